This design comes from an exercise in tuning for small area, a short achievable clock period and few clock cycles on the open sky130 flow, not from production work. RTL that was checked went through simulation tests only; none was proved equivalent to the original. Order is by start time. A run may have started before the one above it ended, and the first run may already hold edits. The series may have gaps, and a smaller design here may also do less where the tests do not look. Only the layout flow was run in runs 1, 2 and 4; the RTL was not checked for function there. Power figures rest on the tool's default switching activity, not on a simulated workload.

--- design/flow/design.v ---
module svm_core (
    input  wire        clk,
    input  wire        rst,
    input  wire [1:0]  cfg_policy,    
    input  wire [31:0] cfg_quantum,   
    input  wire        cmd_valid,
    output wire        cmd_ready,
    input  wire [3:0]  cmd_op,
    input  wire [31:0] cmd_a,
    input  wire [31:0] cmd_b,
    input  wire [31:0] cmd_c,
    output reg         rsp_valid,
    output reg         rsp_err,
    output reg         rsp_trace,
    output reg  [31:0] rsp_data,
    output wire [1:0]  phase,
    output wire [7:0]  halt_reason
);
    localparam OP_WRITE   = 4'd1, OP_CREATE  = 4'd2, OP_START   = 4'd3,
               OP_STEP    = 4'd4, OP_TIMER   = 4'd5, OP_SWI     = 4'd6,
               OP_ACQUIRE = 4'd7, OP_RELEASE = 4'd8, OP_OBSERVE = 4'd9;
    localparam PH_CONSTRUCT = 2'd0, PH_RUN = 2'd1, PH_HALTED = 2'd2;
    localparam POL_FCFS = 2'd0, POL_SJF = 2'd1, POL_RR = 2'd2, POL_PRIO = 2'd3;
    localparam ST_NEW = 3'd0, ST_READY = 3'd1, ST_RUNNING = 3'd2;
    localparam H_NO_PROCESS = 8'd1, H_NO_FRAME = 8'd2, H_PID_EXHAUSTED = 8'd3,
               F_FETCH_RANGE = 8'd16, F_VA_RANGE = 8'd17, F_UNDEF_INT = 8'd18,
               F_UNDEF_SYSCALL = 8'd19, F_BAD_RELEASE = 8'd21;
    localparam S_IDLE = 4'd0, S_CMD = 4'd1, S_F0 = 4'd2, S_F1 = 4'd3, S_X = 4'd4,
               S_MEM = 4'd5, S_SWI = 4'd6, S_DISP = 4'd7, S_TMR = 4'd8, S_TMR2 = 4'd9;
    localparam NPROC = 4;
    localparam [31:0] SENTINEL = 32'hFFFFFFFF;
    reg [1:0]  policy;
    reg [31:0] quantum;
    reg [31:0] ram [0:63];
    reg [31:0] ra, rb, rc, rip;
    reg [1:0]  ph;
    reg [7:0]  hreason;
    reg [2:0]  pool [0:7];       
    reg [3:0]  pool_cnt;
    reg [2:0]  nprocs;
    reg [1:0]  cur;
    reg [1:0]  live_pid;
    reg        live_none;
    reg [2:0]  next_pid;
    reg [31:0] ticks;
    reg [1:0]  p_pid   [0:NPROC-1];
    reg [2:0]  p_state [0:NPROC-1];
    reg [31:0] p_prio  [0:NPROC-1];
    reg [31:0] p_burst [0:NPROC-1];
    reg [31:0] p_a     [0:NPROC-1];
    reg [31:0] p_b     [0:NPROC-1];
    reg [31:0] p_c     [0:NPROC-1];
    reg [31:0] p_ip    [0:NPROC-1];
    reg        pt_v    [0:NPROC*8-1];    
    reg [2:0]  pt_f    [0:NPROC*8-1];
    reg [3:0]  state;
    reg [3:0]  op;
    reg [31:0] arg_a, arg_b, arg_c;
    reg [31:0] w0, w1;
    reg [5:0]  pa;
    reg [1:0]  ridx;
    reg        is_store;
    reg [1:0]  old_cur;
    wire [3:0] pool_top = pool_cnt - 4'd1;
    wire [3:0] pool_obs = pool_cnt - 4'd1 - {1'b0, arg_a[2:0]};
    assign cmd_ready   = (state == S_IDLE);
    assign phase       = ph;
    assign halt_reason = hreason;
    integer i, k;
    reg [1:0] top_idx;
    reg [1:0] short_idx;
    always @* begin
        top_idx = 2'd0;
        for (i = 1; i < NPROC; i = i + 1)
            if (i < nprocs && $signed(p_prio[i]) > $signed(p_prio[top_idx]))
                top_idx = i[1:0];
        short_idx = 2'd0;
        for (i = 1; i < NPROC; i = i + 1)
            if (i < nprocs && p_burst[i] < p_burst[short_idx])
                short_idx = i[1:0];
    end
    reg in_pool;
    always @* begin
        in_pool = 1'b0;
        for (i = 0; i < 8; i = i + 1)
            if (i < pool_cnt && pool[i] == arg_a[5:3])
                in_pool = 1'b1;
    end
    wire dec_mov  = (w0 == 32'h10) || (w0 == 32'h11) || (w0 == 32'h12);
    wire dec_jmp  = (w0 == 32'h20);
    wire dec_int  = (w0 == 32'h30);
    wire dec_ld   = (w0 == 32'h21) || (w0 == 32'h22);
    wire dec_st   = (w0 == 32'h31) || (w0 == 32'h32);
    wire [1:0] dec_r = w0[1:0];
    wire [2:0] va_page = w1[5:3];
    reg  [5:0]  ram_raddr;
    always @* begin
        case (state)
            S_F0:    ram_raddr = rip[5:0];
            S_F1:    ram_raddr = rip[5:0] + 6'd1;
            S_MEM:   ram_raddr = pa;
            default: ram_raddr = arg_a[5:0];
        endcase
    end
    wire [31:0] ram_rdata = ram[ram_raddr];
    reg [31:0] reg_sel;
    always @* begin
        case (ridx)
            2'd0: reg_sel = ra;
            2'd1: reg_sel = rb;
            default: reg_sel = rc;
        endcase
    end
    wire        ram_we    = (state == S_CMD && op == OP_WRITE && ph == PH_CONSTRUCT && arg_a < 32'd64) ||
                            (state == S_MEM && is_store);
    wire [5:0]  ram_waddr = (state == S_MEM) ? pa : arg_a[5:0];
    wire [31:0] ram_wdata = (state == S_MEM) ? reg_sel : arg_b;
    reg [31:0] obs;
    reg [1:0]  op_p;
    reg [2:0]  op_k;
    always @* begin
        obs  = 32'd0;
        op_p = arg_a[4:3];
        op_k = arg_a[2:0];
        if (arg_a[31:8] == 24'd0) begin
            if (arg_a[7:6] == 2'b00)
                obs = ram_rdata;
            else if (arg_a[7:4] == 4'h4) begin
                case (arg_a[3:0])
                    4'h0: obs = ra;
                    4'h1: obs = rb;
                    4'h2: obs = rc;
                    4'h4: obs = rip;
                    4'h8: obs = {29'd0, nprocs};
                    4'h9: obs = {30'd0, cur};
                    4'hA: obs = live_none ? SENTINEL : {30'd0, live_pid};
                    4'hB: obs = {29'd0, next_pid};
                    4'hC: obs = {28'd0, pool_cnt};
                    default: obs = 32'd0;
                endcase
            end else if (arg_a[7:4] == 4'h5) begin
                if (arg_a[3] == 1'b0 && {1'b0, arg_a[2:0]} < pool_cnt)
                    obs = {26'd0, pool[pool_obs[2:0]], 3'd0};
                else if (arg_a[3] == 1'b0)
                    obs = SENTINEL;
            end else if (arg_a[7:5] == 3'b011) begin
                if ({1'b0, op_p} < nprocs)
                    obs = pt_v[{op_p, op_k}] ? {26'd0, pt_f[{op_p, op_k}], 3'd0} : SENTINEL;
            end else if (arg_a[7:5] == 3'b100) begin
                if ({1'b0, op_p} < nprocs) begin
                    case (op_k)
                        3'd0: obs = {30'd0, p_pid[op_p]};
                        3'd1: obs = {29'd0, p_state[op_p]};
                        3'd2: obs = p_prio[op_p];
                        3'd3: obs = p_burst[op_p];
                        3'd4: obs = p_a[op_p];
                        3'd5: obs = p_b[op_p];
                        3'd6: obs = p_c[op_p];
                        default: obs = p_ip[op_p];
                    endcase
                end
            end
        end
    end
    task automatic finish(input err, input trace, input [31:0] data);
        begin
            rsp_valid <= 1'b1;
            rsp_err   <= err;
            rsp_trace <= trace;
            rsp_data  <= data;
            state     <= S_IDLE;
        end
    endtask
    task automatic stop(input [7:0] code);
        begin
            ph      <= PH_HALTED;
            hreason <= code;
        end
    endtask
    task automatic dispatch(input [1:0] idx);
        begin
            ra <= p_a[idx];
            rb <= p_b[idx];
            rc <= p_c[idx];
            rip <= p_ip[idx];
            live_pid <= p_pid[idx];
            live_none <= 1'b0;
            p_state[idx] <= ST_RUNNING;
            cur <= idx;
            ticks <= 32'd0;
        end
    endtask
    task automatic save_cur;
        begin
            p_a[cur] <= ra;
            p_b[cur] <= rb;
            p_c[cur] <= rc;
            p_ip[cur] <= rip;
            p_state[cur] <= ST_READY;
        end
    endtask
    task automatic retire(input [1:0] idx);
        integer j, m;
        begin
            for (j = 0; j < NPROC - 1; j = j + 1) begin
                if (j >= idx) begin
                    p_pid[j]   <= p_pid[j+1];
                    p_state[j] <= p_state[j+1];
                    p_prio[j]  <= p_prio[j+1];
                    p_burst[j] <= p_burst[j+1];
                    p_a[j]     <= p_a[j+1];
                    p_b[j]     <= p_b[j+1];
                    p_c[j]     <= p_c[j+1];
                    p_ip[j]    <= p_ip[j+1];
                    for (m = 0; m < 8; m = m + 1) begin
                        pt_v[j*8+m] <= pt_v[(j+1)*8+m];
                        pt_f[j*8+m] <= pt_f[(j+1)*8+m];
                    end
                end
            end
            nprocs <= nprocs - 3'd1;
        end
    endtask
    always @(posedge clk) begin
        if (rst) begin
            policy  <= cfg_policy;
            quantum <= cfg_quantum;
            for (i = 0; i < 64; i = i + 1)
                ram[i] <= 32'd0;
            ra <= 32'd0; rb <= 32'd0; rc <= 32'd0; rip <= 32'd0;
            ph <= PH_CONSTRUCT;
            hreason <= 8'd0;
            for (i = 0; i < 8; i = i + 1)
                pool[i] <= i[2:0];
            pool_cnt <= 4'd8;
            nprocs <= 3'd0;
            cur <= 2'd0;
            live_pid <= 2'd0;
            live_none <= 1'b1;
            next_pid <= 3'd0;
            ticks <= 32'd0;
            for (i = 0; i < NPROC; i = i + 1) begin
                p_pid[i] <= 2'd0;
                p_state[i] <= ST_NEW;
                p_prio[i] <= 32'd0;
                p_burst[i] <= 32'd0;
                p_a[i] <= 32'd0;
                p_b[i] <= 32'd0;
                p_c[i] <= 32'd0;
                p_ip[i] <= 32'd0;
                for (k = 0; k < 8; k = k + 1) begin
                    pt_v[i*8+k] <= 1'b0;
                    pt_f[i*8+k] <= 3'd0;
                end
            end
            state <= S_IDLE;
            op <= 4'd0;
            arg_a <= 32'd0; arg_b <= 32'd0; arg_c <= 32'd0;
            w0 <= 32'd0; w1 <= 32'd0;
            pa <= 6'd0;
            ridx <= 2'd0;
            is_store <= 1'b0;
            old_cur <= 2'd0;
            rsp_valid <= 1'b0;
            rsp_err <= 1'b0;
            rsp_trace <= 1'b0;
            rsp_data <= 32'd0;
        end else begin
            rsp_valid <= 1'b0;
            if (ram_we)
                ram[ram_waddr] <= ram_wdata;
            case (state)
            S_IDLE: begin
                if (cmd_valid) begin
                    op    <= cmd_op;
                    arg_a <= cmd_a;
                    arg_b <= cmd_b;
                    arg_c <= cmd_c;
                    state <= S_CMD;
                end
            end
            S_CMD: begin
                case (op)
                OP_WRITE:
                    if (ph == PH_CONSTRUCT && arg_a < 32'd64)
                        finish(1'b0, 1'b0, 32'd0);
                    else
                        finish(1'b1, 1'b0, 32'd0);
                OP_CREATE:
                    if (ph != PH_CONSTRUCT)
                        finish(1'b1, 1'b0, 32'd0);
                    else if (next_pid == 3'd4) begin
                        stop(H_PID_EXHAUSTED);
                        finish(1'b0, 1'b0, 32'd0);
                    end else begin
                        p_pid[nprocs[1:0]]   <= next_pid[1:0];
                        p_state[nprocs[1:0]] <= ST_NEW;
                        p_prio[nprocs[1:0]]  <= arg_c;
                        p_burst[nprocs[1:0]] <= arg_b;
                        p_a[nprocs[1:0]]     <= 32'd0;
                        p_b[nprocs[1:0]]     <= 32'd0;
                        p_c[nprocs[1:0]]     <= 32'd0;
                        p_ip[nprocs[1:0]]    <= arg_a;
                        for (k = 0; k < 8; k = k + 1)
                            pt_v[{nprocs[1:0], k[2:0]}] <= 1'b0;
                        nprocs <= nprocs + 3'd1;
                        next_pid <= next_pid + 3'd1;
                        finish(1'b0, 1'b0, {29'd0, next_pid});
                    end
                OP_START:
                    if (ph != PH_CONSTRUCT)
                        finish(1'b1, 1'b0, 32'd0);
                    else begin
                        if (nprocs == 3'd0)
                            stop(H_NO_PROCESS);
                        else begin
                            ph <= PH_RUN;
                            dispatch(2'd0);
                        end
                        finish(1'b0, 1'b0, 32'd0);
                    end
                OP_STEP:
                    if (ph != PH_RUN)
                        finish(1'b1, 1'b0, 32'd0);
                    else
                        state <= S_F0;
                OP_TIMER:
                    if (ph != PH_RUN)
                        finish(1'b1, 1'b0, 32'd0);
                    else
                        state <= S_TMR;
                OP_SWI:
                    if (ph != PH_RUN)
                        finish(1'b1, 1'b0, 32'd0);
                    else
                        state <= S_SWI;
                OP_ACQUIRE:
                    if (ph == PH_HALTED)
                        finish(1'b1, 1'b0, 32'd0);
                    else if (pool_cnt == 4'd0)
                        finish(1'b0, 1'b0, SENTINEL);
                    else begin
                        pool_cnt <= pool_cnt - 4'd1;
                        finish(1'b0, 1'b0, {26'd0, pool[pool_top[2:0]], 3'd0});
                    end
                OP_RELEASE:
                    if (ph == PH_HALTED)
                        finish(1'b1, 1'b0, 32'd0);
                    else begin
                        if (arg_a[2:0] != 3'd0 || arg_a >= 32'd64 || in_pool)
                            stop(F_BAD_RELEASE);
                        else begin
                            pool[pool_cnt[2:0]] <= arg_a[5:3];
                            pool_cnt <= pool_cnt + 4'd1;
                        end
                        finish(1'b0, 1'b0, 32'd0);
                    end
                OP_OBSERVE:
                    finish(1'b0, 1'b0, obs);
                default:
                    finish(1'b1, 1'b0, 32'd0);
                endcase
            end
            S_F0: begin
                if (rip >= 32'd63) begin
                    stop(F_FETCH_RANGE);
                    finish(1'b0, 1'b0, 32'd0);
                end else begin
                    w0 <= ram_rdata;
                    state <= S_F1;
                end
            end
            S_F1: begin
                w1 <= ram_rdata;
                state <= S_X;
            end
            S_X: begin
                if (dec_mov) begin
                    case (dec_r)
                        2'd0: ra <= w1;
                        2'd1: rb <= w1;
                        default: rc <= w1;
                    endcase
                    rip <= rip + 32'd2;
                    finish(1'b0, 1'b0, 32'd0);
                end else if (dec_jmp) begin
                    rip <= rip + w1;
                    finish(1'b0, 1'b0, 32'd0);
                end else if (dec_int) begin
                    if (w1 == 32'd1)
                        state <= S_SWI;
                    else begin
                        stop(F_UNDEF_INT);
                        finish(1'b0, 1'b0, 32'd0);
                    end
                end else if (dec_ld || dec_st) begin
                    if (w1 >= 32'd64) begin
                        stop(F_VA_RANGE);
                        finish(1'b0, 1'b0, 32'd0);
                    end else if (!pt_v[{cur, va_page}]) begin
                        if (pool_cnt == 4'd0)
                            stop(H_NO_FRAME);
                        else begin
                            pt_v[{cur, va_page}] <= 1'b1;
                            pt_f[{cur, va_page}] <= pool[pool_top[2:0]];
                            pool_cnt <= pool_cnt - 4'd1;
                        end
                        finish(1'b0, 1'b0, 32'd0);
                    end else begin
                        pa <= {pt_f[{cur, va_page}], w1[2:0]};
                        ridx <= dec_r;
                        is_store <= dec_st;
                        state <= S_MEM;
                    end
                end else begin
                    rip <= rip + 32'd2;
                    finish(1'b0, 1'b1, 32'd0);
                end
            end
            S_MEM: begin
                if (!is_store) begin
                    case (ridx)
                        2'd0: ra <= ram_rdata;
                        2'd1: rb <= ram_rdata;
                        default: rc <= ram_rdata;
                    endcase
                end
                rip <= rip + 32'd2;
                finish(1'b0, 1'b0, 32'd0);
            end
            S_SWI: begin
                old_cur <= cur;
                if (policy == POL_PRIO && ra == 32'd2) begin
                    p_prio[cur] <= rb;
                    finish(1'b0, 1'b0, 32'd0);
                end else if (policy == POL_PRIO && ra != 32'd1) begin
                    stop(F_UNDEF_SYSCALL);
                    finish(1'b0, 1'b0, 32'd0);
                end else begin
                    retire(cur);
                    state <= S_DISP;
                end
            end
            S_DISP: begin
                if (nprocs == 3'd0)
                    stop(H_NO_PROCESS);
                else begin
                    case (policy)
                        POL_FCFS: dispatch(2'd0);
                        POL_SJF:  dispatch(short_idx);
                        POL_RR:   dispatch(({1'b0, old_cur} == nprocs) ? 2'd0 : old_cur);
                        default:  dispatch(top_idx);
                    endcase
                end
                finish(1'b0, 1'b0, 32'd0);
            end
            S_TMR: begin
                if (policy == POL_RR) begin
                    ticks <= ticks + 32'd1;
                    if (ticks + 32'd1 >= quantum && nprocs > 3'd1) begin
                        save_cur;
                        dispatch(({1'b0, cur} + 3'd1 == nprocs) ? 2'd0 : cur + 2'd1);
                    end
                    finish(1'b0, 1'b0, 32'd0);
                end else if (policy == POL_PRIO) begin
                    ticks <= ticks + 32'd1;
                    if (ticks + 32'd1 >= quantum) begin
                        save_cur;
                        p_prio[cur] <= p_prio[cur] - 32'd1;
                        state <= S_TMR2;
                    end else
                        finish(1'b0, 1'b0, 32'd0);
                end else
                    finish(1'b0, 1'b0, 32'd0);
            end
            S_TMR2: begin
                p_prio[top_idx] <= p_prio[top_idx] + 32'd1;
                dispatch(top_idx);
                finish(1'b0, 1'b0, 32'd0);
            end
            default: state <= S_IDLE;
            endcase
        end
    end
endmodule
--- design/flow/run.sh ---
#!/bin/bash
# synth_recipe.tcl (not shown) runs the flow's synth.tcl, then flattens the netlist and writes it again
# the make line also repeats each setting of config.mk as NAME=value (left out here)
make -C /OpenROAD-flow-scripts/flow DESIGN_CONFIG=/design/flow/config.mk WORK_HOME=/design/flow/orfs CLKGATE_MAP_FILE= SYNTH_SCRIPT=/design/flow/synth_recipe.tcl finish
--- design/flow/config.mk ---
export PLATFORM = sky130hd
export DESIGN_NAME = svm_core
export DESIGN_NICKNAME = svm_core
export VERILOG_FILES = /design/flow/design.v
export SDC_FILE = /design/flow/constraint.sdc
export NUM_CORES = 8
export LEC_CHECK = 0
export CAP_MARGIN = 20
export CORE_MARGIN = 2
export CORE_UTILIZATION = 40
export PLACE_DENSITY = 0.5
export SLEW_MARGIN = 20
export SYNTH_MEMORY_MAX_BITS = 4096
--- design/flow/constraint.sdc ---
create_clock -name core_clock -period 12.0 [get_ports {clk}]
set_input_delay 2.4000 -clock core_clock [delete_from_list [all_inputs] [get_ports {clk}]]
set_output_delay 2.4000 -clock core_clock [all_outputs]
set_load 0.01 [all_outputs]
==> results of run 1 <==
through the flow:
| stage | cells | power (W) | setup WS [ns] |
|---|---|---|---|
| after floorplan | 19849 | 0.01563 | 0.03357 |
| after global placement | 25194 | 0.01756 | 0.2267 |
| after detailed placement | 25201 | 0.01757 | 0.2038 |
| after CTS | 25944 | 0.02996 | 0.1701 |
| after global routing | 25961 | 0.03066 | 0.02763 |
| final | 26000 | 0.03010 | 0.4780 |
sequential cells by signal, indices dropped and copies added (netlist names), 24 cells and up, named ones only:
name,cells
arg_c,32
rsp_data,32
w0,32
ticks,32
pt_f,96
pt_v,32
arg_a,32
ra,32
quantum,32
rc,32
p_burst,128
rip,32
p_b,128
pool,24
ram,2048
p_ip,128
p_prio,128
p_a,128
arg_b,32
w1,32
rb,32
p_c,128
worst paths after layout:
check	start	endpoint	slack (ns)	depth (start not counted)
max reg2reg	p_prio[1][11]	p_prio[3][22]	0.48	37
min	hreason[6]	hreason[6]	0.46	1
max	p_prio[1][11]	p_prio[3][22]	0.48	37
min reg2reg	hreason[6]	hreason[6]	0.46	1
cells by family after synthesis:
group	share of synthesized area (%)
buffers and inverters	4.249
AOI/OAI and AO/OA	15.19
adders and majority gates	1.815
muxes	8.207
and+or+nand+nor	18.72
DFF	51.10
xor gates and xnor gates	0.7190
cells in the final DEF, fill, tap and decap left out, types with 296 or more instances in the layout:
| master | count |
|---|---|
| nand2_1 | 3128 |
| nor2_1 | 3040 |
| edfxtp_1 | 2978 |
| nand3_1 | 1192 |
| a21oi_1 | 989 |
| o21ai_0 | 790 |
| mux2i_1 | 716 |
| buf_4 | 664 |
| dfxtp_1 | 433 |
| clkbuf_16 | 411 |
| mux4_2 | 347 |
| a32o_1 | 296 |
routing by layer:
metal  GRT usage [%]  vias to the layer above  share of wire, %
met5          0.1471                        -             0.043
met4           27.43                       50               8.6
met3           11.55                     3131                12
met2           56.08                    11937                42
met1           48.92                    87252                38
li1                -                    71954                 -
timing repair:
action                                 4_1_cts  5_1_grt
setup endpoints to repair                    0       31
resized for setup                            0        3
setup buffers                                0        0
endpoints found under the hold margin        0        0
area by class of cell:
cell class              count  area share [%]
clock buffers             541           5.068
well taps                6400           3.712
repair buffers            903           3.648
multi-input cells       14298           40.62
clock inverters           202          0.9657
flip-flops and latches   3424           45.61
inverters                 189          0.3323
diodes                     43         0.04988
power groups by stage:
stage / registers (W) / logic [W] / clock network (W)
final: 0.0137 / 0.00382 / 0.0126
after global routing: 0.0137 / 0.00387 / 0.0131
after CTS: 0.0137 / 0.00365 / 0.0126
after detailed placement: 0.0139 / 0.00364 / 0
after global placement: 0.0139 / 0.00363 / 0
after floorplan: 0.0138 / 0.00188 / 0
==> flow_summary.toml, run 1 <==
[pwr]
switchingPower_w = 0.008664
clkPwrFrac_pct = 41.7
irDropWorstVdd_uv = 151.5
power_frac_comb_pct = 12.7
p_leak_nw = 73.82
power_density_mw_per_mm2 = 139.5
swShare_pct = 28.79
seqPwrFrac_pct = 45.6
p_int_w = 0.02143

[drt]
vias_per_cell = 6.705
drt_iter0_drc = 27141
wl_per_cell_um = 37.47
route.detailed.drc = 0
finalWirelength_um = 974200
vias = 174324
drtPass1Iterations = 10
drtAntennaViolNets = 0

[critical_path]
critPathLaunchType = "flip-flop"
crit_buf_inv = 4
cp_slowest_stage_delay_ns = 0.71
slowest_stage = "or4b_1"
crit_top_cell = "ha_1"
worstPathRequired_ns = 12.78
worst-path-max-fanout = 38
critical_path_class = "reg -> reg"
crit_family = "simple AND/OR/NAND/NOR gates"
cp.arrival_ns = 12.30
end_kind = "flip-flop"

[final_layout]
nFillCells = 45677
final_area_mm2 = 0.2157
multi_input_area_mm2 = 0.08763
fin_util_pct = 45.04
area.growth.synth_to_final_pct = 12.08
nets = 19633
drive_gt1_share_pct = 10.42
seqCellArea_mm2 = 0.09838

[yosys]
ys_types = 98
seq_area_frac_synth_pct = 51.10
yosysTopAreaCell = "edfxtp_1"
synth_edf_count = 2978
yosys-top-cells-area = "edfxtp_1 (46%), nand2_1 (6.2%), nor2_1 (6.0%)"
netlist_instances = 19849
synth_common_cells = "nand2_1 (3201), nor2_1 (3068), edfxtp_1 (2978)"
yosysMostFrequentCell = "nand2_1"
synth_top_cell_area_share_pct = 46.46
async_flop_share_pct = 0
ys_warn_count = 1
ys_seq_elements = 3424
syn_avg_cell_area_um2 = 9.697
ys.flop_type = "edfxtp_1"
synth_area_mm2 = 0.1925

[outcome]
outcome = "no timing/DRC/antenna violations"

[grt]
grt_use_total_pct = 38.57
overflow = 0
grt_pass1_wl_um = 1340000
grt_pass1_vias = 159989
grt_max_degree = 138
grt_antenna_before_repair = 86

[clock_tree]
cts_buffers = 402
cts_max_level = 5
clockBufferDepth = 4
cts_tree = "built"
clock_latency_ns = 1.08
path_clk_slew_ns = 0.06
cts_sinks = 3424
cts_root_buf = "clkbuf_16"
ctsHoldBuffers = 0

[sta]
fin_tns_setup_ns = 0
fmax_mhz = 86.79
setup_viol = 0
clock_skew_ns = 0.08434
rsz0062_at_grt = "false"
worst_pin_slew_ns = 1.347
period_minus_slack_ns = 11.52
final_max_slew_viol_count = 0
hold_viol_final = 0
finalCritPeriodShare_pct = 96.02
whs_ns = 0.4564
max_slew_margin_pct = 10.18

[floorplanning]
die_area_mm2 = 0.4868
die_h_um = 697.7
start_util_pct = 40.19
die_w_um = 697.7
coreArea_mm2 = 0.4789
rows = 254
ios = 183

[placed_design]
port-buffer-count = 182
hpwl_um = 604300
gp_congestion = 1.022
placed_area_mm2 = 0.2024

[flow_run]
maxCapViolations = 0

[hold_path]
hold_class = "reg -> reg"
==> run 2: changes to the inputs <==
==> design/flow/design.v (replaced) <==
module svm_core (
    input  wire        clk,
    input  wire        rst,
    input  wire [1:0]  cfg_policy,    
    input  wire [31:0] cfg_quantum,   
    input  wire        cmd_valid,
    output wire        cmd_ready,
    input  wire [3:0]  cmd_op,
    input  wire [31:0] cmd_a,
    input  wire [31:0] cmd_b,
    input  wire [31:0] cmd_c,
    output reg         rsp_valid,
    output reg         rsp_err,
    output reg         rsp_trace,
    output reg  [31:0] rsp_data,
    output wire [1:0]  phase,
    output wire [7:0]  halt_reason
);
    localparam OP_WRITE   = 4'd1, OP_CREATE  = 4'd2, OP_START   = 4'd3,
               OP_STEP    = 4'd4, OP_TIMER   = 4'd5, OP_SWI     = 4'd6,
               OP_ACQUIRE = 4'd7, OP_RELEASE = 4'd8, OP_OBSERVE = 4'd9;
    localparam PH_CONSTRUCT = 2'd0, PH_RUN = 2'd1, PH_HALTED = 2'd2;
    localparam POL_FCFS = 2'd0, POL_SJF = 2'd1, POL_RR = 2'd2, POL_PRIO = 2'd3;
    localparam ST_NEW = 2'd0, ST_READY = 2'd1, ST_RUNNING = 2'd2;
    localparam H_NO_PROCESS = 5'd1, H_NO_FRAME = 5'd2, H_PID_EXHAUSTED = 5'd3,
               F_FETCH_RANGE = 5'd16, F_VA_RANGE = 5'd17, F_UNDEF_INT = 5'd18,
               F_UNDEF_SYSCALL = 5'd19, F_BAD_RELEASE = 5'd21;
    localparam B_LOAD = 2'd0, B_DISP = 2'd1, B_PTMR = 2'd2;
    localparam [31:0] SENTINEL = 32'hFFFFFFFF;
    reg [1:0]  policy;
    reg [31:0] quantum;
    reg [31:0] memE [0:31];
    reg [31:0] memO [0:31];
    reg [31:0] mvE, mvO;
    reg [31:0] ra, rb, rc, rip;
    reg [1:0]  ph;
    reg [4:0]  hr;
    reg [2:0]  pool [0:7];       
    reg [3:0]  pcnt;
    reg [3:0]  alive;            
    reg [1:0]  lpid;             
    reg        lnone;            
    reg [2:0]  npid;
    reg [31:0] ticks;
    reg [31:0] s_prio  [0:3];
    reg [31:0] s_burst [0:3];
    reg [31:0] s_a     [0:3];
    reg [31:0] s_b     [0:3];
    reg [31:0] s_c     [0:3];
    reg [31:0] s_ip    [0:3];
    reg [3:0]  s_sv;             
    reg [1:0]  s_st    [0:3];
    reg [7:0]  pt_v    [0:3];
    reg [2:0]  pt_f    [0:31];   
    reg        busy;
    reg [1:0]  bjob;
    reg [5:0]  ld_pa;
    reg        ld_c;
    assign cmd_ready   = ~busy;
    assign phase       = ph;
    assign halt_reason = {3'b000, hr};
    integer i, j;
    wire [2:0] nprocs = {2'b00, alive[0]} + {2'b00, alive[1]} + {2'b00, alive[2]} + {2'b00, alive[3]};
    reg  [1:0] cur;               
    always @* begin
        cur = 2'd0;
        for (i = 0; i < 4; i = i + 1)
            if (i < lpid && alive[i]) cur = cur + 2'd1;
    end
    reg [1:0] pid_at [0:3];
    reg [1:0] cnt;
    always @* begin
        for (i = 0; i < 4; i = i + 1) pid_at[i] = 2'd0;
        cnt = 2'd0;
        for (i = 0; i < 4; i = i + 1)
            if (alive[i]) begin
                pid_at[cnt] = i[1:0];
                cnt = cnt + 2'd1;
            end
    end
    wire [1:0] first_pid = alive[0] ? 2'd0 : alive[1] ? 2'd1 : alive[2] ? 2'd2 : 2'd3;
    wire [3:0] oth = alive & ~(4'b0001 << lpid);
    reg  [1:0] rr_next;
    always @* begin
        rr_next = 2'd0;
        for (i = 3; i >= 0; i = i - 1)       
            if (oth[i]) rr_next = i[1:0];
        for (i = 3; i >= 0; i = i - 1)       
            if (oth[i] && i > lpid) rr_next = i[1:0];
    end
    reg [3:0] sj_win, tp_win;
    reg       ok_s, ok_t;
    always @* begin
        for (i = 0; i < 4; i = i + 1) begin
            ok_s = alive[i];
            ok_t = alive[i];
            for (j = 0; j < 4; j = j + 1) begin
                if (j < i && alive[j]) begin
                    if (!(s_burst[i] < s_burst[j])) ok_s = 1'b0;
                    if (!($signed(s_prio[i]) > $signed(s_prio[j]))) ok_t = 1'b0;
                end
                if (j > i && alive[j]) begin
                    if (s_burst[j] < s_burst[i]) ok_s = 1'b0;
                    if ($signed(s_prio[j]) > $signed(s_prio[i])) ok_t = 1'b0;
                end
            end
            sj_win[i] = ok_s;
            tp_win[i] = ok_t;
        end
    end
    wire [1:0] sj_pid = {sj_win[2] | sj_win[3], sj_win[1] | sj_win[3]};
    wire [1:0] tp_pid = {tp_win[2] | tp_win[3], tp_win[1] | tp_win[3]};
    reg in_pool;
    always @* begin
        in_pool = 1'b0;
        for (i = 0; i < 8; i = i + 1)
            if (i < pcnt && pool[i] == cmd_a[5:3])
                in_pool = 1'b1;
    end
    wire [2:0] ptop_i   = pcnt[2:0] - 3'd1;
    wire [2:0] pool_top = pool[ptop_i];
    wire [4:0]  ko = rip[5:1];
    wire [4:0]  ke = rip[5:1] + {4'd0, rip[0]};
    wire [31:0] fe = mvE[ke] ? memE[ke] : 32'd0;
    wire [31:0] fo = mvO[ko] ? memO[ko] : 32'd0;
    wire [31:0] w0 = rip[0] ? fo : fe;
    wire [31:0] w1 = rip[0] ? fe : fo;
    wire        ip_bad = (rip[31:6] != 26'd0) || (rip[5:0] == 6'd63);
    wire w0_hi0  = (w0[31:8] == 24'd0);
    wire dec_mov = w0_hi0 && (w0[7:0] == 8'h10 || w0[7:0] == 8'h11 || w0[7:0] == 8'h12);
    wire dec_jmp = w0_hi0 && (w0[7:0] == 8'h20);
    wire dec_int = w0_hi0 && (w0[7:0] == 8'h30);
    wire dec_ld  = w0_hi0 && (w0[7:0] == 8'h21 || w0[7:0] == 8'h22);
    wire dec_st  = w0_hi0 && (w0[7:0] == 8'h31 || w0[7:0] == 8'h32);
    wire va_bad  = (w1[31:6] != 26'd0);
    wire [4:0] pte_i = {lpid, w1[5:3]};
    wire       pte_v = pt_v[lpid][w1[5:3]];
    wire [5:0] pa    = {pt_f[pte_i], w1[2:0]};
    wire [31:0] st_data = w0[1] ? rc : rb;       
    wire [5:0]  da = busy ? ld_pa : cmd_a[5:0];
    wire [31:0] dr = da[0] ? (mvO[da[5:1]] ? memO[da[5:1]] : 32'd0)
                           : (mvE[da[5:1]] ? memE[da[5:1]] : 32'd0);
    reg [31:0] obs;
    reg [1:0]  op_pid;
    reg        op_ok;
    reg [3:0]  pool_i;
    always @* begin
        obs    = 32'd0;
        op_pid = pid_at[cmd_a[4:3]];
        op_ok  = {1'b0, cmd_a[4:3]} < nprocs;
        pool_i = pcnt - 4'd1 - {1'b0, cmd_a[2:0]};
        if (cmd_a[31:8] == 24'd0) begin
            if (cmd_a[7:6] == 2'b00)
                obs = dr;
            else if (cmd_a[7:4] == 4'h4) begin
                case (cmd_a[3:0])
                    4'h0: obs = ra;
                    4'h1: obs = rb;
                    4'h2: obs = rc;
                    4'h4: obs = rip;
                    4'h8: obs = {29'd0, nprocs};
                    4'h9: obs = {30'd0, cur};
                    4'hA: obs = lnone ? SENTINEL : {30'd0, lpid};
                    4'hB: obs = {29'd0, npid};
                    4'hC: obs = {28'd0, pcnt};
                    default: obs = 32'd0;
                endcase
            end else if (cmd_a[7:4] == 4'h5) begin
                if (cmd_a[3] == 1'b0 && {1'b0, cmd_a[2:0]} < pcnt)
                    obs = {26'd0, pool[pool_i[2:0]], 3'd0};
                else if (cmd_a[3] == 1'b0)
                    obs = SENTINEL;
            end else if (cmd_a[7:5] == 3'b011) begin
                if (op_ok)
                    obs = pt_v[op_pid][cmd_a[2:0]] ? {26'd0, pt_f[{op_pid, cmd_a[2:0]}], 3'd0} : SENTINEL;
            end else if (cmd_a[7:5] == 3'b100) begin
                if (op_ok) begin
                    case (cmd_a[2:0])
                        3'd0: obs = {30'd0, op_pid};
                        3'd1: obs = {30'd0, s_st[op_pid]};
                        3'd2: obs = s_prio[op_pid];
                        3'd3: obs = s_burst[op_pid];
                        3'd4: obs = s_sv[op_pid] ? s_a[op_pid] : 32'd0;
                        3'd5: obs = s_sv[op_pid] ? s_b[op_pid] : 32'd0;
                        3'd6: obs = s_sv[op_pid] ? s_c[op_pid] : 32'd0;
                        default: obs = s_ip[op_pid];
                    endcase
                end
            end
        end
    end
    wire [31:0] ticks1 = ticks + 32'd1;
    wire        q_hit  = (ticks1 >= quantum);
    task automatic done(input err, input trace, input [31:0] data);
        begin
            rsp_valid <= 1'b1;
            rsp_err   <= err;
            rsp_trace <= trace;
            rsp_data  <= data;
        end
    endtask
    task automatic stop(input [4:0] code);
        begin
            ph <= PH_HALTED;
            hr <= code;
        end
    endtask
    task automatic dispatch(input [1:0] d);
        begin
            ra  <= s_sv[d] ? s_a[d] : 32'd0;
            rb  <= s_sv[d] ? s_b[d] : 32'd0;
            rc  <= s_sv[d] ? s_c[d] : 32'd0;
            rip <= s_ip[d];
            lpid  <= d;
            lnone <= 1'b0;
            s_st[d] <= ST_RUNNING;
            ticks <= 32'd0;
        end
    endtask
    task automatic save_cur;
        begin
            s_a[lpid]  <= ra;
            s_b[lpid]  <= rb;
            s_c[lpid]  <= rc;
            s_ip[lpid] <= rip;
            s_sv[lpid] <= 1'b1;
            s_st[lpid] <= ST_READY;
        end
    endtask
    task automatic swi;
        begin
            if (policy == POL_PRIO && ra == 32'd2) begin
                s_prio[lpid] <= rb;
                done(1'b0, 1'b0, 32'd0);
            end else if (policy == POL_PRIO && ra != 32'd1) begin
                stop(F_UNDEF_SYSCALL);
                done(1'b0, 1'b0, 32'd0);
            end else begin
                alive[lpid] <= 1'b0;      
                busy <= 1'b1;
                bjob <= B_DISP;
            end
        end
    endtask
    always @(posedge clk) begin
        if (rst) begin
            policy  <= cfg_policy;
            quantum <= cfg_quantum;
            mvE <= 32'd0;
            mvO <= 32'd0;
            ra <= 32'd0; rb <= 32'd0; rc <= 32'd0; rip <= 32'd0;
            ph <= PH_CONSTRUCT;
            hr <= 5'd0;
            for (i = 0; i < 8; i = i + 1)
                pool[i] <= i[2:0];
            pcnt  <= 4'd8;
            alive <= 4'd0;
            lpid  <= 2'd0;
            lnone <= 1'b1;
            npid  <= 3'd0;
            ticks <= 32'd0;
            s_sv  <= 4'd0;
            for (i = 0; i < 4; i = i + 1) begin
                s_st[i] <= ST_NEW;
                pt_v[i] <= 8'd0;
            end
            busy <= 1'b0;
            rsp_valid <= 1'b0;
        end else begin
            rsp_valid <= 1'b0;
            if (busy) begin
                busy <= 1'b0;
                case (bjob)
                B_LOAD: begin
                    if (ld_c) rc <= dr; else rb <= dr;
                    rip <= rip + 32'd2;
                    done(1'b0, 1'b0, 32'd0);
                end
                B_DISP: begin
                    if (alive == 4'd0)
                        stop(H_NO_PROCESS);
                    else begin
                        case (policy)
                            POL_FCFS: dispatch(first_pid);
                            POL_SJF:  dispatch(sj_pid);
                            POL_RR:   dispatch(rr_next);
                            default:  dispatch(tp_pid);
                        endcase
                    end
                    done(1'b0, 1'b0, 32'd0);
                end
                default: begin       
                    s_prio[tp_pid] <= s_prio[tp_pid] + 32'd1;
                    dispatch(tp_pid);
                    done(1'b0, 1'b0, 32'd0);
                end
                endcase
            end else if (cmd_valid) begin
                case (cmd_op)
                OP_WRITE:
                    if (ph == PH_CONSTRUCT && cmd_a[31:6] == 26'd0) begin
                        if (cmd_a[0]) begin
                            memO[cmd_a[5:1]] <= cmd_b;
                            mvO[cmd_a[5:1]]  <= 1'b1;
                        end else begin
                            memE[cmd_a[5:1]] <= cmd_b;
                            mvE[cmd_a[5:1]]  <= 1'b1;
                        end
                        done(1'b0, 1'b0, 32'd0);
                    end else
                        done(1'b1, 1'b0, 32'd0);
                OP_CREATE:
                    if (ph != PH_CONSTRUCT)
                        done(1'b1, 1'b0, 32'd0);
                    else if (npid[2]) begin
                        stop(H_PID_EXHAUSTED);
                        done(1'b0, 1'b0, 32'd0);
                    end else begin
                        s_prio[npid[1:0]]  <= cmd_c;
                        s_burst[npid[1:0]] <= cmd_b;
                        s_ip[npid[1:0]]    <= cmd_a;
                        alive[npid[1:0]]   <= 1'b1;
                        npid <= npid + 3'd1;
                        done(1'b0, 1'b0, {29'd0, npid});
                    end
                OP_START:
                    if (ph != PH_CONSTRUCT)
                        done(1'b1, 1'b0, 32'd0);
                    else begin
                        if (alive == 4'd0)
                            stop(H_NO_PROCESS);
                        else begin
                            ph <= PH_RUN;
                            dispatch(2'd0);
                        end
                        done(1'b0, 1'b0, 32'd0);
                    end
                OP_STEP:
                    if (ph != PH_RUN)
                        done(1'b1, 1'b0, 32'd0);
                    else if (ip_bad) begin
                        stop(F_FETCH_RANGE);
                        done(1'b0, 1'b0, 32'd0);
                    end else if (dec_mov) begin
                        case (w0[1:0])
                            2'd0: ra <= w1;
                            2'd1: rb <= w1;
                            default: rc <= w1;
                        endcase
                        rip <= rip + 32'd2;
                        done(1'b0, 1'b0, 32'd0);
                    end else if (dec_jmp) begin
                        rip <= rip + w1;
                        done(1'b0, 1'b0, 32'd0);
                    end else if (dec_int) begin
                        if (w1 == 32'd1)
                            swi;
                        else begin
                            stop(F_UNDEF_INT);
                            done(1'b0, 1'b0, 32'd0);
                        end
                    end else if (dec_ld || dec_st) begin
                        if (va_bad) begin
                            stop(F_VA_RANGE);
                            done(1'b0, 1'b0, 32'd0);
                        end else if (!pte_v) begin
                            if (pcnt == 4'd0)
                                stop(H_NO_FRAME);
                            else begin
                                pt_v[lpid][w1[5:3]] <= 1'b1;
                                pt_f[pte_i] <= pool_top;
                                pcnt <= pcnt - 4'd1;
                            end
                            done(1'b0, 1'b0, 32'd0);
                        end else if (dec_st) begin
                            if (pa[0]) begin
                                memO[pa[5:1]] <= st_data;
                                mvO[pa[5:1]]  <= 1'b1;
                            end else begin
                                memE[pa[5:1]] <= st_data;
                                mvE[pa[5:1]]  <= 1'b1;
                            end
                            rip <= rip + 32'd2;
                            done(1'b0, 1'b0, 32'd0);
                        end else begin
                            ld_pa <= pa;
                            ld_c  <= w0[1];
                            busy  <= 1'b1;
                            bjob  <= B_LOAD;
                        end
                    end else begin
                        rip <= rip + 32'd2;
                        done(1'b0, 1'b1, 32'd0);
                    end
                OP_TIMER:
                    if (ph != PH_RUN)
                        done(1'b1, 1'b0, 32'd0);
                    else begin
                        if (policy == POL_RR) begin
                            ticks <= ticks1;
                            if (q_hit && nprocs > 3'd1) begin
                                save_cur;
                                dispatch(rr_next);
                            end
                            done(1'b0, 1'b0, 32'd0);
                        end else if (policy == POL_PRIO) begin
                            ticks <= ticks1;
                            if (q_hit) begin
                                save_cur;
                                s_prio[lpid] <= s_prio[lpid] - 32'd1;
                                busy <= 1'b1;
                                bjob <= B_PTMR;
                            end else
                                done(1'b0, 1'b0, 32'd0);
                        end else
                            done(1'b0, 1'b0, 32'd0);
                    end
                OP_SWI:
                    if (ph != PH_RUN)
                        done(1'b1, 1'b0, 32'd0);
                    else
                        swi;
                OP_ACQUIRE:
                    if (ph == PH_HALTED)
                        done(1'b1, 1'b0, 32'd0);
                    else if (pcnt == 4'd0)
                        done(1'b0, 1'b0, SENTINEL);
                    else begin
                        pcnt <= pcnt - 4'd1;
                        done(1'b0, 1'b0, {26'd0, pool_top, 3'd0});
                    end
                OP_RELEASE:
                    if (ph == PH_HALTED)
                        done(1'b1, 1'b0, 32'd0);
                    else begin
                        if (cmd_a[2:0] != 3'd0 || cmd_a[31:6] != 26'd0 || in_pool)
                            stop(F_BAD_RELEASE);
                        else begin
                            pool[pcnt[2:0]] <= cmd_a[5:3];
                            pcnt <= pcnt + 4'd1;
                        end
                        done(1'b0, 1'b0, 32'd0);
                    end
                OP_OBSERVE:
                    done(1'b0, 1'b0, obs);
                default:
                    done(1'b1, 1'b0, 32'd0);
                endcase
            end
        end
    end
endmodule
==> run 2 against run 1 <==
Against the previous run:
- wire length is 13% lower
- combinational power down about 40%
- first-iteration DRC count is 16% lower
- largest cell class unchanged
- fmax increased by 21%
- critical path depth decreased by 20
==> flow_summary.toml, run 2 <==
[pwr]
irDropWorstVdd_uv = 119.1
power_density_mw_per_mm2 = 126.6
p_leak_nw = 68.61

[hold_path]
hold_class = "reg -> reg"

[yosys]
ys.flop_type = "edfxtp_1"
synth_area_mm2 = 0.1898
synth_xor_area_share_pct = 0.8437
synthMuxAreaShare_pct = 19.46
syn_avg_cell_area_um2 = 12.60
synthAdderAreaFrac_pct = 3.186
yosys-top-cells-area = "edfxtp_1 (48%), mux4_2 (17%), nand2_1 (4.6%)"
seq_area_frac_synth_pct = 50.97
yosysMostFrequentCell = "edfxtp_1"
synth_top_cell_area_share_pct = 48.17
synth_compound_area_share_pct = 12.27
synth_common_cells = "edfxtp_1 (3045), nand2_1 (2316), mux4_2 (1411)"
async_flop_share_pct = 0
netlist_instances = 15070
ys_types = 114
synth_edf_count = 3045
yosysTopAreaCell = "edfxtp_1"
synth_comb_area_leader = "multiplexers"
synthSimpleGateAreaFrac_pct = 9.942
ys_seq_elements = 3311
ys_warn_count = 2

[sta]
max_slew_margin_pct = 13.36
finalCritPeriodShare_pct = 79.16
final_max_slew_viol_count = 0
fmax_mhz = 105.3
hold_viol_final = 0
setup_viol = 0
whs_ns = 0.4597
worst_pin_slew_ns = 1.286
clock_skew_ns = 0.07863
setup_slack_ns = 2.501
fin_tns_setup_ns = 0
rsz0062_at_grt = "false"
period_minus_slack_ns = 9.499

[clock_tree]
cts_sinks = 3311
path_clk_slew_ns = 0.06
cts_resized = 0
post_cts_buffers = 0
cts_tree = "built"
clock_latency_ns = 1.06
cts_max_level = 5
cts_root_buf = "clkbuf_16"
clockBufferDepth = 4
ctsHoldBuffers = 0
cts_buffers = 379

[placed_design]
port-buffer-count = 179
pre_cts_ws_ns = 2.541
gp_congestion = 0.9774
hpwl_um = 544500

[floorplanning]
ios = 183
die_h_um = 692.9
die_area_mm2 = 0.4801
die_w_um = 692.9
rows = 253
coreArea_mm2 = 0.4736
start_util_pct = 40.08

[drt]
drtAntennaViolNets = 0
vias = 148668
drt_iter0_drc = 22870
wl_per_cell_um = 39.37
route.detailed.drc = 0
vias_per_cell = 6.926
finalWirelength_um = 845100
drtPass1Iterations = 15

[grt]
grt_use_total_pct = 34.19
overflow = 0
grt_max_degree = 146
grt_pass1_wl_um = 1158000
grt_pass1_vias = 140603
grt_antenna_before_repair = 80

[final_layout]
final_common_cell = "edfxtp_1"
fin_util_pct = 44.80
drive_gt1_share_pct = 18.96
nFillCells = 42702
nets = 15454
area.growth.synth_to_final_pct = 11.77
most-common-layout-cells = "edfxtp_1 (3045), nand2_1 (2310), mux4_2 (1411), a21oi_1 (770), nand3_1 (568)"

[outcome]
outcome = "no timing/DRC/antenna violations"

[critical_path]
worstPathRequired_ns = 12.66
worst-path-max-fanout = 59
cp.arrival_ns = 10.16
critPathLaunchType = "flip-flop"
critical_path_class = "reg -> reg"
end_kind = "flip-flop"

[flow_run]
maxCapViolations = 0
run 2: cell count changes in the layout (fill, tap and decap cells not counted), moves of 219 or more:
cell and delta:
a21oi_1 -219, nor2_1 -2505, nand3_1 -624, mux2i_1 -374, nand2_1 -818, o21ai_0 -268
buf_4 -257, mux4_2 +1064
run 2: power by group:
group	total [W]	leakage [nW]	switching, W	internal [W]
combinational	0.00231	32.0	0.00159	0.000722
sequential	0.0126	30.6	0.0000475	0.0126
clock	0.0119	6.04	0.00514	0.00677
total	0.0269	68.6	0.00678	0.0201
run 2: metal layers:
metal / global-route usage, % / wire length (um) / vias up
met5: 1.110 / 787 / -
met4: 23.14 / 69170 / 48
met3: 10.75 / 101800 / 2459
met2: 49.83 / 359700 / 10457
met1: 43.51 / 313600 / 75905
li1: - / - / 59799
run 2: final timing paths:
path	from	end	slack [ns]	depth (start not counted)
max reg2reg	rip[1]	memO[5][7]	2.50	17
min reg2reg	s_st[2][1]	s_st[2][1]	0.46	2
max	rip[1]	memO[5][7]	2.50	17
min	s_st[2][1]	s_st[2][1]	0.46	2
run 2: logic make-up after synthesis:
| group | after synthesis |
|---|---|
| AND/OR/NAND/NOR | 4276 |
| AO/OA/AOI/OAI | 3351 |
| flip-flops | 3311 |
| multiplexers | 1908 |
| buffers and inverters | 1560 |
| adder cells (fa/ha/maj) | 481 |
| XOR/XNOR | 182 |
| other | 1 |
run 2: through the flow:
stage | power [W] | cells | area (um2)
2_1_floorplan | 0.01410 | 15072 | 189800
3_3_place_gp | 0.01512 | 20696 | 199500
3_5_place_dp | 0.01512 | 20699 | 199500
4_1_cts | 0.02687 | 21397 | 211900
5_1_grt | 0.02743 | 21425 | 212100
6_report | 0.02685 | 21465 | 212200
run 2: critical path, cell delays in order, from the launching register on:
cell and delay (ns):
dfxtp_1 0.30, buf_4 0.22, ha_4 0.22, ha_4 0.67, buf_4 0.79, mux4_2 0.41
mux4_2 0.54, mux2i_1 0.51, nand4_1 0.25, a2111oi_2 0.43, a21oi_1 0.21, nor4_4 0.96
o21ai_2 0.28, nor3_1 0.89, and2_4 0.43, mux2i_1 0.34, nor2_4 0.99, buf_4 0.49
run 2: area by class of cell:
class,count,area (um2),share of cell area (%)
inverters,317,1202,0.5667
diodes,65,162.7,0.07667
flip-flops and latches,3311,96790,45.62
repair buffers,626,5620,2.649
clock buffers,469,10070,4.746
well taps,6247,7816,3.684
clock inverters,229,2335,1.100
multi-input cells,10201,88170,41.56
==> run 3: changes to the inputs <==
==> design/flow/design.v (replaced) <==
module svm_core (
    input  wire        clk,
    input  wire        rst,
    input  wire [1:0]  cfg_policy,    
    input  wire [31:0] cfg_quantum,   
    input  wire        cmd_valid,
    output wire        cmd_ready,
    input  wire [3:0]  cmd_op,
    input  wire [31:0] cmd_a,
    input  wire [31:0] cmd_b,
    input  wire [31:0] cmd_c,
    output reg         rsp_valid,
    output reg         rsp_err,
    output reg         rsp_trace,
    output reg  [31:0] rsp_data,
    output wire [1:0]  phase,
    output wire [7:0]  halt_reason
);
    localparam OP_WRITE   = 4'd1, OP_CREATE  = 4'd2, OP_START   = 4'd3,
               OP_STEP    = 4'd4, OP_TIMER   = 4'd5, OP_SWI     = 4'd6,
               OP_ACQUIRE = 4'd7, OP_RELEASE = 4'd8, OP_OBSERVE = 4'd9;
    localparam PH_CONSTRUCT = 2'd0, PH_RUN = 2'd1, PH_HALTED = 2'd2;
    localparam POL_FCFS = 2'd0, POL_SJF = 2'd1, POL_RR = 2'd2, POL_PRIO = 2'd3;
    localparam ST_NEW = 2'd0, ST_READY = 2'd1, ST_RUNNING = 2'd2;
    localparam H_NO_PROCESS = 5'd1, H_NO_FRAME = 5'd2, H_PID_EXHAUSTED = 5'd3,
               F_FETCH_RANGE = 5'd16, F_VA_RANGE = 5'd17, F_UNDEF_INT = 5'd18,
               F_UNDEF_SYSCALL = 5'd19, F_BAD_RELEASE = 5'd21;
    localparam [31:0] SENTINEL = 32'hFFFFFFFF;
    reg [1:0]  policy;
    reg [31:0] quantum;
    reg [31:0] memE [0:31];
    reg [31:0] memO [0:31];
    reg [31:0] mvE, mvO;
    reg [31:0] ra, rb, rc, rip;
    reg [1:0]  ph;
    reg [4:0]  hr;
    reg [2:0]  pool [0:7];       
    reg [3:0]  pcnt;
    reg [3:0]  alive;            
    reg [1:0]  lpid;             
    reg        lnone;            
    reg [2:0]  npid;
    reg [31:0] ticks;
    reg        th;               
    reg        qz;               
    reg [31:0] ir0, ir1;         
    reg [31:0] s_prio  [0:3];
    reg [31:0] s_burst [0:3];
    reg [31:0] s_a     [0:3];
    reg [31:0] s_b     [0:3];
    reg [31:0] s_c     [0:3];
    reg [31:0] s_ip    [0:3];
    reg [3:0]  s_sv;             
    reg [1:0]  s_st    [0:3];
    reg [7:0]  pt_v    [0:3];
    reg [2:0]  pt_f    [0:31];   
    reg        bld;              
    reg        bdisp;            
    reg        bptmr;            
    reg [5:0]  ld_pa;
    reg        ld_c;
    wire       busy = bld | bdisp;
    assign cmd_ready   = ~busy;
    assign phase       = ph;
    assign halt_reason = {3'b000, hr};
    integer i, j, k, m;
    wire acc    = cmd_valid & ~busy;
    wire is_wr  = (cmd_op == OP_WRITE);
    wire is_cr  = (cmd_op == OP_CREATE);
    wire is_go  = (cmd_op == OP_START);
    wire is_stp = (cmd_op == OP_STEP);
    wire is_tmr = (cmd_op == OP_TIMER);
    wire is_swi = (cmd_op == OP_SWI);
    wire is_acq = (cmd_op == OP_ACQUIRE);
    wire is_rel = (cmd_op == OP_RELEASE);
    wire is_obs = (cmd_op == OP_OBSERVE);
    wire ph_con = (ph == PH_CONSTRUCT);
    wire ph_run = (ph == PH_RUN);
    wire ph_hlt = ph[1];
    wire pol_rr = (policy == POL_RR);
    wire pol_pr = (policy == POL_PRIO);
    wire [2:0] nprocs = {2'b00, alive[0]} + {2'b00, alive[1]} + {2'b00, alive[2]} + {2'b00, alive[3]};
    reg  [1:0] cur;               
    always @* begin
        cur = 2'd0;
        for (i = 0; i < 4; i = i + 1)
            if (i < lpid && alive[i]) cur = cur + 2'd1;
    end
    reg [1:0] pid_at [0:3];
    reg [1:0] cnt;
    always @* begin
        for (i = 0; i < 4; i = i + 1) pid_at[i] = 2'd0;
        cnt = 2'd0;
        for (i = 0; i < 4; i = i + 1)
            if (alive[i]) begin
                pid_at[cnt] = i[1:0];
                cnt = cnt + 2'd1;
            end
    end
    wire [1:0] first_pid = alive[0] ? 2'd0 : alive[1] ? 2'd1 : alive[2] ? 2'd2 : 2'd3;
    wire [3:0] oth = alive & ~(4'b0001 << lpid);
    reg  [1:0] rr_next;
    always @* begin
        rr_next = 2'd0;
        for (i = 3; i >= 0; i = i - 1)       
            if (oth[i]) rr_next = i[1:0];
        for (i = 3; i >= 0; i = i - 1)       
            if (oth[i] && i > lpid) rr_next = i[1:0];
    end
    reg  [15:0] ord;             
    reg [3:0] win;
    reg       ok_w;
    always @* begin
        for (i = 0; i < 4; i = i + 1) begin
            ok_w = alive[i];
            for (j = 0; j < 4; j = j + 1) begin
                if (j < i && alive[j] && !ord[j * 4 + i]) ok_w = 1'b0;
                if (j > i && alive[j] &&  ord[i * 4 + j]) ok_w = 1'b0;
            end
            win[i] = ok_w;
        end
    end
    wire [1:0] sj_pid = {win[2] | win[3], win[1] | win[3]};
    wire [1:0] tp_pid = sj_pid;
    reg [1:0] pol_pid;
    always @* begin
        case (policy)
            POL_FCFS: pol_pid = first_pid;
            POL_SJF:  pol_pid = sj_pid;
            POL_RR:   pol_pid = rr_next;
            default:  pol_pid = tp_pid;
        endcase
    end
    reg in_pool;
    always @* begin
        in_pool = 1'b0;
        for (i = 0; i < 8; i = i + 1)
            if (i < pcnt && pool[i] == cmd_a[5:3])
                in_pool = 1'b1;
    end
    wire [2:0] ptop_i   = pcnt[2:0] - 3'd1;
    wire [2:0] pool_top = pool[ptop_i];
    wire       pool_mt  = (pcnt == 4'd0);
    wire [31:0] w0 = ir0;
    wire [31:0] w1 = ir1;
    wire        ip_bad = (rip[31:6] != 26'd0) || (rip[5:0] == 6'd63);
    wire w0_hi0  = (w0[31:8] == 24'd0);
    wire dec_mov = w0_hi0 && (w0[7:0] == 8'h10 || w0[7:0] == 8'h11 || w0[7:0] == 8'h12);
    wire dec_jmp = w0_hi0 && (w0[7:0] == 8'h20);
    wire dec_int = w0_hi0 && (w0[7:0] == 8'h30);
    wire dec_ld  = w0_hi0 && (w0[7:0] == 8'h21 || w0[7:0] == 8'h22);
    wire dec_st  = w0_hi0 && (w0[7:0] == 8'h31 || w0[7:0] == 8'h32);
    wire dec_mem = dec_ld | dec_st;
    wire dec_inv = ~(dec_mov | dec_jmp | dec_int | dec_mem);
    wire va_bad  = (w1[31:6] != 26'd0);
    wire [4:0] pte_i = {lpid, w1[5:3]};
    wire [7:0] pt_row = pt_v[lpid];
    wire       pte_v = pt_row[w1[5:3]];
    wire [5:0] pa    = {pt_f[pte_i], w1[2:0]};
    wire       w1_is1 = (w1 == 32'd1);
    wire step   = acc & is_stp & ph_run;                  
    wire s_ok   = step & ~ip_bad;
    wire s_mov  = s_ok & dec_mov;
    wire s_jmp  = s_ok & dec_jmp;
    wire s_inv  = s_ok & dec_inv;
    wire s_mem  = s_ok & dec_mem & ~va_bad;
    wire s_pf   = s_mem & ~pte_v;                         
    wire s_map  = s_pf & ~pool_mt;
    wire s_sto  = s_mem & pte_v & dec_st;
    wire s_ld   = s_mem & pte_v & dec_ld;
    wire vec    = (acc & is_swi & ph_run) | (s_ok & dec_int & w1_is1);    
    wire v_set  = vec & pol_pr & (ra == 32'd2);
    wire v_bad  = vec & pol_pr & (ra != 32'd2) & (ra != 32'd1);
    wire v_ret  = vec & ~v_set & ~v_bad;                  
    wire tmr    = acc & is_tmr & ph_run;
    wire [31:0] ticks1 = ticks + 32'd1;
    wire q_hit  = (&ticks) ? qz : (th | (ticks1 == quantum));
    wire t_cnt  = tmr & (pol_rr | pol_pr);
    wire t_rr   = tmr & pol_rr & q_hit & (nprocs > 3'd1);
    wire t_pr   = tmr & pol_pr & q_hit;
    wire go     = acc & is_go & ph_con;
    wire go_ok  = go & (alive != 4'd0);
    wire cr     = acc & is_cr & ph_con;
    wire cr_ok  = cr & ~npid[2];
    wire acq    = acc & is_acq & ~ph_hlt;
    wire acq_ok = acq & ~pool_mt;
    wire rel    = acc & is_rel & ~ph_hlt;
    wire rel_bad = (cmd_a[2:0] != 3'd0) || (cmd_a[31:6] != 26'd0) || in_pool;
    wire rel_ok = rel & ~rel_bad;
    wire wr_ok  = acc & is_wr & ph_con & (cmd_a[31:6] == 26'd0);
    wire b_disp = bdisp & (alive != 4'd0);
    wire do_save = t_rr | t_pr;
    wire do_disp = go_ok | t_rr | b_disp;
    wire adv2    = s_mov | s_inv | s_sto | bld;            
    reg        hlt;
    reg [4:0]  hcode;
    always @* begin
        hlt = 1'b1;
        hcode = 5'd0;
        if (step & ip_bad)                         hcode = F_FETCH_RANGE;
        else if (s_ok & dec_int & ~w1_is1)         hcode = F_UNDEF_INT;
        else if (s_ok & dec_mem & va_bad)          hcode = F_VA_RANGE;
        else if (s_pf & pool_mt)                   hcode = H_NO_FRAME;
        else if (v_bad)                            hcode = F_UNDEF_SYSCALL;
        else if (bdisp & (alive == 4'd0))          hcode = H_NO_PROCESS;
        else if (go & (alive == 4'd0))             hcode = H_NO_PROCESS;
        else if (cr & npid[2])                     hcode = H_PID_EXHAUSTED;
        else if (rel & rel_bad)                    hcode = F_BAD_RELEASE;
        else                                       hlt = 1'b0;
    end
    wire [1:0] op_pid = pid_at[cmd_a[4:3]];
    wire [1:0] dpid = busy ? pol_pid : ph_con ? 2'd0 : rr_next;
    wire [1:0] rs   = (~busy & is_obs) ? op_pid : dpid;
    wire        rs_sv = s_sv[rs];
    wire [31:0] rs_a  = rs_sv ? s_a[rs] : 32'd0;
    wire [31:0] rs_b  = rs_sv ? s_b[rs] : 32'd0;
    wire [31:0] rs_c  = rs_sv ? s_c[rs] : 32'd0;
    wire [31:0] rs_ip = s_ip[rs];
    wire [31:0] rs_pr = s_prio[rs];
    wire [1:0]  pms   = bdisp ? pol_pid : lpid;
    wire [31:0] pm1   = s_prio[pms] + (bdisp ? 32'd1 : 32'hFFFFFFFF);
    wire [31:0] rip2   = rip + 32'd2;
    wire [5:0]  rip3   = rip[5:0] + 6'd3;
    wire [5:0]  jt     = rip[5:0] + w1[5:0];
    wire [5:0]  jt1    = jt + 6'd1;
    wire [5:0]  dip    = s_ip[dpid][5:0];
    wire [5:0]  dip1   = dip + 6'd1;
    wire        f_stp  = ~busy & is_stp;
    wire [5:0]  na     = f_stp ? (dec_jmp ? jt : rip2[5:0]) : dip;
    wire [4:0]  ne     = f_stp ? (dec_jmp ? jt1[5:1] : rip3[5:1]) : dip1[5:1];
    wire        f_obs  = ~busy & is_obs;
    wire [5:0]  ta     = f_obs ? cmd_a[5:0] : bld ? ld_pa : na;
    wire [4:0]  te     = f_obs ? cmd_a[5:1] : bld ? ld_pa[5:1] : ne;
    reg  [31:0] fe, fo;
    always @* begin
        fe = 32'd0;
        fo = 32'd0;
        for (i = 0; i < 32; i = i + 1) begin
            fe = fe | ({32{mvE[i] && te == i}} & memE[i]);
            fo = fo | ({32{mvO[i] && ta[5:1] == i}} & memO[i]);
        end
    end
    wire [31:0] dr  = ta[0] ? fo : fe;
    wire [31:0] nw1 = ta[0] ? fe : fo;
    reg [31:0] obs;
    reg        op_ok;
    reg [3:0]  pool_i;
    always @* begin
        obs    = 32'd0;
        op_ok  = {1'b0, cmd_a[4:3]} < nprocs;
        pool_i = pcnt - 4'd1 - {1'b0, cmd_a[2:0]};
        if (cmd_a[31:8] == 24'd0) begin
            if (cmd_a[7:6] == 2'b00)
                obs = dr;
            else if (cmd_a[7:4] == 4'h4) begin
                case (cmd_a[3:0])
                    4'h0: obs = ra;
                    4'h1: obs = rb;
                    4'h2: obs = rc;
                    4'h4: obs = rip;
                    4'h8: obs = {29'd0, nprocs};
                    4'h9: obs = {30'd0, cur};
                    4'hA: obs = lnone ? SENTINEL : {30'd0, lpid};
                    4'hB: obs = {29'd0, npid};
                    4'hC: obs = {28'd0, pcnt};
                    default: obs = 32'd0;
                endcase
            end else if (cmd_a[7:4] == 4'h5) begin
                if (cmd_a[3] == 1'b0 && {1'b0, cmd_a[2:0]} < pcnt)
                    obs = {26'd0, pool[pool_i[2:0]], 3'd0};
                else if (cmd_a[3] == 1'b0)
                    obs = SENTINEL;
            end else if (cmd_a[7:5] == 3'b011) begin
                if (op_ok)
                    obs = pt_v[op_pid][cmd_a[2:0]] ? {26'd0, pt_f[{op_pid, cmd_a[2:0]}], 3'd0} : SENTINEL;
            end else if (cmd_a[7:5] == 3'b100) begin
                if (op_ok) begin
                    case (cmd_a[2:0])
                        3'd0: obs = {30'd0, op_pid};
                        3'd1: obs = {30'd0, s_st[op_pid]};
                        3'd2: obs = rs_pr;
                        3'd3: obs = s_burst[op_pid];
                        3'd4: obs = rs_a;
                        3'd5: obs = rs_b;
                        3'd6: obs = rs_c;
                        default: obs = rs_ip;
                    endcase
                end
            end
        end
    end
    wire        we = wr_ok | s_sto;
    wire [5:0]  wa = is_wr ? cmd_a[5:0] : pa;
    wire [31:0] wd = is_wr ? cmd_b : (w0[1] ? rc : rb);       
    always @(posedge clk) begin
        if (we & ~wa[0]) memE[wa[5:1]] <= wd;
        if (we &  wa[0]) memO[wa[5:1]] <= wd;
    end
    wire [31:0] sip_wd = is_tmr ? rip : cmd_a;
    wire [31:0] spr_wd = bdisp ? pm1 : is_cr ? cmd_c : is_tmr ? pm1 : rb;
    wire [1:0]  disp_pid = dpid;
    wire        pol_sj = (policy == POL_SJF);
    wire        kwe    = cr_ok | v_set | t_pr | bptmr;
    wire [1:0]  kw     = cr_ok ? npid[1:0] : bptmr ? pol_pid : lpid;
    wire [31:0] kx     = pol_sj ? ~cmd_b : {~spr_wd[31], spr_wd[30:0]};
    reg  [31:0] kp;
    reg  [32:0] ks;
    reg  [3:0]  kc;
    always @* begin
        for (j = 0; j < 4; j = j + 1) begin
            kp = pol_sj ? s_burst[j] : {s_prio[j][31], ~s_prio[j][30:0]};     
            ks = {1'b0, kx} + {1'b0, kp} + {32'd0, (j > kw)};
            kc[j] = ks[32];
        end
    end
    always @(posedge clk) begin
        if (kwe) begin
            for (k = 0; k < 4; k = k + 1)
                for (m = k + 1; m < 4; m = m + 1) begin
                    if (kw == m) ord[k * 4 + m] <= kc[k];
                    if (kw == k) ord[k * 4 + m] <= ~kc[m];
                end
        end
    end
    always @(posedge clk) begin
        for (k = 0; k < 4; k = k + 1) begin
            if (cr_ok && npid[1:0] == k) begin
                s_burst[k] <= cmd_b;
            end
            if ((cr_ok && npid[1:0] == k) || (do_save && lpid == k))
                s_ip[k] <= sip_wd;
            if (do_save && lpid == k) begin
                s_a[k] <= ra;
                s_b[k] <= rb;
                s_c[k] <= rc;
            end
            if ((cr_ok && npid[1:0] == k) || ((v_set || t_pr) && lpid == k) ||
                (bptmr && pol_pid == k))
                s_prio[k] <= spr_wd;
        end
        if (s_map)
            pt_f[pte_i] <= pool_top;
        if (s_ld) begin
            ld_pa <= pa;
            ld_c  <= w0[1];
        end
        if (do_disp | s_jmp | s_mov | s_inv | s_sto | s_ld) begin
            ir0 <= (s_sto && pa == rip2[5:0]) ? wd : dr;
            ir1 <= (s_sto && pa == rip3)      ? wd : nw1;
        end
    end
    always @(posedge clk) begin
        if (rst) begin
            policy  <= cfg_policy;
            quantum <= cfg_quantum;
            qz      <= (cfg_quantum == 32'd0);
            th      <= (cfg_quantum == 32'd0);
            mvE <= 32'd0;
            mvO <= 32'd0;
            ra <= 32'd0; rb <= 32'd0; rc <= 32'd0; rip <= 32'd0;
            ph <= PH_CONSTRUCT;
            hr <= 5'd0;
            for (k = 0; k < 8; k = k + 1)
                pool[k] <= k[2:0];
            pcnt  <= 4'd8;
            alive <= 4'd0;
            lpid  <= 2'd0;
            lnone <= 1'b1;
            npid  <= 3'd0;
            ticks <= 32'd0;
            s_sv  <= 4'd0;
            for (k = 0; k < 4; k = k + 1) begin
                s_st[k] <= ST_NEW;
                pt_v[k] <= 8'd0;
            end
            bld   <= 1'b0;
            bdisp <= 1'b0;
            bptmr <= 1'b0;
            rsp_valid <= 1'b0;
        end else begin
            if (we) begin
                if (wa[0]) mvO[wa[5:1]] <= 1'b1;
                else       mvE[wa[5:1]] <= 1'b1;
            end
            if (do_disp) begin
                ra  <= rs_a;
                rb  <= rs_b;
                rc  <= rs_c;
                rip <= rs_ip;
            end else begin
                if (s_mov && w0[1:0] == 2'd0) ra <= w1;
                if (s_mov && w0[1:0] == 2'd1) rb <= w1;
                if (s_mov && w0[1] == 1'b1)   rc <= w1;
                if (bld && !ld_c)             rb <= dr;
                if (bld && ld_c)              rc <= dr;
                if (adv2)  rip <= rip2;
                if (s_jmp) rip <= rip + w1;
            end
            if (hlt) begin
                ph <= PH_HALTED;
                hr <= hcode;
            end else if (go_ok)
                ph <= PH_RUN;
            if (do_disp) begin
                lpid  <= disp_pid;
                lnone <= 1'b0;
                ticks <= 32'd0;
                th    <= qz;
            end else if (t_cnt) begin
                ticks <= ticks1;
                th    <= q_hit;
            end
            for (k = 0; k < 4; k = k + 1) begin
                if (do_save && lpid == k) begin
                    s_sv[k] <= 1'b1;
                    s_st[k] <= ST_READY;
                end
                if (do_disp && disp_pid == k)
                    s_st[k] <= ST_RUNNING;
                if (cr_ok && npid[1:0] == k)
                    alive[k] <= 1'b1;
                if (v_ret && lpid == k)
                    alive[k] <= 1'b0;
            end
            if (cr_ok)
                npid <= npid + 3'd1;
            if (s_map)
                pt_v[lpid][w1[5:3]] <= 1'b1;
            if (s_map || acq_ok)
                pcnt <= pcnt - 4'd1;
            else if (rel_ok) begin
                pool[pcnt[2:0]] <= cmd_a[5:3];
                pcnt <= pcnt + 4'd1;
            end
            bld   <= s_ld;
            bdisp <= v_ret | t_pr;
            bptmr <= t_pr;
            rsp_valid <= (acc & ~(s_ld | v_ret | t_pr)) | busy;
            rsp_err   <= acc & ~(wr_ok | cr | go | step | tmr | (acc & is_swi & ph_run) |
                                 acq | rel | is_obs);
            rsp_trace <= s_inv;
            rsp_data  <= is_obs ? obs :
                         is_acq ? (pool_mt ? SENTINEL : {26'd0, pool_top, 3'd0}) :
                                  {29'd0, npid};
        end
    end
endmodule
--- a/design/flow/config.mk
+++ b/design/flow/config.mk
@@ -8,6 +8,8 @@
 export CAP_MARGIN = 20
 export CORE_MARGIN = 2
 export CORE_UTILIZATION = 40
+export CTS_BUF_LIST = sky130_fd_sc_hd__clkbuf_4
 export PLACE_DENSITY = 0.5
+export SETUP_SLACK_MARGIN = 5
 export SLEW_MARGIN = 20
 export SYNTH_MEMORY_MAX_BITS = 4096
==> run 3 against run 2 <==
Against the previous run:
- largest power group unchanged
- synthesized cell count shrank 27%
- critical path type unchanged
- first-iteration DRC count shrank 29%
- sequential share of layout area grew 12 points
==> flow_summary.toml, run 3 <==
[pwr]
swShare_pct = 24.09
seqPwrFrac_pct = 53.5
switchingPower_w = 0.005751
clkPwrFrac_pct = 42.1
p_int_w = 0.01812
p_leak_nw = 57.76
power_frac_comb_pct = 4.3
power_density_mw_per_mm2 = 139.6
irDropWorstVdd_uv = 100.8
total_power_w = 0.02387

[yosys]
yosysTopAreaCell = "edfxtp_1"
synthAdderAreaFrac_pct = 2.008
synth_top_cell_area_share_pct = 63.62
ys_types = 103
synthMuxAreaShare_pct = 4.129
synth_edf_count = 3115
synth_xor_area_share_pct = 1.173
synthSimpleGateAreaFrac_pct = 11.07
ys_seq_elements = 3377
yosysMostFrequentCell = "edfxtp_1"
yosys-top-cells-area = "edfxtp_1 (64%), dfxtp_1 (3.6%), mux4_2 (3.2%)"
ys_warn_count = 9
synth_common_cells = "edfxtp_1 (3115), nand2_1 (1059), nor2_1 (739)"
synth_comb_area_leader = "compound AO/OA/AOI/OAI gates"
async_flop_share_pct = 0
synth_area_mm2 = 0.1470
seq_area_frac_synth_pct = 67.18
syn_avg_cell_area_um2 = 13.41
ys.flop_type = "edfxtp_1"
netlist_instances = 10962
synth_compound_area_share_pct = 11.86

[sta]
worst_pin_slew_ns = 1.279
whs_ns = 0.4670
rsz0062_at_grt = "true"
setup_viol = 0
hold_viol_final = 0
fin_tns_setup_ns = 0
fmax_mhz = 135.6
period_minus_slack_ns = 7.373
final_max_slew_viol_count = 0
finalCritPeriodShare_pct = 61.44
clock_skew_ns = 0.1554
max_slew_margin_pct = 14.15

[clock_tree]
path_clk_slew_ns = 0.07
cts_root_buf = "clkbuf_4"
cts_max_level = 6
clockBufferDepth = 4
cts_sinks = 3377
clock_latency_ns = 1.79
cts_tree = "built"
cts_buffers = 883

[grt]
grt_pass1_vias = 105927
grt_antenna_before_repair = 42
grt_max_degree = 101
grtUsageMet1_pct = 43.08
grt_pass1_wl_um = 861800
grt_use_total_pct = 33.10
overflow = 0
grt_busiest_layer = "met2"
grt_use_met2_pct = 51.91
grt_use_met3_pct = 7.291

[final_layout]
area.growth.synth_to_final_pct = 16.28
most-common-layout-cells = "edfxtp_1 (3115), clkbuf_4 (1313), nand2_1 (1045), nor2_1 (629), buf_4 (513)"
nFillCells = 32922
final_common_cell = "edfxtp_1"
drive_gt1_share_pct = 21.74
final_area_mm2 = 0.1710
nets = 12239

[floorplanning]
start_util_pct = 40.19
die_h_um = 610.3
rows = 222
coreArea_mm2 = 0.3658
die_area_mm2 = 0.3725
ios = 183
die_w_um = 610.3

[critical_path]
crit_family = "compound AO/OA/AOI/OAI gates"
crit_path_start = "policy[0]"
cp.arrival_ns = 8.82
worstPathRequired_ns = 13.45
critPathLaunchType = "flip-flop"
crit_buf_inv = 7
worst-path-max-fanout = 7
crit_top_cell = "a21oi_2"
slowest_stage = "a221o_2"
r2r_slack_ns = 4.63
r2r_cells = 36
cp.depth = 36
critical_path_class = "reg -> reg"
rr_startpoint = "policy[0]"
cp_slowest_stage_delay_ns = 0.53
end_kind = "flip-flop"
timing.rr.end = "ord[11]"
setup.worst_path.end = "ord[11]"

[outcome]
outcome = "no timing/DRC/antenna violations"

[flow_run]
maxCapViolations = 0

[placed_design]
hpwl_um = 394200
port-buffer-count = 178
placed_area_mm2 = 0.1564
gp_congestion = 0.9949

[drt]
finalWirelength_um = 634200
vias = 111097
wl_per_cell_um = 36.43
drtPass1Iterations = 13
drt_iter0_drc = 16197
route.detailed.drc = 0
vias_per_cell = 6.381
drtAntennaViolNets = 0

[hold_path]
hold_class = "reg -> reg"
==> run 3: metrics by stage <==
| step | setup slack, ns | util [%] | instances |
|---|---|---|---|
| finish | 4.627 | 46.74 | 17411 |
| global route | 4.388 | 46.71 | 17379 |
| CTS | 4.734 | 46.45 | 17328 |
| detailed placement | 1.802 | 42.76 | 15633 |
| global placement | 1.113 | 42.72 | 15628 |
| floorplan | 4.490 | - | 10965 |
==> run 3: cell families (layout without fill, tap and decap cells) <==
| kind of cell | after synthesis | count (layout) |
|---|---|---|
| AO/OA/AOI/OAI | 2481 | 2483 |
| XOR/XNOR | 197 | 197 |
| adder cells (fa/ha/maj) | 233 | 233 |
| buffers and inverters | 966 | 2552 |
| flip-flops | 3377 | 3377 |
| multiplexers | 343 | 344 |
| other | 1 | 41 |
| AND/OR/NAND/NOR | 3364 | 3368 |
==> run 3: worst min path at each step <==
stage                  from      end  slack [ns]  cells after the start
floorplan           mvE[11]  mvE[11]        0.43                      2
global route        s_sv[0]  s_sv[0]        0.48                      1
CTS                 mvE[31]  mvE[31]        0.46                      2
global placement    mvE[31]  mvE[31]        0.44                      2
detailed placement  mvE[31]  mvE[31]        0.45                      2
finish              mvE[31]  mvE[31]        0.47                      2
==> run 3: cell type report <==
| cell class | count | area (um2) | area share (%) |
|---|---|---|---|
| antenna | 37 | 92.59 | 0.05416 |
| clock inverter | 261 | 1334 | 0.7801 |
| tap | 4816 | 6026 | 3.525 |
| clock buffer | 1313 | 9857 | 5.765 |
| multi-input combinational | 6629 | 47280 | 27.66 |
| timing repair buffer | 759 | 6720 | 3.931 |
| sequential | 3377 | 98810 | 57.79 |
| inverter | 219 | 848.3 | 0.4962 |
==> run 3: worst min-delay path, delay by kind of cell, from the launching register on <==
kind,cells,cell delay (ns)
simple gates,1,0.07
compound gates,1,0.05
flops,1,0.32
==> run 3: routing by layer <==
metal,routed length [um],share of wire (%)
met4,38090,6.0
met3,66110,10
met2,287100,45
met5,226,0.036
met1,242700,38
==> run 3: power by group through the flow <==
stage	sequential, W	combinational (W)	clock [W]
2_1_floorplan	0.0130	0.000476	0
3_3_place_gp	0.0130	0.000933	0
3_5_place_dp	0.0130	0.000934	0
4_1_cts	0.0128	0.000984	0.0102
5_1_grt	0.0128	0.00108	0.0108
6_report	0.0128	0.00103	0.0101
==> run 3: what timing repair did <==
item / CTS / global route
hold buffers: 0 / 0
cloned: 8 / 3
gates resized for setup: 301 / 125
hold endpoints to repair: 0 / 0
setup buffers: 113 / 42
pin swaps: 95 / 83
setup endpoints to repair: 362 / 266
Testbench counts for the RTL of run 3, summed over its fixed seeds: cycles 46,763.
==> run 4: changes to the inputs <==
--- a/design/flow/design.v
+++ b/design/flow/design.v
@@ -57,9 +57,10 @@
     reg        bld;              
     reg        bdisp;            
     reg        bptmr;            
+    reg        bptw;             
     reg [5:0]  ld_pa;
     reg        ld_c;
-    wire       busy = bld | bdisp;
+    wire       busy = bld | bdisp | bptw;
     assign cmd_ready   = ~busy;
     assign phase       = ph;
     assign halt_reason = {3'b000, hr};
@@ -303,22 +304,29 @@
     wire        kwe    = cr_ok | v_set | t_pr | bptmr;
     wire [1:0]  kw     = cr_ok ? npid[1:0] : bptmr ? pol_pid : lpid;
     wire [31:0] kx     = pol_sj ? ~cmd_b : {~spr_wd[31], spr_wd[30:0]};
+    reg         kv;
+    reg  [1:0]  kw_r;
+    reg  [31:0] kx_r;
     reg  [31:0] kp;
     reg  [32:0] ks;
     reg  [3:0]  kc;
     always @* begin
         for (j = 0; j < 4; j = j + 1) begin
             kp = pol_sj ? s_burst[j] : {s_prio[j][31], ~s_prio[j][30:0]};     
-            ks = {1'b0, kx} + {1'b0, kp} + {32'd0, (j > kw)};
+            ks = {1'b0, kx_r} + {1'b0, kp} + {32'd0, (j > kw_r)};
             kc[j] = ks[32];
         end
     end
     always @(posedge clk) begin
         if (kwe) begin
+            kw_r <= kw;
+            kx_r <= kx;
+        end
+        if (kv) begin
             for (k = 0; k < 4; k = k + 1)
                 for (m = k + 1; m < 4; m = m + 1) begin
-                    if (kw == m) ord[k * 4 + m] <= kc[k];
-                    if (kw == k) ord[k * 4 + m] <= ~kc[m];
+                    if (kw_r == m) ord[k * 4 + m] <= kc[k];
+                    if (kw_r == k) ord[k * 4 + m] <= ~kc[m];
                 end
         end
     end
@@ -376,6 +384,8 @@
             bld   <= 1'b0;
             bdisp <= 1'b0;
             bptmr <= 1'b0;
+            bptw  <= 1'b0;
+            kv    <= 1'b0;
             rsp_valid <= 1'b0;
         end else begin
             if (we) begin
@@ -433,9 +443,11 @@
                 pcnt <= pcnt + 4'd1;
             end
             bld   <= s_ld;
-            bdisp <= v_ret | t_pr;
-            bptmr <= t_pr;
-            rsp_valid <= (acc & ~(s_ld | v_ret | t_pr)) | busy;
+            bdisp <= v_ret | bptw;
+            bptmr <= bptw;
+            bptw  <= t_pr;
+            kv    <= kwe;
+            rsp_valid <= (acc & ~(s_ld | v_ret | t_pr)) | bld | bdisp;
             rsp_err   <= acc & ~(wr_ok | cr | go | step | tmr | (acc & is_swi & ph_run) |
                                  acq | rel | is_obs);
             rsp_trace <= s_inv;
==> design/flow/flow/run.sh (new file) <==
#!/bin/bash
# Standard layout (standard.sh, unchanged synthesis and steps), with
# setup repair asked to aim 6 ns below the 12 ns clock instead of the default 0.
set -e
cp standard.sh standard_sh_copy.txt
export SETUP_SLACK_MARGIN=6
bash standard.sh > standard.log 2>&1
==> design/flow/standard.sh (new file) <==
#!/bin/bash
# synth_recipe.tcl (not shown) runs the flow's synth.tcl, then flattens the netlist and writes it again
# the make line also repeats each setting of config.mk as NAME=value (left out here)
make -C /OpenROAD-flow-scripts/flow DESIGN_CONFIG=/design/flow/config.mk WORK_HOME=/design/flow/orfs CLKGATE_MAP_FILE= SYNTH_SCRIPT=/design/flow/synth_recipe.tcl "${@:-finish}"
--- a/design/flow/config.mk
+++ b/design/flow/config.mk
@@ -8,8 +8,9 @@
 export CAP_MARGIN = 20
 export CORE_MARGIN = 2
 export CORE_UTILIZATION = 40
-export CTS_BUF_LIST = sky130_fd_sc_hd__clkbuf_4
+export CTS_BUF_LIST = sky130_fd_sc_hd__clkbuf_16
+export CTS_CLUSTER_DIAMETER = 80
+export CTS_CLUSTER_SIZE = 25
 export PLACE_DENSITY = 0.5
-export SETUP_SLACK_MARGIN = 5
 export SLEW_MARGIN = 20
 export SYNTH_MEMORY_MAX_BITS = 4096
removed: design/flow/run.sh
==> run 4 against run 3 <==
Against the previous run:
- clock power fell by 23%
- highest routed layer unchanged
- fmax is 19% higher
- final cell count down 3.6%
- sequential share of layout area barely moved
- power down 9.1%
- design area is 1.1% higher
- clock-buffer cell count fell by 1111
- critical endpoint is now rsp_data[29]
- flip-flop and latch count increased by 36
==> flow_summary.toml, run 4 <==
[critical_path]
worst-path-max-fanout = 11
r2r_cells = 25
critPathLaunchType = "flip-flop"
crit_path_start = "bdisp"
worstPathRequired_ns = 12.72
rr_startpoint = "bdisp"
cp.arrival_ns = 6.91
end_kind = "flip-flop"
critical_path_class = "reg -> reg"
timing.rr.end = "rsp_data[29]"
r2r_slack_ns = 5.81

[drt]
drtPass1Iterations = 7
drtAntennaViolNets = 0
finalWirelength_um = 671300
drt_iter0_drc = 19391
vias_per_cell = 6.712
wl_per_cell_um = 40.00
vias = 112666
route.detailed.drc = 0

[floorplanning]
die_h_um = 615.5
die_w_um = 615.5
coreArea_mm2 = 0.3722
ios = 183
rows = 224
start_util_pct = 40.19
die_area_mm2 = 0.3789

[outcome]
outcome = "no timing/DRC/antenna violations"

[flow_run]
maxCapViolations = 0

[sta]
final_max_slew_viol_count = 0
max_slew_margin_pct = 10.09
worst_pin_slew_ns = 1.349
hold_viol_final = 0
period_minus_slack_ns = 6.193
finalCritPeriodShare_pct = 51.61
fin_tns_setup_ns = 0
fmax_mhz = 161.5
clock_skew_ns = 0.1068
setup_viol = 0
rsz0062_at_grt = "true"

[pwr]
power_density_mw_per_mm2 = 125.5
p_leak_nw = 59.99
irDropWorstVdd_uv = 115.5

[placed_design]
hpwl_um = 409100
port-buffer-count = 178
dp_cells = 16058
placed_area_mm2 = 0.1593
gp_congestion = 0.9570

[yosys]
netlist_instances = 11293
yosysMostFrequentCell = "edfxtp_1"
yosysTopAreaCell = "edfxtp_1"
ys.flop_type = "edfxtp_1"
yosys-top-cells-area = "edfxtp_1 (63%), dfxtp_1 (3.5%), mux4_2 (2.8%)"
seq_area_frac_synth_pct = 66.75
synth_area_mm2 = 0.1496
ys_seq_elements = 3413
ys_warn_count = 9
synth_common_cells = "edfxtp_1 (3149), nand2_1 (962), nor2_1 (811)"
synth_top_cell_area_share_pct = 63.21
synth_edf_count = 3149
syn_avg_cell_area_um2 = 13.25
ys_types = 98
async_flop_share_pct = 0

[final_layout]
nFillCells = 33294
drive_gt1_share_pct = 16.48
most-common-layout-cells = "edfxtp_1 (3149), nand2_1 (941), nor2_1 (725), buf_4 (576), and3_1 (552)"
multi_input_area_mm2 = 0.05025
area.growth.synth_to_final_pct = 15.55
final_common_cell = "edfxtp_1"
final_area_mm2 = 0.1729
finalNonFillerCells = 16785
fin_util_pct = 46.44
seqCellArea_mm2 = 0.09987
nets = 12023

[clock_tree]
cts_tree = "built"
clockBufferDepth = 4
clock_latency_ns = 1.01
cts_sinks = 3413
cts_buffers = 195
path_clk_slew_ns = 0.11
cts_max_level = 4
cts_root_buf = "clkbuf_16"

[grt]
grt_use_total_pct = 33.80
grt_pass1_vias = 103394
grt_antenna_before_repair = 84
overflow = 0
grt_max_degree = 93
grt_pass1_wl_um = 891600

[hold_path]
hold_class = "reg -> reg"
holdPathEnd = "mvE[2]"
hp-start = "mvE[2]"
min_delay_path_depth = 2
==> run 4: cell families after synthesis <==
logic type	count (synthesis)	synth area share [%]
other cells	1	0.002507
flops	3413	66.75
compound gates	2440	11.86
fa+ha+maj	233	1.974
mux	287	3.475
xor+xnor	195	1.142
buf+inv	947	2.411
simple gates	3777	12.39
==> run 4: what timing repair did <==
item,CTS,global route
setup buffers,181,149
endpoints found under the hold margin,0,0
hold buffers,0,0
gates resized for setup,528,329
endpoints found under the setup margin,2449,1652
cloned,20,19
pin swaps,110,102
==> run 4: worst max-delay path by stage <==
stage	end	depth (start not counted)
4_1_cts	rsp_data[4]	20
3_3_place_gp	rsp_data[1]	14
3_5_place_dp	rsp_data[8]	14
5_1_grt	rsp_data[29]	24
2_1_floorplan	s_ip[0][0]	8
6_report	rsp_data[29]	25
==> run 4: metrics by stage <==
stage | hold slack, ns | worst slack (ns) | total power, W
2_1_floorplan | 0.4284 | 5.685 | 0.01358
3_3_place_gp | 0.4414 | 2.342 | 0.01401
3_5_place_dp | 0.4505 | 2.751 | 0.01402
4_1_cts | 0.4756 | 5.946 | 0.02164
5_1_grt | 0.4864 | 5.845 | 0.02214
6_report | 0.4770 | 5.807 | 0.02169
==> run 4: worst max-delay path, stage by stage (launching register included) <==
cell,delay (ns)
dfxtp_4,0.37
buf_12,0.16
or3_4,0.46
inv_8,0.07
nor2_1,0.06
o21ai_4,0.15
a21boi_4,0.21
buf_6,0.16
buf_12,0.11
mux2i_4,0.32
ha_4,0.23
nand2_4,0.06
a211oi_4,0.35
nor3b_4,0.09
or3_4,0.43
buf_12,0.17
buf_12,0.14
and3_4,0.21
and2_4,0.18
buf_12,0.14
buf_6,0.12
buf_12,0.13
a2111oi_4,0.63
nand4_1,0.33
or2_4,0.35
a221o_1,0.31
==> run 4: cell type report <==
cell class / instances / share of cell area (%)
Tap cell: 4972 / 3.599
Clock inverter: 121 / 0.7977
Multi-Input combinational cell: 6945 / 29.07
Timing Repair Buffer: 952 / 5.449
Clock buffer: 202 / 2.924
Inverter: 146 / 0.3279
Antenna cell: 34 / 0.04922
Sequential cell: 3413 / 57.78
==> run 4: per-layer routing <==
metal	track usage, %	vias up	part of all wire [%]
li1	-	45158	-
met4	15.52	18	5.8
met2	51.62	7913	44
met5	0	-	0.016
met1	46.14	58205	39
met3	7.340	1372	12
==> run 4: report_power, final <==
group	switching, W	total (W)	internal (W)
Clock	0.00447	0.00781	0.00334
Combinational	0.000679	0.000965	0.000286
Sequential	0.0000306	0.0129	0.0129
Total	0.00518	0.0217	0.0165
==> run 5: changes to the inputs <==
--- a/design/flow/design.v
+++ b/design/flow/design.v
@@ -352,6 +352,12 @@
             ld_pa <= pa;
             ld_c  <= w0[1];
         end
+        rsp_err   <= acc & ~(wr_ok | cr | go | step | tmr | (acc & is_swi & ph_run) |
+                         acq | rel | is_obs);
+        rsp_trace <= s_inv;
+        rsp_data  <= is_obs ? obs :
+                 is_acq ? (pool_mt ? SENTINEL : {26'd0, pool_top, 3'd0}) :
+                          {29'd0, npid};
         if (do_disp | s_jmp | s_mov | s_inv | s_sto | s_ld) begin
             ir0 <= (s_sto && pa == rip2[5:0]) ? wd : dr;
             ir1 <= (s_sto && pa == rip3)      ? wd : nw1;
@@ -448,12 +454,6 @@
             bptw  <= t_pr;
             kv    <= kwe;
             rsp_valid <= (acc & ~(s_ld | v_ret | t_pr)) | bld | bdisp;
-            rsp_err   <= acc & ~(wr_ok | cr | go | step | tmr | (acc & is_swi & ph_run) |
-                                 acq | rel | is_obs);
-            rsp_trace <= s_inv;
-            rsp_data  <= is_obs ? obs :
-                         is_acq ? (pool_mt ? SENTINEL : {26'd0, pool_top, 3'd0}) :
-                                  {29'd0, npid};
         end
     end
 endmodule
==> design/flow/run.sh (new file) <==
#!/bin/bash
# synth_recipe.tcl (not shown) runs the flow's synth.tcl, then flattens the netlist and writes it again
# the make line also repeats each setting of config.mk as NAME=value (left out here)
make -C /OpenROAD-flow-scripts/flow DESIGN_CONFIG=/design/flow/config.mk WORK_HOME=/design/flow/orfs CLKGATE_MAP_FILE= SYNTH_SCRIPT=/design/flow/synth_recipe.tcl finish
==> design/flow/config.mk (replaced) <==
export PLATFORM = sky130hd
export DESIGN_NAME = svm_core
export DESIGN_NICKNAME = svm_core
export VERILOG_FILES = /design/flow/design.v
export SDC_FILE = /design/flow/constraint.sdc
export NUM_CORES = 8
export LEC_CHECK = 0
export CAP_MARGIN = 20
export CORE_MARGIN = 2
export CORE_UTILIZATION = 55
export CTS_BUF_LIST = sky130_fd_sc_hd__clkbuf_16
export CTS_CLUSTER_DIAMETER = 60
export CTS_CLUSTER_SIZE = 20
export PLACE_DENSITY = 0.65
export SETUP_SLACK_MARGIN = 5
export SLEW_MARGIN = 20
export SYNTH_MEMORY_MAX_BITS = 4096
removed: design/flow/flow/run.sh
removed: design/flow/standard.sh
==> run 5 against run 4 <==
Against the previous run:
- area after synthesis decreased by 0.40%
- wire length decreased by 14%
- critical path type is now in -> reg
- global-route usage increased by 6.9 points
- still clean
==> flow_summary.toml, run 5 <==
[flow_run]
maxCapViolations = 0

[floorplanning]
die_w_um = 524.5
coreArea_mm2 = 0.2700
die_area_mm2 = 0.2751
die_h_um = 524.5
start_util_pct = 55.17
ios = 183
rows = 191

[critical_path]
r2r_cells = 21
slowest_stage = "a2111oi_0"
crit_buf_inv = 3
worst-path-max-fanout = 25
critical_path_class = "in -> reg"
cp.arrival_ns = 7.94
r2r_slack_ns = 5.00
crit_family = "simple AND/OR/NAND/NOR gates"
timing.rr.end = "ir0[25]"
worstPathRequired_ns = 12.84
critPathLaunchType = "input port"
rr_startpoint = "bdisp"
cp_slowest_stage_delay_ns = 1.00
path_cells = "dlymetal6s2s_1 -> nor2b_4 -> nand3_1 -> buf_4 -> nand2_4 -> a211o_1 -> and2_2 -> and3_1 -> buf_4 -> and3_1 -> a2111oi_0 -> and4_1 -> nor4b_2 -> a41o_1 -> o21ai_0 -> a22o_1"
end_kind = "flip-flop"

[sta]
setup_viol = 0
fin_tns_setup_ns = 0
hold_viol_final = 0
finalCritPeriodShare_pct = 59.11
final_max_slew_viol_count = 0
worst_pin_slew_ns = 1.310
max_slew_margin_pct = 11.92
clock_skew_ns = 0.1122
period_minus_slack_ns = 7.093
fmax_mhz = 141.0
rsz0062_at_grt = "false"

[clock_tree]
path_clk_slew_ns = 0.08
ctsHoldBuffers = 0
clock_latency_ns = 1.02
cts_sinks = 3413
cts_root_buf = "clkbuf_16"
cts_buffers = 241
clockBufferDepth = 4
cts_max_level = 4
cts_tree = "built"

[grt]
overflow = 0
grt_pass1_vias = 100376
grt_use_total_pct = 40.74
grt_pass1_wl_um = 793400
grt_max_degree = 178
grt_antenna_before_repair = 34

[placed_design]
dp_cells = 14416
hpwl_um = 365400
port-buffer-count = 178
gp_congestion = 1.002

[yosys]
synth_common_cells = "edfxtp_1 (3115), nand2_1 (913), nor2_1 (723)"
yosysMostFrequentCell = "edfxtp_1"
yosysTopAreaCell = "edfxtp_1"
netlist_instances = 11064
synth_top_cell_area_share_pct = 62.78
seq_area_frac_synth_pct = 66.79
synth_area_mm2 = 0.1490
ys_seq_elements = 3413
ys_warn_count = 9
async_flop_share_pct = 0
ys.flop_type = "edfxtp_1"
synth_edf_count = 3115
ys_types = 110
syn_avg_cell_area_um2 = 13.47
yosys-top-cells-area = "edfxtp_1 (63%), dfxtp_1 (4.0%), mux4_2 (2.8%)"

[final_layout]
area.growth.synth_to_final_pct = 11.74
final_common_cell = "edfxtp_1"
drive_gt1_share_pct = 13.18
finalNonFillerCells = 14945
nets = 11544
most-common-layout-cells = "edfxtp_1 (3115), nand2_1 (899), nor2_1 (646), a22oi_1 (493), a21oi_1 (476)"

[drt]
wl_per_cell_um = 38.42
drtAntennaViolNets = 0
drt_iter0_drc = 20836
route.detailed.drc = 0
drtPass1Iterations = 8
vias_per_cell = 7.286
finalWirelength_um = 574200
vias = 108891

[pwr]
p_leak_nw = 56.78
power_density_mw_per_mm2 = 134.2
irDropWorstVdd_uv = 155.6

[outcome]
outcome = "no timing/DRC/antenna violations"

[hold_path]
holdPathEnd = "mvO[7]"
hp-start = "mvO[7]"
min_delay_path_depth = 2
hold_class = "reg -> reg"
## run 5: cell count changes in the layout (fill, tap and decap cells not counted), sizes merged, moves of 55 or more
cell,before,now
a22oi,252,498
inv,212,275
buf,750,454
and3,562,313
o221a,56,1
nor2,815,728
nand4,267,180
a211oi,137,69
mux2,8,65
a2111oi,235,114
mux2i,95,162
nor3,256,146
## run 5: repair_timing
item | CTS | global route
resized for setup | 198 | 91
setup buffers | 51 | 26
cloned | 8 | 0
setup endpoints to repair | 1199 | 1665
pin swaps | 31 | 23
## run 5: how the worst max path moves through the flow
stage	depth (start not counted)	to	from	slack, ns
after CTS	16	rb[16]	cmd_op[2]	4.61
after global placement	15	ir0[6]	cmd_op[2]	2.29
after floorplan	26	kx_r[30]	alive[1]	5.34
final	16	rb[10]	cmd_op[3]	4.91
after global routing	22	ir0[25]	bdisp	4.99
after detailed placement	14	ir0[12]	cmd_op[2]	2.25
## run 5: final cells by class
class | count | area (um2)
clock buffer | 250 | 6256
timing repair buffer | 631 | 5580
fill | 20426 | 103600
clock inverter | 168 | 1614
sequential | 3413 | 99520
multi-input combinational | 6704 | 48270
antenna | 26 | 65.06
tap | 3570 | 4467
inverter | 183 | 709.4
## run 5: worst register-to-register path: stages, from the launching register on
cell      delay, ns
dfxtp_1        0.34
buf_8          0.25
or3_4          0.26
clkinv_4       0.17
mux2i_4        0.26
and2_4         0.23
nor2_8         0.25
mux4_2         0.63
inv_2          0.11
ha_2           0.27
mux4_2         0.45
a211oi_4       0.29
a221o_4        0.29
buf_8          0.34
nor3_2         0.09
buf_4          0.22
a222oi_1       0.60
o21ai_1        0.14
a221o_1        0.28
or4_1          0.64
mux2_2         0.42
mux2_2         0.29
## run 5: metal layers
layer,share of wire [%],vias up,GRT usage (%)
met1,36,54347,56.45
met3,15,1526,12.28
li1,-,43861,-
met4,5.9,22,19.45
met5,0.033,-,0
met2,43,9135,58.96
## run 5: logic make-up (layout without fill, tap and decap cells)
kind of cell | count (synthesis) | after routing | share of synthesized area (%)
AO/OA/AOI/OAI | 2570 | 2572 | 12.33
XOR/XNOR | 192 | 192 | 1.129
adder cells (fa/ha/maj) | 233 | 233 | 1.982
buffers and inverters | 957 | 1232 | 2.554
flip-flops | 3413 | 3413 | 66.79
multiplexers | 411 | 412 | 4.369
other | 1 | 30 | 0.002517
AND/OR/NAND/NOR | 3287 | 3291 | 10.85
## run 5: power breakdown
| part | total, W | internal (W) | switching [W] | leakage, nW |
|---|---|---|---|---|
| Sequential | 0.0129 | 0.0129 | 0.0000204 | 32.3 |
| Combinational | 0.000920 | 0.000262 | 0.000658 | 20.5 |
| Clock | 0.00853 | 0.00407 | 0.00446 | 3.96 |
| Total | 0.0223 | 0.0172 | 0.00514 | 56.8 |
## run 5: stage by stage
| stage | hold WS (ns) | worst slack, ns | instance area [um2] | total power, W | util (%) |
|---|---|---|---|---|---|
| 4_1_cts | 0.4709 | 4.609 | 165800 | 0.02231 | 61.39 |
| 3_3_place_gp | 0.4454 | 2.292 | 156500 | 0.01400 | 57.95 |
| 6_report | 0.4722 | 4.907 | 166500 | 0.02235 | 61.65 |
| 3_5_place_dp | 0.4523 | 2.250 | 156500 | 0.01402 | 57.97 |
| 5_1_grt | 0.4978 | 4.990 | 166400 | 0.02280 | 61.63 |
| 2_1_floorplan | 0.4284 | 5.336 | 149000 | 0.01360 | - |
Testbench counts for the RTL of run 5, summed over its fixed seeds: cycles 46,897.
==> run 6: changes to the inputs <==
==> design/flow/flow/run.sh (new file) <==
#!/bin/bash
# The standard layout (standard.sh: unchanged synthesis and ORFS steps),
# with setup repair asked to aim 6 ns below the 12 ns clock (SETUP_SLACK_MARGIN,
# default 0) so the flow keeps improving timing past the clock period.
set -e
export SETUP_SLACK_MARGIN=6
bash standard.sh > standard.log 2>&1
==> design/flow/standard.sh (new file) <==
#!/bin/bash
# synth_recipe.tcl (not shown) runs the flow's synth.tcl, then flattens the netlist and writes it again
# the make line also repeats each setting of config.mk as NAME=value (left out here)
make -C /OpenROAD-flow-scripts/flow DESIGN_CONFIG=/design/flow/config.mk WORK_HOME=/design/flow/orfs CLKGATE_MAP_FILE= SYNTH_SCRIPT=/design/flow/synth_recipe.tcl "${@:-finish}"
--- a/design/flow/config.mk
+++ b/design/flow/config.mk
@@ -12,6 +12,5 @@
 export CTS_CLUSTER_DIAMETER = 60
 export CTS_CLUSTER_SIZE = 20
 export PLACE_DENSITY = 0.65
-export SETUP_SLACK_MARGIN = 5
 export SLEW_MARGIN = 20
 export SYNTH_MEMORY_MAX_BITS = 4096
removed: design/flow/run.sh
==> run 6 against run 5 <==
Against the previous run:
- critical path type is now reg -> reg
- non-clock buffer count is 233 higher
- first-iteration DRC count is 5.9% higher
- core utilization is 2.1 points higher
- clock-buffer cell count is 1 higher
- largest power group unchanged
- wire length is 4.1% higher
- final cell count is 1.5% higher
- clock power is 0.5% lower
- flip-flop and latch count stayed put
- worst hold slack better by 0.0049 ns
==> flow_summary.toml, run 6 <==
[drt]
vias = 112087
finalWirelength_um = 597800
vias_per_cell = 7.390
drt_iter0_drc = 22057
drtPass1Iterations = 9
drtAntennaViolNets = 0
route.detailed.drc = 0
wl_per_cell_um = 39.41

[final_layout]
drive_gt1_share_pct = 16.86
seqCellArea_mm2 = 0.09953
final_common_cell = "edfxtp_1"
most-common-layout-cells = "edfxtp_1 (3115), nand2_1 (886), nor2_1 (643), a22oi_1 (475), a21oi_1 (469)"
nFillCells = 19884
nets = 11781
area.growth.synth_to_final_pct = 15.54
multi_input_area_mm2 = 0.05025

[sta]
rsz0062_at_grt = "true"
hold_viol_final = 0
finalCritPeriodShare_pct = 51.76
worst_pin_slew_ns = 1.252
setup_viol = 0
clock_skew_ns = 0.09684
max_slew_margin_pct = 15.99
fin_tns_setup_ns = 0
final_max_slew_viol_count = 0
whs_ns = 0.4771
fmax_mhz = 161.0
period_minus_slack_ns = 6.212

[critical_path]
worstPathRequired_ns = 12.73
worst-path-max-fanout = 19
critPathLaunchType = "flip-flop"
cp.arrival_ns = 6.94
critical_path_class = "reg -> reg"
end_kind = "flip-flop"

[yosys]
ys_warn_count = 9
ys_seq_elements = 3413
seq_area_frac_synth_pct = 66.79
synth_edf_count = 3115
netlist_instances = 11064
async_flop_share_pct = 0
yosysTopAreaCell = "edfxtp_1"
yosys-top-cells-area = "edfxtp_1 (63%), dfxtp_1 (4.0%), mux4_2 (2.8%)"
ys.flop_type = "edfxtp_1"
syn_avg_cell_area_um2 = 13.47
yosysMostFrequentCell = "edfxtp_1"
ys_types = 110
synth_top_cell_area_share_pct = 62.78
synth_common_cells = "edfxtp_1 (3115), nand2_1 (913), nor2_1 (723)"
synth_area_mm2 = 0.1490

[pwr]
p_int_w = 0.01721
power_density_mw_per_mm2 = 130.2
swShare_pct = 23.20
clkPwrFrac_pct = 37.9
power_frac_comb_pct = 4.6
seqPwrFrac_pct = 57.5
switchingPower_w = 0.005200
irDropWorstVdd_uv = 146.6
p_leak_nw = 59.02

[clock_tree]
cts_sinks = 3413
path_clk_slew_ns = 0.08
ctsHoldBuffers = 0
cts_root_buf = "clkbuf_16"
clockBufferDepth = 4
cts_max_level = 4
clock_latency_ns = 1.01
cts_tree = "built"
cts_buffers = 240

[grt]
grt_pass1_vias = 103127
grt_antenna_before_repair = 32
grt_max_degree = 166
grt_pass1_wl_um = 806600
overflow = 0
grt_use_total_pct = 41.51

[placed_design]
hpwl_um = 359400
port-buffer-count = 178
gp_congestion = 0.9931

[flow_run]
maxCapViolations = 0

[floorplanning]
ios = 183
start_util_pct = 55.17
rows = 191
die_h_um = 524.5
coreArea_mm2 = 0.2700
die_w_um = 524.5
die_area_mm2 = 0.2751

[hold_path]
hold_class = "reg -> reg"

[outcome]
outcome = "no timing/DRC/antenna violations"
-- run 6: cell counts after synthesis --
No cell type changed its count.
-- run 6: worst max-delay path, stage by stage, from the launching register on --
cell and delay (ns):
dfxtp_2 0.68, a21boi_0 0.19, o22a_1 0.32, and3_2 0.28, nor2_4 0.14, mux4_2 0.36
inv_2 0.11, ha_4 0.15, mux4_2 0.38, a211oi_4 0.35, buf_4 0.18, buf_6 0.10
a221o_4 0.11, buf_12 0.17, buf_6 0.17, nor3_4 0.10, a222oi_1 0.57, o21ai_1 0.23
a221o_1 0.31, or4_4 0.45, mux2_4 0.34, mux2_2 0.27
-- run 6: area by class of cell --
| cell class | instances | share of cell area, % |
|---|---|---|
| well taps | 3570 | 2.595 |
| flip-flops and latches | 3413 | 57.81 |
| diodes | 19 | 0.02762 |
| inverters | 183 | 0.4295 |
| repair buffers | 864 | 5.438 |
| clock buffers | 251 | 3.649 |
| multi-input cells | 6709 | 29.19 |
| clock inverters | 159 | 0.8591 |
-- run 6: timing repair --
action | CTS | global route
setup buffers | 177 | 116
gates resized for setup | 568 | 422
pin swaps | 105 | 138
hold endpoints to repair | 0 | 0
endpoints found under the setup margin | 2863 | 2587
cloned | 23 | 22
-- run 6: path summary, 6_finish.rpt --
check	slack, ns	endpoint	startpoint	cells past startpoint
min	0.48	lnone	lnone	2
min reg2reg	0.48	lnone	lnone	2
max	5.79	ir0[25]	lpid[0]	21
max reg2reg	5.79	ir0[25]	lpid[0]	21
-- run 6: logic make-up after synthesis --
group / Yosys count / share of synthesized area [%]
flip-flops: 3413 / 66.79
XOR/XNOR: 192 / 1.129
buffers and inverters: 957 / 2.554
AND/OR/NAND/NOR: 3287 / 10.85
AO/OA/AOI/OAI: 2570 / 12.33
adder cells (fa/ha/maj): 233 / 1.982
multiplexers: 411 / 4.369
other: 1 / 0.002517
-- run 6: power groups by stage --
stage          combinational [W]  sequential (W)  clock, W
6_report                 0.00103          0.0129   0.00849
5_1_grt                  0.00105          0.0129   0.00885
4_1_cts                 0.000934          0.0129   0.00846
2_1_floorplan           0.000440          0.0132         0
3_5_place_dp            0.000851          0.0132         0
3_3_place_gp            0.000837          0.0132         0
-- run 6: metal layers --
layer	vias up	GRT usage (%)	share of wire (%)
met5	-	0	0.069
met3	1964	14.03	16
li1	44363	-	-
met4	22	22.79	7.2
met1	55518	55.74	34
met2	10220	59.53	42
-- run 6: per-stage QoR --
step	util [%]	worst slack, ns	power (W)	instances	cell area (um2)
global route	63.74	5.810	0.02280	15157	172100
CTS	62.54	5.959	0.02229	15011	168900
floorplan	-	5.810	0.01361	11067	149500
detailed placement	58.00	2.543	0.01402	14401	156600
finish	63.75	5.788	0.02241	15168	172100
global placement	57.92	2.595	0.01401	14393	156400
==> run 7: changes to the inputs <==
--- a/design/flow/design.v
+++ b/design/flow/design.v
@@ -58,9 +58,10 @@
     reg        bdisp;            
     reg        bptmr;            
     reg        bptw;             
+    reg        brf;              
     reg [5:0]  ld_pa;
     reg        ld_c;
-    wire       busy = bld | bdisp | bptw;
+    wire       busy = bld | bdisp | bptw | brf;
     assign cmd_ready   = ~busy;
     assign phase       = ph;
     assign halt_reason = {3'b000, hr};
@@ -226,9 +227,10 @@
     wire [5:0]  jt1    = jt + 6'd1;
     wire [5:0]  dip    = s_ip[dpid][5:0];
     wire [5:0]  dip1   = dip + 6'd1;
+    wire [5:0]  rip1   = rip[5:0] + 6'd1;
     wire        f_stp  = ~busy & is_stp;
-    wire [5:0]  na     = f_stp ? (dec_jmp ? jt : rip2[5:0]) : dip;
-    wire [4:0]  ne     = f_stp ? (dec_jmp ? jt1[5:1] : rip3[5:1]) : dip1[5:1];
+    wire [5:0]  na     = brf ? rip[5:0] : f_stp ? (dec_jmp ? jt : rip2[5:0]) : dip;
+    wire [4:0]  ne     = brf ? rip1[5:1] : f_stp ? (dec_jmp ? jt1[5:1] : rip3[5:1]) : dip1[5:1];
     wire        f_obs  = ~busy & is_obs;
     wire [5:0]  ta     = f_obs ? cmd_a[5:0] : bld ? ld_pa : na;
     wire [4:0]  te     = f_obs ? cmd_a[5:1] : bld ? ld_pa[5:1] : ne;
@@ -243,53 +245,35 @@
     end
     wire [31:0] dr  = ta[0] ? fo : fe;
     wire [31:0] nw1 = ta[0] ? fe : fo;
-    reg [31:0] obs;
-    reg        op_ok;
-    reg [3:0]  pool_i;
-    always @* begin
-        obs    = 32'd0;
-        op_ok  = {1'b0, cmd_a[4:3]} < nprocs;
-        pool_i = pcnt - 4'd1 - {1'b0, cmd_a[2:0]};
-        if (cmd_a[31:8] == 24'd0) begin
-            if (cmd_a[7:6] == 2'b00)
-                obs = dr;
-            else if (cmd_a[7:4] == 4'h4) begin
-                case (cmd_a[3:0])
-                    4'h0: obs = ra;
-                    4'h1: obs = rb;
-                    4'h2: obs = rc;
-                    4'h4: obs = rip;
-                    4'h8: obs = {29'd0, nprocs};
-                    4'h9: obs = {30'd0, cur};
-                    4'hA: obs = lnone ? SENTINEL : {30'd0, lpid};
-                    4'hB: obs = {29'd0, npid};
-                    4'hC: obs = {28'd0, pcnt};
-                    default: obs = 32'd0;
-                endcase
-            end else if (cmd_a[7:4] == 4'h5) begin
-                if (cmd_a[3] == 1'b0 && {1'b0, cmd_a[2:0]} < pcnt)
-                    obs = {26'd0, pool[pool_i[2:0]], 3'd0};
-                else if (cmd_a[3] == 1'b0)
-                    obs = SENTINEL;
-            end else if (cmd_a[7:5] == 3'b011) begin
-                if (op_ok)
-                    obs = pt_v[op_pid][cmd_a[2:0]] ? {26'd0, pt_f[{op_pid, cmd_a[2:0]}], 3'd0} : SENTINEL;
-            end else if (cmd_a[7:5] == 3'b100) begin
-                if (op_ok) begin
-                    case (cmd_a[2:0])
-                        3'd0: obs = {30'd0, op_pid};
-                        3'd1: obs = {30'd0, s_st[op_pid]};
-                        3'd2: obs = rs_pr;
-                        3'd3: obs = s_burst[op_pid];
-                        3'd4: obs = rs_a;
-                        3'd5: obs = rs_b;
-                        3'd6: obs = rs_c;
-                        default: obs = rs_ip;
-                    endcase
-                end
-            end
-        end
-    end
+    wire       op_ok  = {1'b0, cmd_a[4:3]} < nprocs;
+    wire [3:0] pool_i = pcnt - 4'd1 - {1'b0, cmd_a[2:0]};
+    wire       o_hz   = (cmd_a[31:8] == 24'd0);
+    wire       o_4x   = o_hz & (cmd_a[7:4] == 4'h4);
+    wire       o_fd   = o_hz & (cmd_a[7:5] == 3'b100) & op_ok;      
+    wire       o_pt   = o_hz & (cmd_a[7:5] == 3'b011) & op_ok;      
+    wire       o_pl   = o_hz & (cmd_a[7:3] == 5'b01010);            
+    wire [2:0] o_f    = cmd_a[2:0];
+    wire [31:0] obs =
+        ({32{o_hz & (cmd_a[7:6] == 2'b00)}} & dr) |
+        ({32{o_4x & (cmd_a[3:0] == 4'h0)}} & ra) |
+        ({32{o_4x & (cmd_a[3:0] == 4'h1)}} & rb) |
+        ({32{o_4x & (cmd_a[3:0] == 4'h2)}} & rc) |
+        ({32{o_4x & (cmd_a[3:0] == 4'h4)}} & rip) |
+        ({32{o_4x & (cmd_a[3:0] == 4'h8)}} & {29'd0, nprocs}) |
+        ({32{o_4x & (cmd_a[3:0] == 4'h9)}} & {30'd0, cur}) |
+        ({32{o_4x & (cmd_a[3:0] == 4'hA)}} & (lnone ? SENTINEL : {30'd0, lpid})) |
+        ({32{o_4x & (cmd_a[3:0] == 4'hB)}} & {29'd0, npid}) |
+        ({32{o_4x & (cmd_a[3:0] == 4'hC)}} & {28'd0, pcnt}) |
+        ({32{o_pl}} & (({1'b0, cmd_a[2:0]} < pcnt) ? {26'd0, pool[pool_i[2:0]], 3'd0} : SENTINEL)) |
+        ({32{o_pt}} & (pt_v[op_pid][cmd_a[2:0]] ? {26'd0, pt_f[{op_pid, cmd_a[2:0]}], 3'd0} : SENTINEL)) |
+        ({32{o_fd & (o_f == 3'd0)}} & {30'd0, op_pid}) |
+        ({32{o_fd & (o_f == 3'd1)}} & {30'd0, s_st[op_pid]}) |
+        ({32{o_fd & (o_f == 3'd2)}} & rs_pr) |
+        ({32{o_fd & (o_f == 3'd3)}} & s_burst[op_pid]) |
+        ({32{o_fd & (o_f == 3'd4)}} & rs_a) |
+        ({32{o_fd & (o_f == 3'd5)}} & rs_b) |
+        ({32{o_fd & (o_f == 3'd6)}} & rs_c) |
+        ({32{o_fd & (o_f == 3'd7)}} & rs_ip);
     wire        we = wr_ok | s_sto;
     wire [5:0]  wa = is_wr ? cmd_a[5:0] : pa;
     wire [31:0] wd = is_wr ? cmd_b : (w0[1] ? rc : rb);       
@@ -358,9 +342,9 @@
         rsp_data  <= is_obs ? obs :
                  is_acq ? (pool_mt ? SENTINEL : {26'd0, pool_top, 3'd0}) :
                           {29'd0, npid};
-        if (do_disp | s_jmp | s_mov | s_inv | s_sto | s_ld) begin
-            ir0 <= (s_sto && pa == rip2[5:0]) ? wd : dr;
-            ir1 <= (s_sto && pa == rip3)      ? wd : nw1;
+        if (do_disp | s_jmp | s_mov | s_inv | s_sto | s_ld | brf) begin
+            ir0 <= dr;
+            ir1 <= nw1;
         end
     end
     always @(posedge clk) begin
@@ -391,6 +375,7 @@
             bdisp <= 1'b0;
             bptmr <= 1'b0;
             bptw  <= 1'b0;
+            brf   <= 1'b0;
             kv    <= 1'b0;
             rsp_valid <= 1'b0;
         end else begin
@@ -452,6 +437,7 @@
             bdisp <= v_ret | bptw;
             bptmr <= bptw;
             bptw  <= t_pr;
+            brf   <= s_sto & ((pa == rip2[5:0]) | (pa == rip3));
             kv    <= kwe;
             rsp_valid <= (acc & ~(s_ld | v_ret | t_pr)) | bld | bdisp;
         end
==> run 7 against run 6 <==
Against the previous run:
- wire length decreased by 0.26%
- design area decreased by 1.3%
- flip-flop and latch count increased by 1
- highest routed layer unchanged
- area after synthesis decreased by 1.9%
- via count decreased by 4.2%
- largest cell class unchanged
- fmax decreased by 0.16%
==> flow_summary.toml, run 7 <==
[critical_path]
critPathLaunchType = "input port"
slowest_stage = "a2111oi_4"
rr_startpoint = "policy[0]"
end_kind = "flip-flop"
worstPathRequired_ns = 12.87
crit_family = "simple AND/OR/NAND/NOR gates"
crit_buf_inv = 6
worst-path-max-fanout = 8
crit_path_start = "cmd_op[2]"
cp.arrival_ns = 7.10
path_cells = "buf_8 -> or4bb_4 -> nor2_4 -> buf_12 -> nor2_2 -> o21ai_1 -> nand2_1 -> a31oi_4 -> buf_4 -> nor2_4 -> buf_8 -> and3_1 -> buf_12 -> buf_4 -> and3_1 -> a2111oi_4 -> and4_4 -> nand4_1 -> o21ai_4 -> a21oi_1 -> a21o_1"
cp_slowest_stage_delay_ns = 0.61
critical_path_class = "in -> reg"

[yosys]
ys.flop_type = "edfxtp_1"
ys_seq_elements = 3414
synth_xor_area_share_pct = 1.199
synthMuxAreaShare_pct = 5.521
yosysTopAreaCell = "edfxtp_1"
netlist_instances = 10251
synth_top_cell_area_share_pct = 64.02
async_flop_share_pct = 0
synth_common_cells = "edfxtp_1 (3115), nor2_1 (777), nand2_1 (704)"
ys_warn_count = 9
synth_comb_area_leader = "compound AO/OA/AOI/OAI gates"
synth_compound_area_share_pct = 11.53
syn_avg_cell_area_um2 = 14.25
seq_area_frac_synth_pct = 68.12
yosys-top-cells-area = "edfxtp_1 (64%), mux4_2 (4.3%), dfxtp_1 (4.1%)"
ys_types = 110
synth_edf_count = 3115
synthSimpleGateAreaFrac_pct = 9.477
synth_area_mm2 = 0.1461
yosysMostFrequentCell = "edfxtp_1"
synthAdderAreaFrac_pct = 2.021

[final_layout]
nets = 11188
drive_gt1_share_pct = 19.08
most-common-layout-cells = "edfxtp_1 (3115), nand2_1 (685), nor2_1 (674), buf_4 (537), a21oi_1 (418)"
fin_util_pct = 64.19
area.growth.synth_to_final_pct = 16.27
final_common_cell = "edfxtp_1"

[sta]
rsz0062_at_grt = "true"
period_minus_slack_ns = 6.222
final_max_slew_viol_count = 0
setup_viol = 0
finalCritPeriodShare_pct = 51.85
hold_viol_final = 0
worst_pin_slew_ns = 1.254
fmax_mhz = 160.7
setup_slack_ns = 5.778
max_slew_margin_pct = 15.82
fin_tns_setup_ns = 0
clock_skew_ns = 0.09629

[pwr]
clkPwrFrac_pct = 37.9
irDropWorstVdd_uv = 152.1
switchingPower_w = 0.004989
power_density_mw_per_mm2 = 130.2
seqPwrFrac_pct = 58.2
p_int_w = 0.01714
power_frac_comb_pct = 3.9
swShare_pct = 22.55
p_leak_nw = 56.60

[grt]
grt_max_degree = 196
grt_pass1_wl_um = 800100
grt_pass1_vias = 98809
grt_use_total_pct = 42.58
grt_antenna_before_repair = 31
overflow = 0

[floorplanning]
die_area_mm2 = 0.2698
die_w_um = 519.4
die_h_um = 519.4
start_util_pct = 55.21
coreArea_mm2 = 0.2646
rows = 189
ios = 183

[clock_tree]
cts_tree = "built"
cts_buffers = 237
cts_sinks = 3414
cts_max_level = 4
ctsHoldBuffers = 0
cts_root_buf = "clkbuf_16"
path_clk_slew_ns = 0.08
clock_latency_ns = 1.01
clockBufferDepth = 4

[outcome]
outcome = "no timing/DRC/antenna violations"

[flow_run]
maxCapViolations = 0

[placed_design]
pre_cts_ws_ns = 2.562
hpwl_um = 365700
port-buffer-count = 178
gp_congestion = 0.9797

[hold_path]
hp-start = "mvE[12]"
hold_class = "reg -> reg"

[drt]
wl_per_cell_um = 41.02
vias_per_cell = 7.390
drt_iter0_drc = 20774
drtPass1Iterations = 9
drtAntennaViolNets = 0
vias = 107429
finalWirelength_um = 596300
route.detailed.drc = 0
run 7: area by class of cell:
class                   instances  area [um2]
repair buffers                979       10230
diodes                         17       42.54
fillers                     19229       94750
multi-input cells            6076       47590
well taps                    3533        4420
flip-flops and latches       3414       99550
clock inverters               162        1450
clock buffers                 246        6156
inverters                     110       424.2
run 7: repair_timing:
item                                    in CTS  in global routing
setup buffers                              218                191
resized for setup                          433                365
pin swaps                                  135                172
endpoints found under the setup margin    2967               2464
gates cloned                                15                 24
run 7: path summary, 6_finish.rpt:
| kind | end | slack (ns) | cells after the start |
|---|---|---|---|
| hold reg to reg | mvE[12] | 0.48 | 2 |
| hold / removal | mvE[12] | 0.48 | 2 |
| setup reg to reg | kx_r[30] | 5.89 | 25 |
| setup / recovery | rb[26] | 5.78 | 21 |
run 7: per-layer routing:
layer,part of all wire (%),GRT usage [%],vias to the layer above
li1,-,-,42090
met1,34,56.65,53819
met2,43,62.57,9653
met3,16,13.35,1849
met4,7.2,23.40,18
met5,0.021,0,-
run 7: tightest hold or removal path, cell delays in order (launching register included):
cell and delay [ns]:
dfxtp_1 0.34, a21oi_1 0.04, nor2_1 0.07
run 7: kinds of logic after synthesis:
group                      after synthesis
DFF                                   3414
and+or+nand+nor                       2840
AOI/OAI and AO/OA                     2344
buffers and inverters                  773
muxes                                  446
adders and majority gates              233
xor gates and xnor gates               200
other                                    1
run 7: power groups by stage:
stage	Sequential, W	Clock [W]	Combinational (W)
global placement	0.0132	0	0.000719
global route	0.0129	0.00875	0.000894
finish	0.0129	0.00837	0.000870
CTS	0.0129	0.00835	0.000790
floorplan	0.0131	0	0.000393
detailed placement	0.0132	0	0.000727
run 7: metrics by stage:
| stage | cells | instance area [um2] | hold slack [ns] | power, W |
|---|---|---|---|---|
| floorplan | 10254 | 147500 | 0.4244 | 0.01354 |
| global placement | 13660 | 154600 | 0.4408 | 0.01387 |
| detailed placement | 13664 | 154700 | 0.4589 | 0.01388 |
| CTS | 14305 | 166300 | 0.4761 | 0.02202 |
| global route | 14522 | 169800 | 0.4874 | 0.02253 |
| finish | 14537 | 169900 | 0.4809 | 0.02212 |
Testbench counts for the RTL of run 7, summed over its fixed seeds: cycles 46,904.
==> run 8: changes to the inputs <==
==> design/flow/flow/run.sh (replaced) <==
#!/bin/bash
# The standard layout (standard.sh: unchanged synthesis and ORFS steps),
# with setup repair asked to aim 6 ns below the 12 ns clock (SETUP_SLACK_MARGIN,
# default 0) so the flow keeps improving timing past the clock period, and
# plain buf_2 cells as the port buffers (buffer_ports otherwise picks a delay cell).
set -e
export SETUP_SLACK_MARGIN=6
export BUFFER_PORTS_ARGS="-buffer_cell sky130_fd_sc_hd__buf_2"
bash standard.sh > standard.log 2>&1
--- a/design/flow/config.mk
+++ b/design/flow/config.mk
@@ -7,10 +7,10 @@
 export LEC_CHECK = 0
 export CAP_MARGIN = 20
 export CORE_MARGIN = 2
-export CORE_UTILIZATION = 55
+export CORE_UTILIZATION = 60
 export CTS_BUF_LIST = sky130_fd_sc_hd__clkbuf_16
 export CTS_CLUSTER_DIAMETER = 60
 export CTS_CLUSTER_SIZE = 20
-export PLACE_DENSITY = 0.65
+export PLACE_DENSITY = 0.7
 export SLEW_MARGIN = 20
 export SYNTH_MEMORY_MAX_BITS = 4096
==> run 8 against run 7 <==
Against the previous run:
- flip-flop and latch count did not move
- worst hold slack worse by 0.0071 ns
- core utilization is 4.8 points higher
- non-clock buffer count is 54 lower
- largest power group unchanged
- wire length is 3.1% lower
- critical path type unchanged
- synthesized cell count unchanged
- via count increased by 0.78%
- design area is 1.4% lower
- clock-buffer cell count fell by 21
- sequential share of layout area is 0.82 points higher
- global-route usage is 2.5 points higher
- critical endpoint is now rc[8]
- area after synthesis stayed put
==> flow_summary.toml, run 8 <==
[final_layout]
final_area_mm2 = 0.1675
area.growth.synth_to_final_pct = 14.66
drive_gt1_share_pct = 19.99
final_common_cell = "edfxtp_1"
most-common-layout-cells = "edfxtp_1 (3115), nand2_1 (683), nor2_1 (677), buf_4 (490), a21oi_1 (418)"
nets = 11121

[yosys]
netlist_instances = 10251
ys_types = 110
async_flop_share_pct = 0
syn_avg_cell_area_um2 = 14.25
seq_area_frac_synth_pct = 68.12
synthAdderAreaFrac_pct = 2.021
ys.flop_type = "edfxtp_1"
ys_seq_elements = 3414
ys_warn_count = 9
synth_compound_area_share_pct = 11.53
synthMuxAreaShare_pct = 5.521
synth_xor_area_share_pct = 1.199
yosysMostFrequentCell = "edfxtp_1"
synth_top_cell_area_share_pct = 64.02
synth_common_cells = "edfxtp_1 (3115), nor2_1 (777), nand2_1 (704)"
synth_comb_area_leader = "compound AO/OA/AOI/OAI gates"
synthSimpleGateAreaFrac_pct = 9.477
yosys-top-cells-area = "edfxtp_1 (64%), mux4_2 (4.3%), dfxtp_1 (4.1%)"
synth_area_mm2 = 0.1461
yosysTopAreaCell = "edfxtp_1"
synth_edf_count = 3115

[floorplanning]
ios = 183
die_area_mm2 = 0.2475
die_h_um = 497.5
coreArea_mm2 = 0.2428
start_util_pct = 60.18
rows = 181
die_w_um = 497.5

[clock_tree]
cts_root_buf = "clkbuf_16"
cts_sinks = 3414
cts_buffers = 218
cts_tree = "built"
path_clk_slew_ns = 0.09
clockBufferDepth = 3
cts_max_level = 4
ctsHoldBuffers = 0
clock_latency_ns = 0.95

[grt]
grt_max_degree = 153
grt_pass1_wl_um = 779300
grt_use_total_pct = 45.03
overflow = 0
grt_antenna_before_repair = 31
grt_pass1_vias = 99595

[pwr]
power_frac_comb_pct = 3.8
swShare_pct = 22.30
switchingPower_w = 0.004808
total_power_w = 0.02157
seqPwrFrac_pct = 59.7
p_int_w = 0.01676
p_leak_nw = 56.24
irDropWorstVdd_uv = 166.8
clkPwrFrac_pct = 36.5
power_density_mw_per_mm2 = 128.7

[critical_path]
cp_slowest_stage_delay_ns = 0.60
worstPathRequired_ns = 12.79
cp.arrival_ns = 7.02
worst-path-max-fanout = 29
end_kind = "flip-flop"
path_cells = "buf_12 -> or4bb_4 -> nor2_4 -> buf_4 -> nor2_1 -> o21ai_0 -> nand2_1 -> a31oi_4 -> nor2_2 -> buf_12 -> and3_1 -> buf_4 -> and2_4 -> buf_8 -> a221o_1 -> nor4_4 -> nand4_1 -> o41ai_4 -> buf_4 -> a211o_1 -> o21ai_0"
critical_path_class = "in -> reg"
slowest_stage = "or4bb_4"
crit_top_cell = "buf_4"
critPathLaunchType = "input port"

[sta]
hold_viol_final = 0
worst_pin_slew_ns = 1.355
setup_viol = 0
setup_slack_ns = 5.765
clock_skew_ns = 0.08338
fmax_mhz = 160.4
whs_ns = 0.4738
rsz0062_at_grt = "true"
fin_tns_setup_ns = 0
period_minus_slack_ns = 6.235
max_slew_margin_pct = 9.292
final_max_slew_viol_count = 0
finalCritPeriodShare_pct = 51.96

[placed_design]
port-buffer-count = 178
hpwl_um = 350500
pre_cts_ws_ns = 3.019
gp_congestion = 1.020
placed_area_mm2 = 0.1532

[hold_path]
hold_class = "reg -> reg"

[drt]
finalWirelength_um = 577600
vias_per_cell = 7.653
wl_per_cell_um = 40.83
route.detailed.drc = 0
vias = 108269
drtPass1Iterations = 9
drtAntennaViolNets = 0
drt_iter0_drc = 22032

[flow_run]
maxCapViolations = 0

[outcome]
outcome = "no timing/DRC/antenna violations"
[run 8: cell counts after synthesis]
Identical to the previous run, type by type.
[run 8: worst paths after layout]
path | end | cells after the start | startpoint | slack (ns)
max | rc[8] | 21 | cmd_op[1] | 5.77
min | mvE[10] | 2 | mvE[10] | 0.47
max reg2reg | rc[12] | 24 | alive[0] | 5.87
min reg2reg | mvE[10] | 2 | mvE[10] | 0.47
[run 8: through the flow]
stage | util, % | std cells
2_1_floorplan | - | 10254
3_3_place_gp | 63.09 | 13312
3_5_place_dp | 63.11 | 13314
4_1_cts | 67.66 | 13934
5_1_grt | 68.98 | 14124
6_report | 69.00 | 14147
[run 8: critical path, delay by kind of cell]
family	cells	cell delay (ns)
AND/OR/NAND/NOR	9	2.41
AO/OA/AOI/OAI	6	1.09
buffers and inverters	6	1.05
[run 8: metal layers]
| layer | vias to the layer above | GRT usage [%] | share of wire (%) |
|---|---|---|---|
| li1 | 41950 | - | - |
| met1 | 53156 | 58.85 | 33 |
| met2 | 10899 | 64.39 | 42 |
| met3 | 2234 | 17.36 | 18 |
| met4 | 30 | 26.28 | 7.9 |
| met5 | - | 0 | 0.050 |
[run 8: logic make-up after synthesis]
kind of cell    Yosys count
compound gates         2344
simple gates           2840
fa+ha+maj               233
flops                  3414
mux                     446
buf+inv                 773
other cells               1
xor+xnor                200
[run 8: what timing repair did]
action,in CTS,in global routing
resized for setup,430,348
endpoints found under the setup margin,2582,2543
hold endpoints to repair,0,0
cloned,20,17
setup buffers,214,167
pin swaps,158,167
[run 8: final cells by class]
type | count | area, um2
flip-flops and latches | 3414 | 99560
fillers | 16172 | 75260
clock inverters | 161 | 1381
repair buffers | 925 | 8765
clock buffers | 225 | 5630
well taps | 3202 | 4006
inverters | 110 | 431.7
diodes | 28 | 70.07
multi-input cells | 6082 | 47680
[run 8: power by group through the flow]
stage	sequential (W)	clock (W)	combinational, W
after floorplan	0.0131	0	0.000393
after global placement	0.0132	0	0.000675
after detailed placement	0.0132	0	0.000688
after CTS	0.0129	0.00782	0.000748
after global routing	0.0129	0.00822	0.000843
final	0.0129	0.00786	0.000825
==> run 9: changes to the inputs <==
--- a/design/flow/design.v
+++ b/design/flow/design.v
@@ -213,12 +213,17 @@
     wire [1:0] op_pid = pid_at[cmd_a[4:3]];
     wire [1:0] dpid = busy ? pol_pid : ph_con ? 2'd0 : rr_next;
     wire [1:0] rs   = (~busy & is_obs) ? op_pid : dpid;
-    wire        rs_sv = s_sv[rs];
-    wire [31:0] rs_a  = rs_sv ? s_a[rs] : 32'd0;
-    wire [31:0] rs_b  = rs_sv ? s_b[rs] : 32'd0;
-    wire [31:0] rs_c  = rs_sv ? s_c[rs] : 32'd0;
-    wire [31:0] rs_ip = s_ip[rs];
-    wire [31:0] rs_pr = s_prio[rs];
+    reg  [31:0] rs_a, rs_b, rs_c, rs_ip, rs_pr;
+    always @* begin
+        rs_a = 32'd0; rs_b = 32'd0; rs_c = 32'd0; rs_ip = 32'd0; rs_pr = 32'd0;
+        for (j = 0; j < 4; j = j + 1) begin
+            rs_a  = rs_a  | ({32{rs == j && s_sv[j]}} & s_a[j]);
+            rs_b  = rs_b  | ({32{rs == j && s_sv[j]}} & s_b[j]);
+            rs_c  = rs_c  | ({32{rs == j && s_sv[j]}} & s_c[j]);
+            rs_ip = rs_ip | ({32{rs == j}} & s_ip[j]);
+            rs_pr = rs_pr | ({32{rs == j}} & s_prio[j]);
+        end
+    end
     wire [1:0]  pms   = bdisp ? pol_pid : lpid;
     wire [31:0] pm1   = s_prio[pms] + (bdisp ? 32'd1 : 32'hFFFFFFFF);
     wire [31:0] rip2   = rip + 32'd2;
==> run 9 against run 8 <==
Against the previous run:
- still clean on timing, DRC and antenna
- die area fell by 1.9%
- worst hold slack got worse by 0.014 ns
- clock skew fell by 0.0084 ns
- critical path depth fell by 3
- fmax rose by 1.9%
- sequential share of layout area rose by 3.0 points
- power fell by 1.1%
- clock-buffer cell count did not move
- critical path type unchanged
- critical endpoint is now rsp_data[4]
==> flow_summary.toml, run 9 <==
[sta]
rsz0062_at_grt = "true"
setup_viol = 0
whs_ns = 0.4596
worst_pin_slew_ns = 1.192
period_minus_slack_ns = 6.116
hold_viol_final = 0
fin_tns_setup_ns = 0
final_max_slew_viol_count = 0
clock_skew_ns = 0.07496
fmax_mhz = 163.5
max_slew_margin_pct = 20.53
finalCritPeriodShare_pct = 50.96

[drt]
drtAntennaViolNets = 0
drt_iter0_drc = 18727
drtPass1Iterations = 10
vias_per_cell = 7.449
wl_met2_um = 224700
wirelength_met1_um = 178200
top_layer = "met5"
wl_per_cell_um = 38.36
vias = 100236
finalWirelength_um = 516200
route.detailed.drc = 0
wl_met3_um = 78590

[hold_path]
hold_class = "reg -> reg"

[final_layout]
nFillCells = 16291
nets = 10514
drive_gt1_share_pct = 15.85
final_area_mm2 = 0.1594
final_common_cell = "edfxtp_1"
area.growth.synth_to_final_pct = 11.22
most-common-layout-cells = "edfxtp_1 (3115), nor2_1 (725), nand2_1 (598), a22oi_1 (558), a21oi_1 (489)"

[grt]
grt_max_degree = 104
grt_pass1_vias = 92868
grt_use_total_pct = 41.29
grt_antenna_before_repair = 25
overflow = 0
grt_pass1_wl_um = 709000

[yosys]
synth_area_mm2 = 0.1433
synth_edf_count = 3115
syn_avg_cell_area_um2 = 14.41
yosysMostFrequentCell = "edfxtp_1"
seq_area_frac_synth_pct = 69.44
ys.flop_type = "edfxtp_1"
synth_top_cell_area_share_pct = 65.26
netlist_instances = 9949
synth_common_cells = "edfxtp_1 (3115), nor2_1 (819), nand2_1 (614)"
yosysTopAreaCell = "edfxtp_1"
async_flop_share_pct = 0
ys_warn_count = 9
yosys-top-cells-area = "edfxtp_1 (65%), dfxtp_1 (4.2%), a22oi_1 (2.9%)"
ys_seq_elements = 3414
ys_types = 104

[clock_tree]
clockBufferDepth = 3
cts_root_buf = "clkbuf_16"
cts_buffers = 219
cts_sinks = 3414
path_clk_slew_ns = 0.08
cts_max_level = 4
clock_latency_ns = 0.93
cts_tree = "built"

[pwr]
irDropWorstVdd_uv = 161.4
p_leak_nw = 51.84
power_density_mw_per_mm2 = 133.8

[placed_design]
port-buffer-count = 178
hpwl_um = 315200
placed_area_mm2 = 0.1491
gp_congestion = 1.015

[critical_path]
worst-path-max-fanout = 52
cp.arrival_ns = 6.88
critical_path_class = "in -> reg"
critPathLaunchType = "input port"
worstPathRequired_ns = 12.77
end_kind = "flip-flop"

[floorplanning]
rows = 179
ios = 183
die_w_um = 492.8
start_util_pct = 60.32
die_area_mm2 = 0.2428
coreArea_mm2 = 0.2376
die_h_um = 492.8

[flow_run]
maxCapViolations = 0

[outcome]
outcome = "no timing/DRC/antenna violations"
[run 9: routing by layer]
metal | track usage [%] | up-vias
li1 | - | 40145
met1 | 56.78 | 49684
met2 | 60.75 | 8839
met3 | 11.18 | 1556
met4 | 21.62 | 12
met5 | 0 | -
[run 9: final timing paths]
kind                  from           to  slack (ns)  depth (start not counted)
setup / recovery  cmd_a[3]  rsp_data[4]        5.88                         18
hold reg to reg      hr[1]        hr[1]        0.46                          2
hold / removal       hr[1]        hr[1]        0.46                          2
setup reg to reg   ir0[28]  rsp_data[1]        5.97                         22
[run 9: report_power, final]
group | internal, W | leakage [nW] | switching, W
registers | 0.0129 | 30.0 | 0.0000212
clock network | 0.00365 | 3.55 | 0.00415
logic | 0.000198 | 18.3 | 0.000445
total | 0.0167 | 51.8 | 0.00462
[run 9: metrics by stage]
stage          utilization [%]  total power (W)  cells  setup WS [ns]
3_5_place_dp             62.76          0.01374  12925          3.759
4_1_cts                  66.47          0.02129  13373          5.982
2_1_floorplan                -          0.01348   9952          5.481
6_report                 67.08          0.02133  13456          5.884
3_3_place_gp             62.65          0.01373  12913          3.914
5_1_grt                  67.07          0.02177  13448          5.925
[run 9: final cells by class]
class / instances / area (um2) / area share, %
Antenna cell: 9 / 22.52 / 0.01413
Clock buffer: 225 / 5630 / 3.532
Clock inverter: 132 / 1364 / 0.8556
Inverter: 82 / 344.1 / 0.2158
Multi-Input combinational cell: 5793 / 43230 / 27.12
Sequential cell: 3414 / 99540 / 62.45
Tap cell: 3167 / 3963 / 2.486
Timing Repair Buffer: 634 / 5314 / 3.334
[run 9: timing repair]
| action | CTS | global route |
|---|---|---|
| setup endpoints to repair | 2569 | 2334 |
| gates cloned | 2 | 9 |
| pin swaps | 91 | 75 |
| resized for setup | 253 | 195 |
| setup buffers | 89 | 65 |
| hold buffers | 0 | 0 |
| hold endpoints to repair | 0 | 0 |
[run 9: cells by family after synthesis]
family,count (synthesis),synth area share [%]
buffers and inverters,749,2.159
AND/OR/NAND/NOR,2388,7.806
flip-flops,3414,69.44
other,1,0.002616
adder cells (fa/ha/maj),233,2.060
AO/OA/AOI/OAI,2589,13.08
XOR/XNOR,213,1.302
multiplexers,362,4.151
[run 9: worst max-delay path, stage by stage]
cell	delay, ns
buf_4	0.22
inv_1	0.17
buf_4	0.32
nand2_1	0.08
a21boi_0	0.25
o32a_1	0.24
o21ai_4	0.09
a21oi_4	0.41
clkbuf_16	0.33
nor2_4	0.06
buf_6	0.24
buf_8	0.34
a22o_1	0.25
a221oi_2	0.49
o2111ai_1	0.22
nand2_1	0.13
o21ai_0	0.22
a31o_1	0.27
Testbench counts for the RTL of run 9, summed over its fixed seeds: cycles 46,904.

-- re-timing with driven ports --
How much do the figures lean on ideal ports? The routed layouts below were timed once more, with nothing changed but the port constraints. Step 1 sets driving cells, clkbuf_16 on the clock port and buf_2 on the other inputs (assumed; they add their load-dependent delay and slew). Step 2, shift: input delay + t, output delay - t, t = (earliest + latest rising clock arrival at the registers) / 2. This alone moves slack from input paths to output paths. a / b / c = ideal ports / drivers / drivers and shift; a / b = the first two.
run	t (ns)	setup WS [ns]	latest minus earliest clock arrival (ns)
run 1	1.163	0.478 / 0.478 / 0.478	0.084 / 0.085
run 2	1.149	2.501 / 2.501 / 2.501	0.082 / 0.081
run 3	1.810	4.627 / 4.627 / 3.109	0.161 / 0.161
run 4	1.075	5.807 / 5.807 / 4.788	0.107 / 0.106
run 5	1.058	4.907 / 4.952 / 3.894	0.112 / 0.112
run 6	1.069	5.788 / 5.788 / 4.864	0.099 / 0.099
run 7	1.058	5.778 / 5.832 / 4.774	0.103 / 0.102
run 8	1.005	5.765 / 5.815 / 4.810	0.084 / 0.084
run 9	0.986	5.884 / 5.941 / 4.954	0.076 / 0.077
After both steps every run listed still meets setup and hold. For run 3, which loses most, drivers alone change the setup slack by 0.000 ns; drivers and shift together by -1.518 ns.
